Background: an optimization exercise with open tools, aiming at small area. Do not read the settings as production practice.
The RTL was checked by simulation tests, not by an equivalence proof against the original design.
The runs stand in the order in which they began. Some may have run side by side, so a run need not build on the results above it, and the first need not be the original design.
The series may have gaps, and a smaller design here may also do less where the tests do not look.
Power figures rest on the tool's default switching activity, not on a simulated workload.

$ cat config.mk
export PLATFORM = sky130hd
export DESIGN_NAME = ccsds_framer
export DESIGN_NICKNAME = ccsds_framer
export VERILOG_FILES = /design/flow/design.v
export SDC_FILE = /design/flow/constraint.sdc
export NUM_CORES = 4
export LEC_CHECK = 0
export CAP_MARGIN = 20
export CORE_MARGIN = 2
export CORE_UTILIZATION = 40
export SLEW_MARGIN = 20
$ cat constraint.sdc
create_clock -name core_clock -period 10.0 [get_ports {clk}]
set_input_delay 2.0000 -clock core_clock [delete_from_list [all_inputs] [get_ports {clk}]]
set_output_delay 2.0000 -clock core_clock [all_outputs]
set_load 0.01 [all_outputs]
$ cat design.v
module ccsds_framer (
    input  wire         clk,
    input  wire         rst,           
    input  wire         rx_valid,
    input  wire [1:0]   rx_kind,       
    input  wire [7:0]   rx_data,
    output wire         rx_ready,
    input  wire         stop_req,
    output wire         tx_valid,
    input  wire         tx_ready,
    input  wire         tx_open,
    output wire         tx_eos,
    output wire [2:0]   tx_version,
    output wire         tx_type,
    output wire         tx_shf,
    output wire [10:0]  tx_apid,
    output wire [1:0]   tx_seqflags,
    output wire [13:0]  tx_seqcnt,
    output wire [15:0]  tx_dlen,
    output wire [31:0]  tx_sh_week,
    output wire [31:0]  tx_sh_ms,
    output wire [5:0]   tx_ud_len,
    output wire [495:0] tx_ud,         
    output wire [15:0]  tx_checksum,
    output wire [2:0]   state,
    output wire [3:0]   err_cause,
    output wire [1:0]   err_phase,
    output wire [16:0]  err_count,
    output wire         done,
    output wire         fault
);
    localparam BODY_MAX = 64;
    localparam UD_MAX   = BODY_MAX - 2;
    localparam CHAN_CAP = 4;
    localparam [2:0] S_HDR    = 3'd0,
                     S_BODY   = 3'd1,
                     S_EMIT   = 3'd2,
                     S_STOP   = 3'd3,
                     S_FAULT  = 3'd4;
    localparam [3:0] C_NONE      = 4'd0,
                     C_TRUNC     = 4'd1,
                     C_CHECKSUM  = 4'd3,
                     C_CHCLOSED  = 4'd4,
                     C_UNDERLEN  = 4'd5,
                     C_IOFAIL    = 4'd6,
                     C_TOOLONG   = 4'd7;
    localparam [1:0] P_HEADER = 2'd0,
                     P_BODY   = 2'd1,
                     P_EMIT   = 2'd2;
    localparam [1:0] K_BYTE = 2'd0,
                     K_EOS  = 2'd1;
    function [15:0] crc_step;
        input [15:0] s;
        input [7:0]  b;
        integer i;
        reg [15:0] c;
        begin
            c = s ^ {b, 8'h00};
            for (i = 0; i < 8; i = i + 1)
                c = c[15] ? ((c << 1) ^ 16'h1021) : (c << 1);
            crc_step = c;
        end
    endfunction
    reg [2:0]  st;
    reg [2:0]  hcnt;
    reg [5:0]  bcnt;
    reg [6:0]  blen;               
    reg [7:0]  hdr  [0:5];
    reg [7:0]  body [0:BODY_MAX-1];
    reg [15:0] crc;
    reg        stop;
    reg [3:0]  e_cause;
    reg [1:0]  e_phase;
    reg [5:0]  e_count;
    reg [2:0]   f_version [0:CHAN_CAP-1];
    reg         f_type    [0:CHAN_CAP-1];
    reg         f_shf     [0:CHAN_CAP-1];
    reg [10:0]  f_apid    [0:CHAN_CAP-1];
    reg [1:0]   f_seqflags[0:CHAN_CAP-1];
    reg [13:0]  f_seqcnt  [0:CHAN_CAP-1];
    reg [15:0]  f_dlen    [0:CHAN_CAP-1];
    reg [31:0]  f_week    [0:CHAN_CAP-1];
    reg [31:0]  f_ms      [0:CHAN_CAP-1];
    reg [5:0]   f_udlen   [0:CHAN_CAP-1];
    reg [495:0] f_ud      [0:CHAN_CAP-1];
    reg [15:0]  f_ck      [0:CHAN_CAP-1];
    reg [1:0]   wptr, rptr;
    reg [2:0]   count;
    wire closed = (st == S_STOP) || (st == S_FAULT);
    wire        d_shf     = hdr[0][3];
    wire [6:0]  d_hdrlen  = d_shf ? 7'd8 : 7'd0;
    wire        d_under   = (blen < d_hdrlen + 7'd2);
    wire        d_ck_bad  = (crc != 16'h0000);
    wire [6:0]  d_udlen   = blen - 7'd2 - d_hdrlen;
    wire [6:0]  d_ckpos   = blen - 7'd2;
    wire [5:0]  d_ckhi    = d_ckpos[5:0];
    wire [5:0]  d_cklo    = d_ckpos[5:0] + 6'd1;
    wire [15:0] d_ck      = {body[d_ckhi], body[d_cklo]};
    reg [495:0] d_ud;
    integer k;
    always @(*) begin
        for (k = 0; k < UD_MAX; k = k + 1) begin
            if (d_shf)
                d_ud[8*k +: 8] = (k + 8 < BODY_MAX) ? body[(k + 8) % BODY_MAX] : 8'h00;
            else
                d_ud[8*k +: 8] = body[k];
        end
    end
    assign rx_ready = ((st == S_HDR) && !(hcnt == 3'd0 && stop)) || (st == S_BODY);
    wire   rx_fire  = rx_valid && rx_ready;
    wire   pop      = tx_valid && tx_ready;
    wire [15:0] crc_in   = (st == S_HDR && hcnt == 3'd0) ? 16'hFFFF : crc;
    wire [15:0] crc_next = crc_step(crc_in, rx_data);
    wire [16:0] new_blen = {1'b0, hdr[4], rx_data} + 17'd1;
    wire emit_ok = (st == S_EMIT) && !d_under && !d_ck_bad && tx_open;
    wire push    = emit_ok && (count != CHAN_CAP);
    always @(posedge clk) begin
        if (rst) begin
            st      <= S_HDR;
            hcnt    <= 3'd0;
            bcnt    <= 6'd0;
            blen    <= 7'd0;
            crc     <= 16'hFFFF;
            stop    <= 1'b0;
            e_cause <= C_NONE;
            e_phase <= P_HEADER;
            e_count <= 6'd0;
        end else begin
            if (stop_req)
                stop <= 1'b1;
            case (st)
            S_HDR: begin
                if (hcnt == 3'd0 && stop) begin
                    st <= S_STOP;
                end else if (rx_fire) begin
                    if (rx_kind == K_BYTE) begin
                        hdr[hcnt] <= rx_data;
                        crc       <= crc_next;
                        if (hcnt != 3'd5) begin
                            hcnt <= hcnt + 3'd1;
                        end else if (new_blen > BODY_MAX) begin
                            st      <= S_FAULT;
                            e_cause <= C_TOOLONG;
                            e_phase <= P_HEADER;
                            e_count <= 6'd5;
                        end else begin
                            blen <= new_blen[6:0];
                            hcnt <= 3'd0;
                            bcnt <= 6'd0;
                            st   <= S_BODY;
                        end
                    end else if (rx_kind == K_EOS && hcnt == 3'd0) begin
                        st <= S_STOP;
                    end else begin
                        st      <= S_FAULT;
                        e_cause <= (rx_kind == K_EOS) ? C_TRUNC : C_IOFAIL;
                        e_phase <= P_HEADER;
                        e_count <= {3'b000, hcnt};
                    end
                end
            end
            S_BODY: begin
                if (rx_fire) begin
                    if (rx_kind == K_BYTE) begin
                        body[bcnt] <= rx_data;
                        crc        <= crc_next;
                        if ({1'b0, bcnt} + 7'd1 < blen) begin
                            bcnt <= bcnt + 6'd1;
                        end else begin
                            bcnt <= 6'd0;
                            st   <= S_EMIT;
                        end
                    end else begin
                        st      <= S_FAULT;
                        e_cause <= (rx_kind == K_EOS) ? C_TRUNC : C_IOFAIL;
                        e_phase <= P_BODY;
                        e_count <= bcnt;
                    end
                end
            end
            S_EMIT: begin
                if (d_under) begin
                    st      <= S_FAULT;
                    e_cause <= C_UNDERLEN;
                    e_phase <= P_EMIT;
                    e_count <= 6'd0;
                end else if (d_ck_bad) begin
                    st      <= S_FAULT;
                    e_cause <= C_CHECKSUM;
                    e_phase <= P_EMIT;
                    e_count <= 6'd0;
                end else if (!tx_open) begin
                    st      <= S_FAULT;
                    e_cause <= C_CHCLOSED;
                    e_phase <= P_EMIT;
                    e_count <= 6'd0;
                end else if (push) begin
                    st <= stop ? S_STOP : S_HDR;
                end
            end
            default: ;    
            endcase
        end
    end
    always @(posedge clk) begin
        if (push) begin
            f_version [wptr] <= hdr[0][7:5];
            f_type    [wptr] <= hdr[0][4];
            f_shf     [wptr] <= d_shf;
            f_apid    [wptr] <= {hdr[0][2:0], hdr[1]};
            f_seqflags[wptr] <= hdr[2][7:6];
            f_seqcnt  [wptr] <= {hdr[2][5:0], hdr[3]};
            f_dlen    [wptr] <= {hdr[4], hdr[5]};
            f_week    [wptr] <= {body[0], body[1], body[2], body[3]};
            f_ms      [wptr] <= {body[4], body[5], body[6], body[7]};
            f_udlen   [wptr] <= d_udlen[5:0];
            f_ud      [wptr] <= d_ud;
            f_ck      [wptr] <= d_ck;
        end
    end
    always @(posedge clk) begin
        if (rst) begin
            wptr  <= 2'd0;
            rptr  <= 2'd0;
            count <= 3'd0;
        end else begin
            if (push)
                wptr <= wptr + 2'd1;
            if (pop)
                rptr <= rptr + 2'd1;
            count <= count + {2'b00, push} - {2'b00, pop};
        end
    end
    assign tx_valid    = (count != 3'd0);
    assign tx_eos      = (count == 3'd0) && closed;
    assign tx_version  = f_version [rptr];
    assign tx_type     = f_type    [rptr];
    assign tx_shf      = f_shf     [rptr];
    assign tx_apid     = f_apid    [rptr];
    assign tx_seqflags = f_seqflags[rptr];
    assign tx_seqcnt   = f_seqcnt  [rptr];
    assign tx_dlen     = f_dlen    [rptr];
    assign tx_sh_week  = f_week    [rptr];
    assign tx_sh_ms    = f_ms      [rptr];
    assign tx_ud_len   = f_udlen   [rptr];
    assign tx_ud       = f_ud      [rptr];
    assign tx_checksum = f_ck      [rptr];
    assign state     = st;
    assign err_cause = e_cause;
    assign err_phase = e_phase;
    assign err_count = {11'd0, e_count};
    assign done      = (st == S_STOP);
    assign fault     = (st == S_FAULT);
endmodule
$ cat run.sh
#!/bin/bash
# synth_recipe.tcl (not shown) runs the flow's synth.tcl, then flattens the netlist and writes it again
# the make line also repeats each setting of config.mk as NAME=value (left out here)
make -C /OpenROAD-flow-scripts/flow DESIGN_CONFIG=/design/flow/config.mk WORK_HOME=/design/flow/orfs CLKGATE_MAP_FILE= SYNTH_SCRIPT=/design/flow/synth_recipe.tcl finish
==> impl_metrics.csv, run 1 <==
group,metric,value,unit
worst_setup_path,cp-endpoint,"tx_ud[0]",
worst_setup_path,rr_endpoint,"f_apid[3][5]",
place,pre_cts_ws,4.26,ns
yosys,synth.distinct_cells,78,
yosys,synth-edff-count,3080,
clock_tree,clkTransAtPathRegs,0.06,ns
routing,avgRoutedWirePerCell,36.4,um
global_route,grt_max_degree,171,
outcome,outcome,"timing/DRC/antenna clean",
yosys,synth_top_cell_by_area,"edfxtp_1",
power_and_ir_drop,p_seq_frac,0.447,
final_layout,fill_cells,25342,
sta,hold_viol,0,
hold_path,worstHoldPathType,"flop to flop",
power_and_ir_drop,total_power,32.3,mW
routing,drtIter0Drc,9799,
floorplanning,coreArea,312000,um2
power_and_ir_drop,peakVddDrop,0.144,mV
routing,finalWirelength,388000,um
run,maxCapViolCount,0,
clock_tree,cts_setup_buffers,0,
yosys,syn_avg_cell_area,23.1,um2
yosys,synth_warnings,1,
power_and_ir_drop,p_leak,44.9,nW
worst_setup_path,path_class,"flop to output port",
sta,tightest_slew,1.30,ns
final_layout,layout-drive-gt1-share,0.315,
clock_tree,hold_buffers,0,
global_route,grt_pass1_vias,61864,
yosys,synth-xor-area-share,0.00349,
clock_tree,clk_latency,0.94,ns
sta,slew_violations,0,
routing,vias,63917,
global_route,grt_antenna_before_repair,37,
clock_tree,htree_levels,5,
worst_setup_path,r2r_setup_slack,4.35,ns
worst_setup_path,crit_arrival,4.32,ns
power_and_ir_drop,p_switching,8.23,mW
worst_setup_path,r2r_cells,10,
floorplanning,initial_core_util,0.402,
power_and_ir_drop,clkPwrFrac,0.374,
yosys,synthAdderAreaFrac,0.00226,
sta,period_share,0.632,
routing,ant_nets,0,
floorplanning,io_pins,677,
power_and_ir_drop,p_sw_frac,0.255,
final_layout,fin_area,148000,um2
global_route,grt_pass1_wl,523000,um
worst_setup_path,crit_fanout,32,
routing,vias_per_cell,6.01,
final_layout,nNetsFinal,6258,
place,hpwl,266000,um
place,gp_congestion,0.899,
yosys,synth.top_cell.area_share,0.739,
yosys,synth_seq_cells,3136,
sta,fin_crit,6.32,ns
worst_setup_path,rr_startpoint,"blen[1]",
yosys,synth_async_sr_flop_share,0,
sta,fin_worst_hold_slack,0.478,ns
sta,rsz0062_at_grt,"no",
yosys,syn_inst,5425,
yosys,post_synth_instance_area,125000,um2
power_and_ir_drop,p_comb_frac,0.180,
routing,first_pass_iters,5,
final_layout,area_growth,18.0,%
worst_setup_path,startpoint_type,"flop",
yosys,yosysSeqAreaShare,0.748,
yosys,synth-compound-area-share,0.00632,
clock_tree,cts_resized,0,
yosys,synthMuxAreaShare,0.214,
floorplanning,die_y,563,um
global_route,groute.usage.overall,0.240,
sta,layout_setup_ws,3.68,ns
yosys,synth_ff_type,"edfxtp_1",
clock_tree,cts.sinks,3136,
yosys,synth.area.top_cells,"edfxtp_1 74%, mux4_2 17%, mux2_2 4.1%",
clock_tree,cts-root-buf,"clkbuf_16",
sta,max_freq,0.158,GHz
sta,fin_skew,0.0619,ns
sta,slew_headroom,0.132,
worst_setup_path,critPathRequiredTime,8.00,ns
floorplanning,die_x,563,um
floorplanning,rows,205,
yosys,synth-simple-area-share,0.0143,
floorplanning,die-area,317000,um2
power_and_ir_drop,p_int,24.1,mW
sta,setup_viol_count_final,0,
worst_setup_path,endpoint_kind,"output port",
clock_tree,numCtsBuffers,327,
place,io_buffers,664,
clock_tree,cts_tree,"done",
power_and_ir_drop,powerDensity,219,nW/um2
yosys,synth_comb_area_leader,"multiplexers",
clock_tree,clockBufferDepth,4,
global_route,overflow,0,
place,place_area,137000,um2
routing,route.detailed.drc,0,
==> per-layer routing <==
metal / GRT usage / wire [um] / vias to the layer above
li1: - / - / 24741
met1: 0.354 / 159000 / 34801
met2: 0.359 / 176000 / 3882
met3: 0.0530 / 40400 / 479
met4: 0.0697 / 11600 / 14
met5: 0 / 90 / -
==> area by class of cell <==
cell class	count	area (um2)	share of cell area
clock buffer	386	8450	0.0572
clock inverter	212	2200	0.0149
tap	4140	5180	0.0351
multi-input combinational	1961	30200	0.205
sequential	3136	93600	0.634
antenna	8	20.0	0.000136
timing repair buffer	770	7870	0.0533
inverter	24	90.1	0.000610
==> power by group through the flow <==
stage | registers [mW] | clock network, mW | logic, mW
final | 14.4 | 12.1 | 5.80
after global routing | 14.4 | 12.8 | 6.08
after CTS | 14.4 | 12.3 | 5.91
after detailed placement | 14.7 | 0 | 5.88
after global placement | 14.7 | 0 | 5.90
after floorplan | 14.6 | 0 | 3.04
==> cells in the mapped netlist (3+ instances only) <==
cell,n
a211oi_1,16
and3_1,3
ha_1,21
inv_1,23
a211o_2,3
nor3b_1,3
or3_1,4
nand3_1,18
and2_1,11
nand2b_1,4
a21o_1,3
buf_1,121
nor3_1,13
o21ai_0,18
buf_4,19
edfxtp_1,3080
a21oi_1,31
nand2_1,52
nor2b_1,69
dfxtp_1,56
o22ai_1,3
mux2_2,451
o211ai_1,15
nor4_1,9
mux2i_1,13
nand3b_1,6
a31o_2,5
nand4_1,5
o21a_1,4
nor2_1,122
clkbuf_8,7
mux4_2,958
or2_2,4
xor2_1,10
clkbuf_1,134
xnor2_1,33
buf_2,29
nor4b_1,4
==> layout by cell type (no fill, tap or decap), types with 52 or more instances in the layout <==
| cell | Yosys | final |
|---|---|---|
| buf_4 | 19 | 78 |
| clkbuf_1 | 134 | 57 |
| clkbuf_16 | 0 | 329 |
| clkdlybuf4s50_1 | 0 | 656 |
| clkinv_1 | 1 | 74 |
| clkinv_2 | 0 | 60 |
| dfxtp_1 | 56 | 52 |
| edfxtp_1 | 3080 | 3080 |
| mux2_2 | 451 | 451 |
| mux4_2 | 958 | 958 |
| nand2_1 | 52 | 52 |
| nor2_1 | 122 | 120 |
| nor2b_1 | 69 | 69 |
==> worst min path at each step <==
stage,startpoint,to,depth (start not counted)
final,hdr[2][6],f_seqflags[2][0],0
after global routing,hdr[2][6],f_seqflags[2][0],0
after CTS,hdr[2][6],f_seqflags[2][0],0
after detailed placement,e_cause[2],e_cause[2],2
after global placement,hdr[1][5],f_apid[2][5],0
after floorplan,hdr[1][0],f_apid[0][0],0
==> worst max-delay path, stage by stage (launching register included) <==
cell and delay, ns:
dfxtp_4 0.86, buf_4 0.64, buf_4 0.61, mux4_2 0.61, clkdlybuf4s50_1 0.52
==> stage by stage <==
| stage | cells | util | setup TNS, ns |
|---|---|---|---|
| after floorplan | 5436 | - | -1769.09 |
| after global placement | 10029 | 0.439 | 0 |
| after detailed placement | 10030 | 0.439 | 0 |
| after CTS | 10628 | 0.474 | 0 |
| after global routing | 10632 | 0.474 | 0 |
| final | 10637 | 0.474 | 0 |
==> state kept, by name (all words and copies together) (netlist names), 7 cells and up, named ones only <==
register    flops
crc            16
f_udlen        24
f_dlen         64
f_ms          128
f_week        128
f_apid         44
f_seqflags      8
blen            7
f_version      12
f_ud         1984
body          512
f_ck           64
hdr            48
f_seqcnt       56
==> logic make-up after synthesis <==
group | after synthesis
mux | 1422
other cells | 1
xor+xnor | 46
flops | 3136
fa+ha+maj | 22
simple gates | 344
compound gates | 115
buf+inv | 339
==> run 2: changes to the inputs <==
==> design.v (replaced) <==
module ccsds_framer (
    input  wire         clk,
    input  wire         rst,           
    input  wire         rx_valid,
    input  wire [1:0]   rx_kind,       
    input  wire [7:0]   rx_data,
    output wire         rx_ready,
    input  wire         stop_req,
    output wire         tx_valid,
    input  wire         tx_ready,
    input  wire         tx_open,
    output wire         tx_eos,
    output wire [2:0]   tx_version,
    output wire         tx_type,
    output wire         tx_shf,
    output wire [10:0]  tx_apid,
    output wire [1:0]   tx_seqflags,
    output wire [13:0]  tx_seqcnt,
    output wire [15:0]  tx_dlen,
    output wire [31:0]  tx_sh_week,
    output wire [31:0]  tx_sh_ms,
    output wire [5:0]   tx_ud_len,
    output wire [495:0] tx_ud,         
    output wire [15:0]  tx_checksum,
    output wire [2:0]   state,
    output wire [3:0]   err_cause,
    output wire [1:0]   err_phase,
    output wire [16:0]  err_count,
    output wire         done,
    output wire         fault
);
    localparam [2:0] S_HDR    = 3'd0,
                     S_BODY   = 3'd1,
                     S_EMIT   = 3'd2,
                     S_STOP   = 3'd3,
                     S_FAULT  = 3'd4;
    localparam [2:0] C_TRUNC     = 3'd1,
                     C_CHECKSUM  = 3'd3,
                     C_CHCLOSED  = 3'd4,
                     C_UNDERLEN  = 3'd5,
                     C_IOFAIL    = 3'd6,
                     C_TOOLONG   = 3'd7;
    localparam W = 32 + 6 + 62*8 + 16;     
    function [15:0] crc_step;
        input [15:0] s;
        input [7:0]  b;
        integer i;
        reg [15:0] c;
        begin
            c = s ^ {b, 8'h00};
            for (i = 0; i < 8; i = i + 1)
                c = c[15] ? ((c << 1) ^ 16'h1021) : (c << 1);
            crc_step = c;
        end
    endfunction
    reg [2:0]  st;
    reg [5:0]  cnt;                
    reg [15:0] crc;
    reg        stop;
    reg [2:0]  e_cause;
    reg        e_body;             
    reg        nz4;                
    reg [7:0]   r_h0, r_h1, r_h2, r_h3;
    reg [5:0]   r_dlen;
    reg [495:0] r_d;
    reg [15:0]  r_ck;
    reg [W-1:0] f0, f1, f2, f3;
    reg [1:0]   wptr;
    reg [3:0]   rsel;              
    reg [2:0]   count;
    wire closed = (st == S_STOP) || (st == S_FAULT);
    wire r_shf  = r_h0[3];
    wire in_hdr   = (st == S_HDR);
    wire in_body  = (st == S_BODY);
    wire boundary = (cnt == 6'd0);
    assign rx_ready = (in_hdr && !(boundary && stop)) || in_body;
    wire   rx_fire  = rx_valid && rx_ready;
    wire   rx_byte  = rx_fire && (rx_kind == 2'd0);
    wire   pop      = tx_valid && tx_ready;
    wire [15:0] crc_in   = (in_hdr && boundary) ? 16'hFFFF : crc;
    wire [15:0] crc_next = crc_step(crc_in, rx_data);
    wire d_under  = r_shf ? (r_dlen < 6'd9) : (r_dlen == 6'd0);
    wire d_ck_bad = (crc != 16'h0000);
    wire full     = count[2];
    wire push     = (st == S_EMIT) && !d_under && !d_ck_bad && tx_open && !full;
    always @(posedge clk) begin
        if (rst) begin
            st      <= S_HDR;
            cnt     <= 6'd0;
            stop    <= 1'b0;
            e_cause <= 3'd0;
            e_body  <= 1'b0;
        end else begin
            if (stop_req)
                stop <= 1'b1;
            case (st)
            S_HDR: begin
                if (boundary && stop) begin
                    st <= S_STOP;
                end else if (rx_fire) begin
                    if (rx_kind == 2'd0) begin
                        if (cnt != 6'd5) begin
                            cnt <= cnt + 6'd1;
                        end else if (nz4 || rx_data[7:6] != 2'b00) begin
                            st      <= S_FAULT;
                            e_cause <= C_TOOLONG;
                        end else begin
                            cnt <= 6'd0;
                            st  <= S_BODY;
                        end
                    end else if (rx_kind == 2'd1 && boundary) begin
                        st <= S_STOP;
                    end else begin
                        st      <= S_FAULT;
                        e_cause <= (rx_kind == 2'd1) ? C_TRUNC : C_IOFAIL;
                    end
                end
            end
            S_BODY: begin
                if (rx_fire) begin
                    if (rx_kind == 2'd0) begin
                        if (cnt != r_dlen) begin
                            cnt <= cnt + 6'd1;
                        end else begin
                            cnt <= 6'd0;
                            st  <= S_EMIT;
                        end
                    end else begin
                        st      <= S_FAULT;
                        e_cause <= (rx_kind == 2'd1) ? C_TRUNC : C_IOFAIL;
                        e_body  <= 1'b1;
                    end
                end
            end
            S_EMIT: begin
                if (d_under) begin
                    st      <= S_FAULT;
                    e_cause <= C_UNDERLEN;
                end else if (d_ck_bad) begin
                    st      <= S_FAULT;
                    e_cause <= C_CHECKSUM;
                end else if (!tx_open) begin
                    st      <= S_FAULT;
                    e_cause <= C_CHCLOSED;
                end else if (!full) begin
                    st <= stop ? S_STOP : S_HDR;
                end
            end
            default: ;    
            endcase
        end
    end
    always @(posedge clk) begin
        if (rx_byte)
            crc <= crc_next;
    end
    wire hdr_wr  = rx_byte && in_hdr;
    wire body_wr = rx_byte && in_body;
    always @(posedge clk) begin
        if (hdr_wr && cnt == 6'd0) r_h0 <= rx_data;
        if (hdr_wr && cnt == 6'd1) r_h1 <= rx_data;
        if (hdr_wr && cnt == 6'd2) r_h2 <= rx_data;
        if (hdr_wr && cnt == 6'd3) r_h3 <= rx_data;
        if (hdr_wr && cnt == 6'd4) nz4  <= (rx_data != 8'h00);
        if (hdr_wr && cnt == 6'd5) r_dlen <= rx_data[5:0];
        if (body_wr)               r_ck <= {r_ck[7:0], rx_data};
    end
    wire [63:0] dec = 64'd1 << cnt;
    genvar p;
    generate
        for (p = 0; p < 62; p = p + 1) begin : g_rd
            localparam integer PS = (p < 54) ? p + 8 : p - 54;
            wire we = body_wr && (r_shf ? dec[PS] : dec[p]);
            always @(posedge clk)
                if (we) r_d[8*p +: 8] <= rx_data;
        end
    endgenerate
    wire [W-1:0] r_pkt = {r_ck, r_d, r_dlen, r_h3, r_h2, r_h1, r_h0};
    always @(posedge clk) begin
        if (push && wptr == 2'd0) f0 <= r_pkt;
        if (push && wptr == 2'd1) f1 <= r_pkt;
        if (push && wptr == 2'd2) f2 <= r_pkt;
        if (push && wptr == 2'd3) f3 <= r_pkt;
    end
    always @(posedge clk) begin
        if (rst) begin
            wptr  <= 2'd0;
            rsel  <= 4'b0001;
            count <= 3'd0;
        end else begin
            if (push)
                wptr <= wptr + 2'd1;
            if (pop)
                rsel <= {rsel[2:0], rsel[3]};
            count <= count + {2'b00, push} - {2'b00, pop};
        end
    end
    wire [W-1:0] head = ({W{rsel[0]}} & f0) | ({W{rsel[1]}} & f1) |
                        ({W{rsel[2]}} & f2) | ({W{rsel[3]}} & f3);
    wire [7:0]  h0   = head[7:0];
    wire [7:0]  h1   = head[15:8];
    wire [7:0]  h2   = head[23:16];
    wire [7:0]  h3   = head[31:24];
    wire [5:0]  dlen = head[37:32];
    wire [495:0] d   = head[533:38];
    wire [15:0] ck   = head[549:534];
    assign tx_valid    = (count != 3'd0);
    assign tx_eos      = (count == 3'd0) && closed;
    assign tx_version  = h0[7:5];
    assign tx_type     = h0[4];
    assign tx_shf      = h0[3];
    assign tx_apid     = {h0[2:0], h1};
    assign tx_seqflags = h2[7:6];
    assign tx_seqcnt   = {h2[5:0], h3};
    assign tx_dlen     = {10'd0, dlen};
    assign tx_sh_week  = {d[8*54 +: 8], d[8*55 +: 8], d[8*56 +: 8], d[8*57 +: 8]};
    assign tx_sh_ms    = {d[8*58 +: 8], d[8*59 +: 8], d[8*60 +: 8], d[8*61 +: 8]};
    assign tx_ud_len   = dlen - 6'd1 - {h0[3], 3'b000};
    assign tx_ud       = d;
    assign tx_checksum = ck;
    wire is_fault = (st == S_FAULT);
    wire ph_emit  = (e_cause == C_CHECKSUM) || (e_cause == C_CHCLOSED) ||
                    (e_cause == C_UNDERLEN);
    assign state     = st;
    assign err_cause = {1'b0, e_cause};
    assign err_phase = {ph_emit, e_body};
    assign err_count = {11'd0, is_fault ? cnt : 6'd0};
    assign done      = (st == S_STOP);
    assign fault     = is_fault;
endmodule
==> run 2 against run 1 <==
Now fails the layout checks on slew limit. Sequential power is about 10% lower. Setup slack worse by 0.0095 ns. Count of clock-buffer cells in the layout is 27 lower. Clock skew hardly changed. Critical endpoint is now tx_ud[471]. Wire length is 34% lower. Fmax is 0.15% lower. Combinational power is 28% lower. Non-clock buffer count is 11 lower. Register-to-register slack better by 1.3 ns. Die area is 22% lower. Area after synthesis is 22% lower. Largest power group unchanged.
==> impl_metrics.csv, run 2 <==
group,metric,value,unit
outcome,outcome,"complete, but fails checks",
global_route,grt_max_degree,155,
final_layout,fin_area,117000,um2
power_and_ir_drop,p_sw_frac,0.250,
sta,slew_violations,33,
yosys,synth_async_sr_flop_share,0,
sta,hold_viol,0,
yosys,post_synth_instance_area,97800,um2
global_route,grt_pass1_vias,50015,
place,io_buffers,654,
clock_tree,clkTransAtPathRegs,0.06,ns
place,place_area,108000,um2
yosys,synth_warnings,1,
worst_setup_path,r2r_cells,6,
clock_tree,clk_latency,0.94,ns
clock_tree,hold_buffers,0,
final_layout,layout_common_cells,"2767 x edfxtp_1, 1103 x a22oi_1, 646 x clkdlybuf4s50_1",
final_layout,layout-drive-gt1-share,0.0906,
worst_setup_path,crit_arrival,4.33,ns
worst_setup_path,endpoint_kind,"output port",
routing,ant_nets,0,
floorplanning,die-area,248000,um2
clock_tree,cts_tree,"done",
clock_tree,htree_levels,5,
routing,drtIter0Drc,5259,
final_layout,final_common_cell,"edfxtp_1",
yosys,yosysSeqAreaShare,0.854,
floorplanning,io_pins,677,
routing,finalWirelength,257000,um
sta,slew_headroom,-0.0280,
final_layout,area_growth,19.6,%
sta,max_freq,0.158,GHz
power_and_ir_drop,clkPwrFrac,0.375,
power_and_ir_drop,p_leak,37.3,nW
floorplanning,initial_core_util,0.402,
global_route,grt_pass1_wl,363000,um
hold_path,min_path_cells,0,
sta,setup_tns,0,ns
clock_tree,cts.sinks,2790,
clock_tree,cts-root-buf,"clkbuf_16",
worst_setup_path,path_class,"flop to output port",
sta,layout_setup_ws,3.67,ns
hold_path,worstHoldPathType,"flop to flop",
global_route,grt_antenna_before_repair,20,
yosys,syn_avg_cell_area,18.9,um2
power_and_ir_drop,powerDensity,233,nW/um2
worst_setup_path,startpoint_type,"flop",
clock_tree,numCtsBuffers,301,
final_layout,register_area,83600,um2
place,gp_congestion,0.787,
yosys,synth.distinct_cells,61,
outcome,violatedChecks,"slew limit",
power_and_ir_drop,p_int,20.4,mW
sta,rsz0062_at_grt,"no",
worst_setup_path,critPathRequiredTime,8.00,ns
routing,route.detailed.drc,0,
final_layout,nNetsFinal,5934,
global_route,overflow,0,
run,maxCapViolCount,0,
worst_setup_path,crit_fanout,150,
power_and_ir_drop,p_switching,6.81,mW
routing,vias_per_cell,5.46,
yosys,ys_top_cells_by_count,"2767 x edfxtp_1, 1103 x a22oi_1, 584 x nand2_1, 230 x clkbuf_1, 101 x nor2_1",
global_route,groute.usage.overall,0.201,
power_and_ir_drop,p_seq_frac,0.471,
yosys,synth_ff_type,"edfxtp_1",
final_layout,fin_util,0.481,
yosys,synth.top_cell.area_share,0.849,
floorplanning,coreArea,243000,um2
routing,first_pass_iters,5,
power_and_ir_drop,total_power,27.3,mW
sta,fin_crit,6.33,ns
sta,period_share,0.633,
yosys,synth-edff-count,2767,
power_and_ir_drop,p_comb_frac,0.153,
yosys,syn_inst,5168,
sta,fin_skew,0.0619,ns
yosys,synth_most_common_cell,"edfxtp_1",
power_and_ir_drop,peakVddDrop,0.162,mV
floorplanning,rows,181,
yosys,synth.area.top_cells,"edfxtp_1 85%, a22oi_1 8.5%, nand2_1 2.2%",
sta,tightest_slew,1.54,ns
yosys,synth_seq_cells,2790,
floorplanning,die_y,498,um
final_layout,multi_input_area,12700,um2
clock_tree,cts_resized,0,
routing,avgRoutedWirePerCell,27.6,um
yosys,synth_top_cell_by_area,"edfxtp_1",
place,pre_cts_ws,4.18,ns
routing,vias,50883,
clock_tree,cts_setup_buffers,0,
floorplanning,die_x,498,um
sta,setup_viol_count_final,0,
place,hpwl,142000,um
final_layout,fill_cells,20005,
clock_tree,clockBufferDepth,4,
[run 2: cell types whose count changed in the layout (fill, tap and decap cells not counted), sizes merged, moves of 12 or more]
cell | previous run | this run
nor2 | 122 | 101
mux4 | 958 | 0
a21oi | 32 | 11
clkbuf | 386 | 359
a22oi | 0 | 1103
clkinv | 154 | 121
nand2 | 52 | 584
dfxtp | 56 | 23
o21ai | 19 | 6
nor2b | 69 | 6
edfxtp | 3080 | 2767
o211ai | 15 | 2
a211oi | 16 | 4
mux2 | 451 | 1
[run 2: worst max-delay path, cell delays in order (launching register included)]
cell and delay (ns):
dfxtp_4 0.91, buf_12 0.46, buf_12 0.51, a22oi_1 0.15, nand2_1 0.29, clkdlybuf4s50_1 0.60
[run 2: cell type report]
| cell class | instances | area share |
|---|---|---|
| Antenna cell | 3 | 0.0000642 |
| Clock buffer | 359 | 0.0666 |
| Clock inverter | 158 | 0.0101 |
| Inverter | 28 | 0.000899 |
| Multi-Input combinational cell | 2023 | 0.108 |
| Sequential cell | 2790 | 0.714 |
| Tap cell | 3202 | 0.0343 |
| Timing Repair Buffer | 759 | 0.0652 |
[run 2: cell families after synthesis]
| logic type | after synthesis | share of synthesized area |
|---|---|---|
| flops | 2790 | 0.854 |
| compound gates | 1157 | 0.0889 |
| simple gates | 777 | 0.0322 |
| buf+inv | 376 | 0.0179 |
| xor+xnor | 45 | 0.00403 |
| fa+ha+maj | 16 | 0.00210 |
| mux | 6 | 0.000665 |
| other cells | 1 | 0.0000383 |
[run 2: final timing paths]
| kind | slack (ns) | end | startpoint |
|---|---|---|---|
| min reg2reg | 0.46 | f3[201] | r_d[163] |
| min | 0.46 | f3[201] | r_d[163] |
| max reg2reg | 5.67 | f1[515] | crc[14] |
| max | 3.67 | tx_ud[471] | rsel[3] |
[run 2: per-layer routing]
metal	routed length, um	track usage	share of wire
met5	0	0	0
met4	5180	0.0504	0.020
met3	17700	0.0319	0.069
met2	126000	0.327	0.49
met1	108000	0.282	0.42
[run 2: per-stage QoR]
step	std cells	hold WS (ns)
2_1_floorplan	5189	0.438
3_3_place_gp	8794	0.461
3_5_place_dp	8802	0.477
4_1_cts	9319	0.461
5_1_grt	9320	0.477
6_report	9322	0.456
[run 2: power by group through the flow]
stage / logic [mW] / clock network, mW / registers, mW
floorplan: 1.87 / 0 / 13.0
global placement: 4.24 / 0 / 13.1
detailed placement: 4.24 / 0 / 13.1
CTS: 4.26 / 10.4 / 12.9
global route: 4.43 / 10.9 / 12.9
finish: 4.18 / 10.2 / 12.9
==> run 3: changes to the inputs <==
--- a/config.mk
+++ b/config.mk
@@ -8,4 +8,6 @@
 export CAP_MARGIN = 20
 export CORE_MARGIN = 2
-export CORE_UTILIZATION = 40
+export CORE_UTILIZATION = 65
+export CTS_BUF_LIST = sky130_fd_sc_hd__clkbuf_8
+export PLACE_DENSITY = 0.72
 export SLEW_MARGIN = 20
==> run 3 against run 2 <==
Still fails the layout checks on slew limit. Power shrank 8.1%. First-iteration DRC count grew 15%. Largest cell class unchanged. Highest routed layer unchanged. Wire length shrank 8.6%. Critical path type unchanged. Count of clock-buffer cells in the layout grew 67. Non-clock buffer count shrank 35. Critical path depth is the same. Combinational power shrank 3%. Utilization grew 28 points. Register-to-register slack lost 0.26 ns. Die area shrank 38%. Area after synthesis is the same. Clock power shrank about 20%.
==> impl_metrics.csv, run 3 <==
group,metric,value,unit
outcome,outcome,"complete, but fails checks",
outcome,violatedChecks,"slew limit",
sta,rsz0062_at_grt,"no",
yosys,yosysSeqAreaShare,0.854,
final_layout,layout_common_cells,"2767 x edfxtp_1, 1103 x a22oi_1, 646 x clkdlybuf4s50_1",
yosys,synth_top_cell_by_area,"edfxtp_1",
sta,max_freq,0.145,GHz
yosys,syn_avg_cell_area,18.9,um2
worst_setup_path,endpoint_kind,"output port",
worst_setup_path,cpPeakStageDelay,0.92,ns
place,dp.cells,7580,
worst_setup_path,crit_buf_inv,3,
global_route,groute.usage.overall,0.303,
sta,slew_headroom,-0.00677,
global_route,grt_pass1_vias,50328,
clock_tree,clkTransAtPathRegs,0.06,ns
worst_setup_path,startpoint_type,"flop",
final_layout,final_cells,8312,
clock_tree,clk_latency,1.07,ns
global_route,globalRouteMet3Util,0.0705,
power_and_ir_drop,powerDensity,221,nW/um2
global_route,grt_max_degree,186,
global_route,global_route.usage.met1,0.441,
routing,finalWirelength,235000,um
sta,tightest_slew,1.51,ns
power_and_ir_drop,peakVddDrop,0.158,mV
yosys,synth_seq_cells,2790,
sta,fin_skew,0.0803,ns
sta,fin_crit,6.92,ns
place,hpwl,128000,um
power_and_ir_drop,p_int,18.6,mW
global_route,grt_antenna_before_repair,11,
final_layout,layout-drive-gt1-share,0.0951,
sta,hold_viol,0,
worst_setup_path,crit_family,"buffers and inverters",
floorplanning,die_x,392,um
clock_tree,cts-root-buf,"clkbuf_8",
global_route,grt_pass1_wl,335000,um
global_route,gr-max-usage-layer,"met2",
power_and_ir_drop,p_sw_frac,0.260,
final_layout,fin_area,113000,um2
power_and_ir_drop,p_leak,36.9,nW
yosys,synth_warnings,1,
final_layout,nNetsFinal,6020,
floorplanning,initial_core_util,0.654,
final_layout,fill_cells,8393,
yosys,synth_ff_type,"edfxtp_1",
place,io_buffers,654,
sta,slew_violations,28,
hold_path,worstHoldPathType,"flop to flop",
yosys,synth_async_sr_flop_share,0,
worst_setup_path,path_class,"flop to output port",
sta,period_share,0.692,
yosys,ys_top_cells_by_count,"2767 x edfxtp_1, 1103 x a22oi_1, 584 x nand2_1, 230 x clkbuf_1, 101 x nor2_1",
yosys,synth.area.top_cells,"edfxtp_1 85%, a22oi_1 8.5%, nand2_1 2.2%",
final_layout,area_growth,15.9,%
yosys,synth.distinct_cells,61,
yosys,synth-edff-count,2767,
final_layout,final_common_cell,"edfxtp_1",
yosys,synth_most_common_cell,"edfxtp_1",
clock_tree,cts_resized,0,
clock_tree,cts_tree,"done",
global_route,use_met2,0.462,
worst_setup_path,cpMaxStageDelayCell,"dfxtp_4",
place,gp_congestion,0.830,
clock_tree,cts_setup_buffers,0,
routing,avgRoutedWirePerCell,28.3,um
worst_setup_path,crit_arrival,4.92,ns
worst_setup_path,crit_fanout,168,
floorplanning,die-area,154000,um2
power_and_ir_drop,clkPwrFrac,0.324,
clock_tree,numCtsBuffers,422,
yosys,post_synth_instance_area,97800,um2
routing,ant_nets,0,
run,maxCapViolCount,0,
worst_setup_path,critPathRequiredTime,8.00,ns
clock_tree,htree_levels,5,
routing,drtIter0Drc,6050,
floorplanning,coreArea,150000,um2
sta,setup_viol_count_final,0,
power_and_ir_drop,p_seq_frac,0.514,
yosys,synth.top_cell.area_share,0.849,
power_and_ir_drop,total_power,25.1,mW
routing,vias,52018,
place,place_area,106000,um2
floorplanning,io_pins,677,
floorplanning,die_y,392,um
routing,route.detailed.drc,0,
clock_tree,cts.sinks,2790,
power_and_ir_drop,p_switching,6.50,mW
clock_tree,clockBufferDepth,4,
worst_setup_path,crit_path_cell_trace,"buf_4 -> buf_12 -> a22oi_1 -> nand2_1 -> clkdlybuf4s50_1",
power_and_ir_drop,p_comb_frac,0.162,
global_route,overflow,0,
routing,first_pass_iters,6,
yosys,syn_inst,5168,
routing,vias_per_cell,6.26,
clock_tree,hold_buffers,0,
floorplanning,rows,142,
## run 3: final timing paths
path         slack (ns)  startpoint  cells after the start    endpoint
min                0.46    r_d[216]                      0     f3[254]
min reg2reg        0.46    r_d[216]                      0     f3[254]
max                3.08     rsel[2]                      5  tx_ud[478]
max reg2reg        5.41       st[0]                      5    r_d[303]
## run 3: kinds of logic after synthesis
kind of cell | after synthesis | synth area share
AO/OA/AOI/OAI | 1157 | 0.0889
AND/OR/NAND/NOR | 777 | 0.0322
multiplexers | 6 | 0.000665
other | 1 | 0.0000383
buffers and inverters | 376 | 0.0179
XOR/XNOR | 45 | 0.00403
adder cells (fa/ha/maj) | 16 | 0.00210
flip-flops | 2790 | 0.854
## run 3: worst register-to-register path, stage by stage (launching register included)
cell	delay, ns
dfxtp_1	0.75
nor3b_2	0.79
nand3_1	0.65
inv_1	0.22
nand3_1	0.86
nor2_1	0.97
## run 3: per-stage QoR
| step | setup slack [ns] | util | hold slack, ns | TNS (ns) |
|---|---|---|---|---|
| finish | 3.08 | 0.758 | 0.462 | 0 |
| floorplan | -5.96 | - | 0.438 | -3277.92 |
| CTS | 3.10 | 0.757 | 0.455 | 0 |
| global route | 2.92 | 0.758 | 0.469 | 0 |
| global placement | 3.98 | 0.709 | 0.459 | 0 |
| detailed placement | 3.81 | 0.709 | 0.478 | 0 |
## run 3: power groups by stage
stage	clock [mW]	combinational [mW]	sequential [mW]
global placement	0	4.04	13.1
floorplan	0	1.87	13.0
finish	8.11	4.07	12.9
detailed placement	0	4.06	13.1
global route	8.74	4.28	12.9
CTS	8.23	4.08	12.9
## run 3: cell type report
cell class | instances | area (um2) | area share
diodes | 9 | 22.5 | 0.000199
clock buffers | 426 | 5860 | 0.0517
clock inverters | 296 | 1330 | 0.0117
inverters | 28 | 105 | 0.000927
multi-input cells | 2023 | 12700 | 0.112
flip-flops and latches | 2790 | 83600 | 0.737
well taps | 2016 | 2520 | 0.0223
repair buffers | 724 | 7270 | 0.0642
## run 3: layer usage
metal	up-vias	wire, um	share of wire
met5	-	0	0
met4	0	6970	0.030
met3	327	24100	0.10
met2	2909	112000	0.48
met1	26436	91700	0.39
li1	22346	-	-
==> run 4: changes to the inputs <==
==> flow/run.sh (new file) <==
#!/bin/bash
# Standard ORFS layout with three changes:
#  - ports are buffered with the smallest buffer (buf_1)
#  - CTS inserts no dummy loads
set -euo pipefail
cd "$(dirname "$0")/.."
bash standard.sh \
  "BUFFER_PORTS_ARGS=-buffer_cell sky130_fd_sc_hd__buf_1" \
  "CTS_ARGS=-sink_clustering_enable -repair_clock_nets -dont_use_dummy_load -buf_list sky130_fd_sc_hd__clkbuf_8" \
  finish > flow_make.log 2>&1
==> standard.sh (new file) <==
#!/bin/bash
# synth_recipe.tcl (not shown) runs the flow's synth.tcl, then flattens the netlist and writes it again
# the make line also repeats each setting of config.mk as NAME=value (left out here)
make -C /OpenROAD-flow-scripts/flow DESIGN_CONFIG=/design/flow/config.mk WORK_HOME=/design/flow/orfs CLKGATE_MAP_FILE= SYNTH_SCRIPT=/design/flow/synth_recipe.tcl "${@:-finish}"
removed: run.sh
==> run 4 against run 3 <==
The run now finishes clean. Sequential power about the same. Combinational power down 23%. Non-clock buffer count up 13. Wire length down 2.0%. Setup slack better by 0.60 ns. Critical endpoint is now tx_ud[183]. Largest cell class unchanged.
==> impl_metrics.csv, run 4 <==
group,metric,value,unit
worst_setup_path,r2r_cells,6,
hold_path,min_path_cells,0,
power_and_ir_drop,peakVddDrop,0.167,mV
yosys,synth.distinct_cells,61,
routing,drtIter0Drc,5997,
clock_tree,htree_levels,5,
yosys,synth_ff_type,"edfxtp_1",
global_route,grt_pass1_vias,49420,
place,gp_congestion,0.831,
routing,vias_per_cell,6.42,
power_and_ir_drop,p_seq_frac,0.551,
floorplanning,rows,142,
place,hpwl,127000,um
yosys,syn_inst,5168,
yosys,synth_most_common_cell,"edfxtp_1",
worst_setup_path,crit_arrival,4.31,ns
global_route,overflow,0,
sta,slew_headroom,0.0747,
sta,tightest_slew,1.39,ns
routing,first_pass_iters,5,
clock_tree,cts-root-buf,"clkbuf_8",
sta,setup_viol_count_final,0,
clock_tree,clkTransAtPathRegs,0.06,ns
final_layout,final_common_cell,"edfxtp_1",
clock_tree,numCtsBuffers,424,
place,io_buffers,654,
worst_setup_path,r2r_setup_slack,5.29,ns
global_route,groute.usage.overall,0.296,
floorplanning,coreArea,150000,um2
sta,fin_skew,0.0813,ns
yosys,synth-edff-count,2767,
sta,period_share,0.631,
power_and_ir_drop,total_power,23.4,mW
place,pre_cts_ws,4.20,ns
worst_setup_path,crit_family,"buffers and inverters",
worst_setup_path,critPathRequiredTime,8.00,ns
worst_setup_path,crit_top_cell,"buf_4",
floorplanning,io_pins,677,
power_and_ir_drop,p_sw_frac,0.259,
routing,route.detailed.drc,0,
power_and_ir_drop,p_leak,34.1,nW
yosys,synth_warnings,1,
clock_tree,clk_latency,1.04,ns
global_route,grt_max_degree,172,
worst_setup_path,path_class,"flop to output port",
yosys,synth_seq_cells,2790,
final_layout,fin_util,0.722,
hold_path,min_to,"f2[209]",
worst_setup_path,startpoint_type,"flop",
clock_tree,cts_resized,0,
worst_setup_path,cp.depth,5,
sta,layout_setup_ws,3.69,ns
run,maxCapViolCount,0,
power_and_ir_drop,clkPwrFrac,0.315,
power_and_ir_drop,p_switching,6.05,mW
yosys,synth_top_cell_by_area,"edfxtp_1",
sta,hold_viol,0,
yosys,synth_async_sr_flop_share,0,
routing,vias,51517,
routing,ant_nets,0,
clock_tree,cts_setup_buffers,0,
yosys,yosysSeqAreaShare,0.854,
hold_path,worstHoldPathType,"flop to flop",
clock_tree,cts.sinks,2790,
worst_setup_path,crit_buf_inv,3,
worst_setup_path,crit_path_cell_trace,"buf_4 -> buf_4 -> a22oi_1 -> nand2_1 -> buf_1",
final_layout,area_growth,10.4,%
worst_setup_path,rr_endpoint,"f2[200]",
worst_setup_path,cpPeakStageDelay,0.89,ns
floorplanning,initial_core_util,0.654,
final_layout,layout-drive-gt1-share,0.0911,
final_layout,nNetsFinal,6035,
floorplanning,die-area,154000,um2
worst_setup_path,endpoint_kind,"output port",
yosys,synth.area.top_cells,"edfxtp_1 85%, a22oi_1 8.5%, nand2_1 2.2%",
yosys,post_synth_instance_area,97800,um2
yosys,synth.top_cell.area_share,0.849,
worst_setup_path,crit_fanout,77,
floorplanning,die_y,392,um
power_and_ir_drop,p_comb_frac,0.134,
global_route,grt_antenna_before_repair,13,
yosys,ys_top_cells_by_count,"2767 x edfxtp_1, 1103 x a22oi_1, 584 x nand2_1, 230 x clkbuf_1, 101 x nor2_1",
worst_setup_path,cpMaxStageDelayCell,"buf_4",
clock_tree,clockBufferDepth,4,
routing,avgRoutedWirePerCell,28.7,um
yosys,syn_avg_cell_area,18.9,um2
outcome,outcome,"timing/DRC/antenna clean",
hold_path,hp-start,"r_d[171]",
worst_setup_path,rr_startpoint,"crc[14]",
sta,setup_tns,0,ns
final_layout,layout_common_cells,"2767 x edfxtp_1, 1103 x a22oi_1, 646 x buf_1",
sta,max_freq,0.158,GHz
clock_tree,cts_tree,"done",
power_and_ir_drop,powerDensity,217,nW/um2
floorplanning,die_x,392,um
global_route,grt_pass1_wl,326000,um
sta,fin_crit,6.31,ns
power_and_ir_drop,p_int,17.3,mW
sta,slew_violations,0,
sta,rsz0062_at_grt,"no",
routing,finalWirelength,230000,um
clock_tree,hold_buffers,0,
==> run 4: cell families (layout without fill, tap and decap cells) <==
group | Yosys count | in the layout | synth area share
flip-flops | 2790 | 2790 | 0.854
adder cells (fa/ha/maj) | 16 | 16 | 0.00210
other | 1 | 27 | 0.0000383
AO/OA/AOI/OAI | 1157 | 1157 | 0.0889
XOR/XNOR | 45 | 45 | 0.00403
AND/OR/NAND/NOR | 777 | 777 | 0.0322
buffers and inverters | 376 | 1189 | 0.0179
multiplexers | 6 | 6 | 0.000665
==> run 4: worst register-to-register path: stages (launching register included) <==
cell	delay, ns
edfxtp_1	0.49
nor4_1	0.39
nand4_1	0.41
a2111oi_4	0.71
and2_4	0.78
buf_4	0.53
buf_12	0.51
==> run 4: how the worst max path moves through the flow <==
stage / start / end / slack [ns]
after global placement: rx_kind[0] / r_d[257] / 4.40
final: rsel[0] / tx_ud[183] / 3.69
after CTS: rsel[0] / tx_ud[183] / 3.58
after detailed placement: rx_kind[0] / r_d[403] / 4.20
after global routing: rsel[2] / tx_ud_len[4] / 3.46
after floorplan: tx_open / f0[0] / -5.96
==> run 4: cell type report <==
type / count / area (um2)
antenna: 5 / 12.5
clock buffer: 424 / 5840
fill: 8958 / 41600
inverter: 28 / 105
multi-input combinational: 2023 / 12700
sequential: 2790 / 83600
tap: 2016 / 2520
timing repair buffer: 737 / 3260
==> run 4: power by group through the flow <==
| stage | Sequential (mW) | Clock (mW) | Combinational, mW |
|---|---|---|---|
| 6_report | 12.9 | 7.37 | 3.13 |
| 4_1_cts | 12.9 | 7.49 | 3.13 |
| 3_3_place_gp | 13.1 | 0 | 3.10 |
| 5_1_grt | 12.9 | 7.95 | 3.34 |
| 2_1_floorplan | 13.0 | 0 | 1.87 |
| 3_5_place_dp | 13.1 | 0 | 3.12 |
==> run 4: per-stage QoR <==
step / cell area [um2] / hold WS (ns) / std cells
2_1_floorplan: 97900 / 0.438 / 5189
3_3_place_gp: 102000 / 0.461 / 7593
3_5_place_dp: 102000 / 0.477 / 7594
4_1_cts: 108000 / 0.431 / 8018
5_1_grt: 108000 / 0.452 / 8022
6_report: 108000 / 0.438 / 8023
==> run 4: per-layer routing <==
| metal | routed length (um) | track usage | vias to the layer above |
|---|---|---|---|
| li1 | - | - | 22044 |
| met1 | 88600 | 0.421 | 26214 |
| met2 | 110000 | 0.455 | 2926 |
| met3 | 24000 | 0.0720 | 329 |
| met4 | 7000 | 0.103 | 4 |
| met5 | 26 | 0 | - |
==> run 5: changes to the inputs <==
--- a/design.v
+++ b/design.v
@@ -60,12 +60,11 @@
     reg [2:0]  e_cause;
     reg        e_body;             
-    reg        nz4;                
+    reg        flag;               
     reg [7:0]   r_h0, r_h1, r_h2, r_h3;
     reg [5:0]   r_dlen;
     reg [495:0] r_d;
-    reg [15:0]  r_ck;
     reg [W-1:0] f0, f1, f2, f3;
     reg [1:0]   wptr;
-    reg [3:0]   rsel;              
+    reg [3:0]   nsel;              
     reg [2:0]   count;
     wire closed = (st == S_STOP) || (st == S_FAULT);
@@ -81,5 +80,5 @@
     wire [15:0] crc_next = crc_step(crc_in, rx_data);
     wire d_under  = r_shf ? (r_dlen < 6'd9) : (r_dlen == 6'd0);
-    wire d_ck_bad = (crc != 16'h0000);
+    wire d_ck_bad = !flag;
     wire full     = count[2];
     wire push     = (st == S_EMIT) && !d_under && !d_ck_bad && tx_open && !full;
@@ -102,5 +101,5 @@
                         if (cnt != 6'd5) begin
                             cnt <= cnt + 6'd1;
-                        end else if (nz4 || rx_data[7:6] != 2'b00) begin
+                        end else if (flag || rx_data[7:6] != 2'b00) begin
                             st      <= S_FAULT;
                             e_cause <= C_TOOLONG;
@@ -151,30 +150,39 @@
         end
     end
-    always @(posedge clk) begin
-        if (rx_byte)
+    wire ck_hi = in_body && (cnt == r_dlen - 6'd1);
+    wire ck_lo = in_body && (cnt == r_dlen);
+    always @(posedge clk) begin
+        if (rx_byte && !ck_hi && !ck_lo)
             crc <= crc_next;
     end
     wire hdr_wr  = rx_byte && in_hdr;
     wire body_wr = rx_byte && in_body;
-    always @(posedge clk) begin
-        if (hdr_wr && cnt == 6'd0) r_h0 <= rx_data;
-        if (hdr_wr && cnt == 6'd1) r_h1 <= rx_data;
-        if (hdr_wr && cnt == 6'd2) r_h2 <= rx_data;
-        if (hdr_wr && cnt == 6'd3) r_h3 <= rx_data;
-        if (hdr_wr && cnt == 6'd4) nz4  <= (rx_data != 8'h00);
-        if (hdr_wr && cnt == 6'd5) r_dlen <= rx_data[5:0];
-        if (body_wr)               r_ck <= {r_ck[7:0], rx_data};
-    end
-    wire [63:0] dec = 64'd1 << cnt;
+    wire [7:0] dlo = 8'd1 << cnt[2:0];
+    wire [7:0] dhi = 8'd1 << cnt[5:3];
+    wire [7:0] wlo = dlo & {8{body_wr}};
+    wire [7:0] hlo = dlo & {8{hdr_wr && dhi[0]}};
+    always @(posedge clk) begin
+        if (hlo[0]) r_h0 <= rx_data;
+        if (hlo[1]) r_h1 <= rx_data;
+        if (hlo[2]) r_h2 <= rx_data;
+        if (hlo[3]) r_h3 <= rx_data;
+        if (hlo[4])
+            flag <= (rx_data != 8'h00);
+        else if (rx_byte && ck_hi)
+            flag <= (rx_data == crc[15:8]);
+        else if (rx_byte && ck_lo)
+            flag <= flag && (rx_data == crc[7:0]);
+        if (hlo[5]) r_dlen <= rx_data[5:0];
+    end
     genvar p;
     generate
         for (p = 0; p < 62; p = p + 1) begin : g_rd
-            localparam integer PS = (p < 54) ? p + 8 : p - 54;
-            wire we = body_wr && (r_shf ? dec[PS] : dec[p]);
+            localparam integer HS = (p < 54) ? (p / 8) + 1 : 0;
+            wire we = wlo[p % 8] && (r_shf ? dhi[HS] : dhi[p / 8]);
             always @(posedge clk)
                 if (we) r_d[8*p +: 8] <= rx_data;
         end
     endgenerate
-    wire [W-1:0] r_pkt = {r_ck, r_d, r_dlen, r_h3, r_h2, r_h1, r_h0};
+    wire [W-1:0] r_pkt = {crc, r_d, r_dlen, r_h3, r_h2, r_h1, r_h0};
     always @(posedge clk) begin
         if (push && wptr == 2'd0) f0 <= r_pkt;
@@ -186,5 +194,5 @@
         if (rst) begin
             wptr  <= 2'd0;
-            rsel  <= 4'b0001;
+            nsel  <= 4'b1110;
             count <= 3'd0;
         end else begin
@@ -192,10 +200,10 @@
                 wptr <= wptr + 2'd1;
             if (pop)
-                rsel <= {rsel[2:0], rsel[3]};
+                nsel <= {nsel[2:0], nsel[3]};
             count <= count + {2'b00, push} - {2'b00, pop};
         end
     end
-    wire [W-1:0] head = ({W{rsel[0]}} & f0) | ({W{rsel[1]}} & f1) |
-                        ({W{rsel[2]}} & f2) | ({W{rsel[3]}} & f3);
+    wire [W-1:0] head = ({W{nsel[0]}} | f0) & ({W{nsel[1]}} | f1) &
+                        ({W{nsel[2]}} | f2) & ({W{nsel[3]}} | f3);
     wire [7:0]  h0   = head[7:0];
     wire [7:0]  h1   = head[15:8];
@@ -214,6 +222,6 @@
     assign tx_seqcnt   = {h2[5:0], h3};
     assign tx_dlen     = {10'd0, dlen};
-    assign tx_sh_week  = {d[8*54 +: 8], d[8*55 +: 8], d[8*56 +: 8], d[8*57 +: 8]};
-    assign tx_sh_ms    = {d[8*58 +: 8], d[8*59 +: 8], d[8*60 +: 8], d[8*61 +: 8]};
+    assign tx_sh_week  = {d[8*56 +: 8], d[8*57 +: 8], d[8*58 +: 8], d[8*59 +: 8]};
+    assign tx_sh_ms    = {d[8*60 +: 8], d[8*61 +: 8], d[8*54 +: 8], d[8*55 +: 8]};
     assign tx_ud_len   = dlen - 6'd1 - {h0[3], 3'b000};
     assign tx_ud       = d;
==> flow/run.sh (replaced) <==
#!/bin/bash
# Standard ORFS layout (standard.sh) with two changes:
#  - ports are buffered with the smallest buffer (buf_1)
#  - CTS uses clkbuf_8 and inserts no dummy loads
# make's full output goes to flow_make.log; ORFS keeps each tool's log under orfs/logs.
set -euo pipefail
cd "$(dirname "$0")/.."
bash standard.sh \
  "BUFFER_PORTS_ARGS=-buffer_cell sky130_fd_sc_hd__buf_1" \
  "CTS_ARGS=-sink_clustering_enable -repair_clock_nets -dont_use_dummy_load -buf_list {sky130_fd_sc_hd__clkbuf_8}" \
  finish > flow_make.log 2>&1
--- a/config.mk
+++ b/config.mk
@@ -9,5 +9,4 @@
 export CORE_MARGIN = 2
 export CORE_UTILIZATION = 65
-export CTS_BUF_LIST = sky130_fd_sc_hd__clkbuf_8
 export PLACE_DENSITY = 0.72
 export SLEW_MARGIN = 20
==> run 5 against run 4 <==
Area after synthesis down 1.8%. Clock skew up 0.018 ns. First-iteration DRC count up 0.87%. Power up 8.6%.
==> impl_metrics.csv, run 5 <==
group,metric,value,unit
sta,slew_headroom,0.201,
yosys,synth.area.top_cells,"edfxtp_1 86%, o22ai_1 7.2%, nor2_1 2.5%",
worst_setup_path,critPathRequiredTime,8.00,ns
sta,setup_tns,0,ns
final_layout,fin_area,106000,um2
sta,fin_crit,6.52,ns
power_and_ir_drop,p_comb_frac,0.197,
yosys,yosysSeqAreaShare,0.865,
place,dp.cells,7492,
global_route,grt_antenna_before_repair,9,
power_and_ir_drop,clkPwrFrac,0.289,
routing,avgRoutedWirePerCell,29.0,um
clock_tree,cts-root-buf,"clkbuf_8",
yosys,synth.top_cell.area_share,0.860,
place,pre_cts_ws,4.47,ns
final_layout,multi_input_area,11300,um2
sta,rsz0062_at_grt,"no",
clock_tree,cts_resized,0,
routing,route.detailed.drc,0,
routing,first_pass_iters,6,
yosys,synth_seq_cells,2774,
place,io_buffers,654,
power_and_ir_drop,p_leak,32.5,nW
hold_path,worstHoldPathType,"flop to flop",
sta,hold_viol,0,
global_route,grt_pass1_wl,327000,um
sta,max_freq,0.153,GHz
yosys,ys_top_cells_by_count,"2751 x edfxtp_1, 1099 x o22ai_1, 652 x nor2_1, 231 x clkbuf_1, 88 x buf_4",
routing,finalWirelength,230000,um
final_layout,layout-drive-gt1-share,0.0891,
floorplanning,rows,141,
final_layout,area_growth,10.4,%
clock_tree,cts_setup_buffers,0,
final_layout,fill_cells,8880,
final_layout,final_cells,7924,
clock_tree,clockBufferDepth,4,
floorplanning,die-area,151000,um2
final_layout,layout_common_cells,"2751 x edfxtp_1, 1099 x o22ai_1, 650 x nor2_1",
power_and_ir_drop,p_seq_frac,0.514,
place,gp_congestion,0.800,
worst_setup_path,crit_arrival,4.52,ns
routing,ant_nets,0,
final_layout,nNetsFinal,6019,
yosys,syn_avg_cell_area,18.6,um2
power_and_ir_drop,p_sw_frac,0.293,
power_and_ir_drop,total_power,25.4,mW
yosys,synth_most_common_cell,"edfxtp_1",
yosys,synth-edff-count,2751,
floorplanning,initial_core_util,0.653,
sta,layout_setup_ws,3.48,ns
clock_tree,cts.sinks,2774,
yosys,post_synth_instance_area,96000,um2
sta,fin_skew,0.0990,ns
clock_tree,clk_latency,1.04,ns
power_and_ir_drop,p_switching,7.44,mW
floorplanning,coreArea,147000,um2
clock_tree,numCtsBuffers,422,
clock_tree,htree_levels,5,
worst_setup_path,endpoint_kind,"output port",
run,maxCapViolCount,0,
clock_tree,hold_buffers,0,
floorplanning,io_pins,677,
global_route,grt_pass1_vias,49399,
final_layout,register_area,83100,um2
global_route,overflow,0,
yosys,synth_warnings,1,
routing,vias,51321,
routing,drtIter0Drc,6049,
sta,setup_viol_count_final,0,
worst_setup_path,crit_fanout,147,
clock_tree,clkTransAtPathRegs,0.06,ns
final_layout,final_common_cell,"edfxtp_1",
place,hpwl,126000,um
clock_tree,cts_tree,"done",
yosys,synth_async_sr_flop_share,0,
yosys,synth_top_cell_by_area,"edfxtp_1",
sta,slew_violations,0,
floorplanning,die_x,388,um
sta,period_share,0.652,
floorplanning,die_y,388,um
outcome,outcome,"timing/DRC/antenna clean",
place,place_area,100000,um2
global_route,grt_max_degree,166,
global_route,groute.usage.overall,0.300,
final_layout,fin_util,0.721,
sta,tightest_slew,1.19,ns
sta,fin_worst_hold_slack,0.425,ns
worst_setup_path,path_class,"flop to output port",
power_and_ir_drop,peakVddDrop,0.187,mV
power_and_ir_drop,p_int,18.0,mW
worst_setup_path,startpoint_type,"flop",
yosys,synth_ff_type,"edfxtp_1",
yosys,synth.distinct_cells,61,
yosys,syn_inst,5160,
power_and_ir_drop,powerDensity,240,nW/um2
routing,vias_per_cell,6.48,
run 5: cell count changes after synthesis, moves of 4 or more:
cell,delta
xor2_1,+12
o22ai_1,+1099
nor2_1,+551
and2_1,-6
a21oi_1,+5
nand3_1,-5
buf_1,+4
or4_1,+4
nand2_1,-553
a22oi_1,-1102
edfxtp_1,-16
o21ai_0,+4
xnor2_1,+8
run 5: layout make-up:
class / count / area share
sequential: 2774 / 0.784
inverter: 25 / 0.000885
clock buffer: 422 / 0.0548
multi-input combinational: 2029 / 0.107
timing repair buffer: 735 / 0.0309
tap: 1930 / 0.0228
antenna: 9 / 0.000212
run 5: final timing paths:
check / startpoint / to / slack [ns] / depth (start not counted)
setup / recovery: nsel[2] / tx_ud[119] / 3.48 / 5
hold / removal: r_d[66] / f2[104] / 0.43 / 0
setup reg to reg: r_dlen[0] / f3[217] / 5.35 / 8
hold reg to reg: r_d[66] / f2[104] / 0.43 / 0
run 5: cells by family after synthesis:
logic type	share of synthesized area
other cells	0.0000390
mux	0.000573
flops	0.865
compound gates	0.0757
fa+ha+maj	0.00227
xor+xnor	0.00593
buf+inv	0.0183
simple gates	0.0321
run 5: metal layers:
layer	vias to the layer above	part of all wire	GRT usage
met4	2	0.032	0.107
met2	3052	0.49	0.469
met1	25934	0.38	0.426
li1	21973	-	-
met3	360	0.10	0.0652
met5	-	0.000052	0
run 5: power groups by stage:
| stage | clock network [mW] | logic, mW | registers (mW) |
|---|---|---|---|
| final | 7.34 | 5.00 | 13.1 |
| after floorplan | 0 | 3.03 | 13.2 |
| after global placement | 0 | 4.98 | 13.3 |
| after CTS | 7.46 | 5.01 | 13.1 |
| after global routing | 7.91 | 5.28 | 13.1 |
| after detailed placement | 0 | 4.99 | 13.3 |
run 5: critical path, stage by stage (launching register included):
cell and delay (ns):
dfxtp_4 0.88, buf_12 0.64, buf_4 0.98, o22ai_1 0.21, nor2_1 0.35, buf_1 0.20
==> run 6: changes to the inputs <==
==> flow/run.sh (replaced) <==
#!/bin/bash
# Standard ORFS layout (standard.sh) with two changes:
#  - ports are buffered with the smallest buffer (buf_1)
#  - CTS: clkbuf_16 root, clkbuf_8 elsewhere, sink clusters of up to 20
#    within 60 um, and no dummy loads
# make's full output goes to flow_make.log; ORFS keeps each tool's log under orfs/logs.
set -euo pipefail
cd "$(dirname "$0")/.."
bash standard.sh \
  "BUFFER_PORTS_ARGS=-buffer_cell sky130_fd_sc_hd__buf_1" \
  "CTS_ARGS=-sink_clustering_enable -repair_clock_nets -dont_use_dummy_load -buf_list {sky130_fd_sc_hd__clkbuf_8} -root_buf sky130_fd_sc_hd__clkbuf_16 -sink_clustering_size 20 -sink_clustering_max_diameter 60" \
  finish > flow_make.log 2>&1
==> run 6 against run 5 <==
Wire length fell by 1.7%. Final area fell by 3.3%. Clock skew fell by 0.025 ns. Flip-flop and latch count did not move. Worst hold slack improved by 0.033 ns. Highest routed layer unchanged. Area after synthesis did not move.
==> impl_metrics.csv, run 6 <==
group,metric,value,unit
outcome,outcome,"timing/DRC/antenna clean",
routing,route.detailed.drc,0,
final_layout,fin_util,0.697,
sta,rsz0062_at_grt,"no",
yosys,synth_async_sr_flop_share,0,
hold_path,min_to,"f0[89]",
global_route,overflow,0,
sta,setup_viol_count_final,0,
final_layout,layout_common_cells,"2751 x edfxtp_1, 1099 x o22ai_1, 650 x nor2_1",
routing,avgRoutedWirePerCell,29.5,um
sta,tightest_slew,1.19,ns
routing,finalWirelength,226000,um
worst_setup_path,rr_endpoint,"f3[462]",
final_layout,final_cells,7662,
hold_path,worstHoldPathType,"flop to flop",
routing,vias,50004,
floorplanning,rows,141,
power_and_ir_drop,p_leak,30.7,nW
clock_tree,numCtsBuffers,166,
final_layout,fin_area,102000,um2
yosys,post_synth_instance_area,96000,um2
floorplanning,die_x,388,um
final_layout,final_common_cell,"edfxtp_1",
yosys,synth_top_cell_by_area,"edfxtp_1",
worst_setup_path,crit_path_cell_trace,"buf_12 -> buf_4 -> o22ai_1 -> nor2_1 -> buf_1",
routing,drtIter0Drc,6338,
place,hpwl,126000,um
worst_setup_path,crit_family,"buffers and inverters",
run,maxCapViolCount,0,
global_route,grt_antenna_before_repair,6,
floorplanning,io_pins,677,
yosys,syn_inst,5160,
worst_setup_path,crit_fanout,147,
clock_tree,cts_setup_buffers,0,
yosys,synth_warnings,1,
floorplanning,die_y,388,um
yosys,syn_avg_cell_area,18.6,um2
yosys,synth_seq_cells,2774,
yosys,synth.top_cell.area_share,0.860,
clock_tree,clockBufferDepth,3,
sta,period_share,0.630,
clock_tree,clkTransAtPathRegs,0.11,ns
sta,slew_headroom,0.206,
global_route,grt_pass1_vias,47187,
clock_tree,htree_levels,4,
clock_tree,cts-root-buf,"clkbuf_16",
final_layout,layout-drive-gt1-share,0.0482,
global_route,grt_max_degree,166,
worst_setup_path,rr_startpoint,"r_dlen[0]",
worst_setup_path,startpoint_type,"flop",
yosys,yosysSeqAreaShare,0.865,
final_layout,area_growth,6.71,%
yosys,synth_most_common_cell,"edfxtp_1",
worst_setup_path,crit_buf_inv,3,
yosys,synth_ff_type,"edfxtp_1",
yosys,synth.distinct_cells,61,
worst_setup_path,r2r_setup_slack,5.28,ns
routing,vias_per_cell,6.53,
hold_path,hp-start,"r_d[51]",
worst_setup_path,r2r_cells,8,
worst_setup_path,crit_arrival,4.30,ns
worst_setup_path,critPathRequiredTime,8.00,ns
place,dp.cells,7492,
routing,ant_nets,0,
clock_tree,cts_resized,0,
sta,hold_viol,0,
place,io_buffers,654,
sta,max_freq,0.159,GHz
place,gp_congestion,0.800,
global_route,grt_pass1_wl,320000,um
place,place_area,100000,um2
worst_setup_path,cpMaxStageDelayCell,"buf_4",
sta,slew_violations,0,
worst_setup_path,cpPeakStageDelay,0.97,ns
sta,fin_worst_hold_slack,0.459,ns
global_route,groute.usage.overall,0.294,
power_and_ir_drop,powerDensity,221,nW/um2
floorplanning,coreArea,147000,um2
yosys,synth.area.top_cells,"edfxtp_1 86%, o22ai_1 7.2%, nor2_1 2.5%",
floorplanning,die-area,151000,um2
worst_setup_path,path_class,"flop to output port",
clock_tree,clk_latency,0.78,ns
sta,fin_crit,6.30,ns
floorplanning,initial_core_util,0.653,
clock_tree,cts.sinks,2774,
power_and_ir_drop,total_power,22.6,mW
yosys,synth-edff-count,2751,
routing,first_pass_iters,6,
final_layout,nNetsFinal,5762,
sta,fin_skew,0.0739,ns
yosys,ys_top_cells_by_count,"2751 x edfxtp_1, 1099 x o22ai_1, 652 x nor2_1, 231 x clkbuf_1, 88 x buf_4",
worst_setup_path,endpoint_kind,"output port",
hold_path,min_path_cells,0,
clock_tree,cts_tree,"done",
power_and_ir_drop,peakVddDrop,0.182,mV
clock_tree,hold_buffers,0,
-- run 6: logic make-up (layout without fill, tap and decap cells) --
family,Yosys count,count (layout),share of synthesized area
compound gates,1156,1156,0.0757
fa+ha+maj,17,17,0.00227
simple gates,764,764,0.0321
buf+inv,378,925,0.0183
xor+xnor,65,65,0.00593
other cells,1,26,0.0000390
mux,5,5,0.000573
flops,2774,2774,0.865
-- run 6: power breakdown --
group / switching, mW / total, mW / leakage, nW / internal, mW
logic: 3.58 / 4.99 / 4.59 / 1.41
registers: 0.209 / 13.0 / 24.9 / 12.8
clock network: 3.11 / 4.62 / 1.20 / 1.51
total: 6.90 / 22.6 / 30.7 / 15.7
-- run 6: final cells by class --
cell class	count	area [um2]
Tap cell	1930	2410
Antenna cell	4	10.0
Inverter	25	93.8
Multi-Input combinational cell	2029	11300
Fill cell	9284	44700
Clock buffer	166	2300
Timing Repair Buffer	734	3270
Sequential cell	2774	83100
-- run 6: layer usage --
layer,part of all wire,vias up,wire (um),global-route usage
met2,0.49,2692,111000,0.468
li1,-,21421,-,-
met4,0.031,2,7070,0.0967
met5,0.000071,-,16,0
met1,0.39,25571,87100,0.424
met3,0.094,318,21200,0.0493
-- run 6: how the worst max path moves through the flow --
stage	start	cells past startpoint	to	slack [ns]
finish	nsel[2]	5	tx_ud[119]	3.70
global route	nsel[0]	5	tx_ud[379]	3.49
CTS	nsel[0]	5	tx_ud[352]	3.70
detailed placement	tx_open	6	f3[230]	4.47
global placement	tx_open	6	f3[230]	4.50
floorplan	tx_open	3	f0[0]	-5.94
-- run 6: through the flow --
step / setup slack (ns) / setup TNS (ns)
after floorplan: -5.94 / -3266.30
after global placement: 4.50 / 0
after detailed placement: 4.47 / 0
after CTS: 3.70 / 0
after global routing: 3.49 / 0
final: 3.70 / 0
==> run 7: changes to the inputs <==
--- a/design.v
+++ b/design.v
@@ -64,7 +64,6 @@
     reg [5:0]   r_dlen;
     reg [495:0] r_d;
-    reg [W-1:0] f0, f1, f2, f3;
-    reg [1:0]   wptr;
-    reg [3:0]   nsel;              
+    reg [W-1:0] hd, sd, x0, x1;
+    reg         rr, rw;            
     reg [2:0]   count;
     wire closed = (st == S_STOP) || (st == S_FAULT);
@@ -162,9 +161,17 @@
     wire [7:0] wlo = dlo & {8{body_wr}};
     wire [7:0] hlo = dlo & {8{hdr_wr && dhi[0]}};
-    always @(posedge clk) begin
-        if (hlo[0]) r_h0 <= rx_data;
-        if (hlo[1]) r_h1 <= rx_data;
-        if (hlo[2]) r_h2 <= rx_data;
-        if (hlo[3]) r_h3 <= rx_data;
+    wire [7:0] h0_n, h1_n, h2_n, h3_n;
+    wire [5:0] dlen_n;
+    sel2 #(8) u_h0 (.n0(hlo[0]), .n1(!hlo[0]), .a0(r_h0), .a1(rx_data), .y(h0_n));
+    sel2 #(8) u_h1 (.n0(hlo[1]), .n1(!hlo[1]), .a0(r_h1), .a1(rx_data), .y(h1_n));
+    sel2 #(8) u_h2 (.n0(hlo[2]), .n1(!hlo[2]), .a0(r_h2), .a1(rx_data), .y(h2_n));
+    sel2 #(8) u_h3 (.n0(hlo[3]), .n1(!hlo[3]), .a0(r_h3), .a1(rx_data), .y(h3_n));
+    sel2 #(6) u_dl (.n0(hlo[5]), .n1(!hlo[5]), .a0(r_dlen), .a1(rx_data[5:0]), .y(dlen_n));
+    always @(posedge clk) begin
+        r_h0   <= h0_n;
+        r_h1   <= h1_n;
+        r_h2   <= h2_n;
+        r_h3   <= h3_n;
+        r_dlen <= dlen_n;
         if (hlo[4])
             flag <= (rx_data != 8'h00);
@@ -173,5 +180,4 @@
         else if (rx_byte && ck_lo)
             flag <= flag && (rx_data == crc[7:0]);
-        if (hlo[5]) r_dlen <= rx_data[5:0];
     end
     genvar p;
@@ -180,30 +186,57 @@
             localparam integer HS = (p < 54) ? (p / 8) + 1 : 0;
             wire we = wlo[p % 8] && (r_shf ? dhi[HS] : dhi[p / 8]);
+            wire [7:0] nx;
+            sel2 #(8) u_d (.n0(we), .n1(!we), .a0(r_d[8*p +: 8]), .a1(rx_data), .y(nx));
             always @(posedge clk)
-                if (we) r_d[8*p +: 8] <= rx_data;
+                r_d[8*p +: 8] <= nx;
         end
     endgenerate
     wire [W-1:0] r_pkt = {crc, r_d, r_dlen, r_h3, r_h2, r_h1, r_h0};
-    always @(posedge clk) begin
-        if (push && wptr == 2'd0) f0 <= r_pkt;
-        if (push && wptr == 2'd1) f1 <= r_pkt;
-        if (push && wptr == 2'd2) f2 <= r_pkt;
-        if (push && wptr == 2'd3) f3 <= r_pkt;
+    wire c0 = (count == 3'd0);
+    wire c1 = (count == 3'd1);
+    wire c2 = (count == 3'd2);
+    wire ge2 = !c0 && !c1;
+    wire ge3 = ge2 && !c2;
+    wire h_from_s = pop && ge2;
+    wire h_from_r = push && (c0 || (c1 && pop));
+    wire s_from_x = pop && ge3;
+    wire s_from_r = push && ((c1 && !pop) || (c2 && pop));
+    wire x_write  = push && ((c2 && !pop) || ge3);
+    wire nh_hold = h_from_s || h_from_r;
+    wire nh_s    = !h_from_s;
+    wire nh_r    = !h_from_r;
+    wire ns_hold = s_from_x || s_from_r;
+    wire ns_x0   = !(s_from_x && !rr);
+    wire ns_x1   = !(s_from_x && rr);
+    wire ns_r    = !s_from_r;
+    wire x0_w = x_write && !rw;
+    wire x1_w = x_write &&  rw;
+    wire [W-1:0] hd_n, sd_n, x0_n, x1_n;
+    sel3 #(W) u_hd (.n0(nh_hold), .n1(nh_s), .n2(nh_r),
+                    .a0(hd), .a1(sd), .a2(r_pkt), .y(hd_n));
+    sel4 #(W) u_sd (.n0(ns_hold), .n1(ns_x0), .n2(ns_x1), .n3(ns_r),
+                    .a0(sd), .a1(x0), .a2(x1), .a3(r_pkt), .y(sd_n));
+    sel2 #(W) u_x0 (.n0(x0_w), .n1(!x0_w), .a0(x0), .a1(r_pkt), .y(x0_n));
+    sel2 #(W) u_x1 (.n0(x1_w), .n1(!x1_w), .a0(x1), .a1(r_pkt), .y(x1_n));
+    always @(posedge clk) begin
+        hd <= hd_n;
+        sd <= sd_n;
+        x0 <= x0_n;
+        x1 <= x1_n;
     end
     always @(posedge clk) begin
         if (rst) begin
-            wptr  <= 2'd0;
-            nsel  <= 4'b1110;
+            rr    <= 1'b0;
+            rw    <= 1'b0;
             count <= 3'd0;
         end else begin
-            if (push)
-                wptr <= wptr + 2'd1;
-            if (pop)
-                nsel <= {nsel[2:0], nsel[3]};
+            if (s_from_x)
+                rr <= !rr;
+            if (x_write)
+                rw <= !rw;
             count <= count + {2'b00, push} - {2'b00, pop};
         end
     end
-    wire [W-1:0] head = ({W{nsel[0]}} | f0) & ({W{nsel[1]}} | f1) &
-                        ({W{nsel[2]}} | f2) & ({W{nsel[3]}} | f3);
+    wire [W-1:0] head = hd;
     wire [7:0]  h0   = head[7:0];
     wire [7:0]  h1   = head[15:8];
@@ -237,2 +270,23 @@
     assign fault     = is_fault;
 endmodule
+module sel2 #(parameter W = 1) (
+    input  wire         n0, n1,
+    input  wire [W-1:0] a0, a1,
+    output wire [W-1:0] y
+);
+    assign y = ({W{n0}} | a0) & ({W{n1}} | a1);
+endmodule
+module sel3 #(parameter W = 1) (
+    input  wire         n0, n1, n2,
+    input  wire [W-1:0] a0, a1, a2,
+    output wire [W-1:0] y
+);
+    assign y = ({W{n0}} | a0) & ({W{n1}} | a1) & ({W{n2}} | a2);
+endmodule
+module sel4 #(parameter W = 1) (
+    input  wire         n0, n1, n2, n3,
+    input  wire [W-1:0] a0, a1, a2, a3,
+    output wire [W-1:0] y
+);
+    assign y = ({W{n0}} | a0) & ({W{n1}} | a1) & ({W{n2}} | a2) & ({W{n3}} | a3);
+endmodule
--- a/config.mk
+++ b/config.mk
@@ -11,2 +11,3 @@
 export PLACE_DENSITY = 0.72
 export SLEW_MARGIN = 20
+export SYNTH_HIERARCHICAL = 1
==> run 7 against run 6 <==
Still clean. Wire length up 24%. Combinational power up 39%. Global-route usage up 5.7 points. Power up 20%. Critical path depth up 3. Count of clock-buffer cells in the layout up 1. Largest power group unchanged. Highest routed layer unchanged.
==> impl_metrics.csv, run 7 <==
group,metric,value,unit
place,place_area,95100,um2
sta,hold_viol,0,
final_layout,layout_common_cells,"2753 x dfxtp_1, 1700 x nor2_1, 1651 x o22ai_1",
clock_tree,cts.sinks,2770,
sta,period_share,0.520,
floorplanning,die_x,389,um
hold_path,worstHoldPathType,"flop to flop",
worst_setup_path,crit_fanout,104,
routing,drtIter0Drc,6648,
yosys,synth_async_sr_flop_share,0,
clock_tree,clockBufferDepth,3,
yosys,yosysSeqAreaShare,0.578,
routing,route.detailed.drc,0,
sta,tightest_slew,1.22,ns
yosys,synth.top_cell.area_share,0.573,
run,maxCapViolCount,0,
hold_path,hp-start,"sd[277]",
clock_tree,hold_buffers,0,
final_layout,final_common_cell,"dfxtp_1",
yosys,synth_ff_type,"dfxtp_1",
yosys,post_synth_instance_area,96300,um2
hold_path,min_to,"hd[277]",
sta,max_freq,0.192,GHz
final_layout,fin_area,97400,um2
hold_path,min_path_cells,2,
worst_setup_path,critPathRequiredTime,10.72,ns
place,io_buffers,654,
global_route,groute.usage.overall,0.351,
clock_tree,cts_setup_buffers,0,
routing,avgRoutedWirePerCell,25.4,um
yosys,syn_inst,9077,
yosys,synth_most_common_cell,"dfxtp_1",
worst_setup_path,crit_path_start,"tx_open",
global_route,grt_pass1_vias,69726,
routing,finalWirelength,280000,um
final_layout,layout-drive-gt1-share,0.0326,
sta,rsz0062_at_grt,"no",
worst_setup_path,rr_startpoint,"st[1]",
place,hpwl,148000,um
worst_setup_path,crit_arrival,5.92,ns
power_and_ir_drop,powerDensity,279,nW/um2
floorplanning,die_y,389,um
yosys,synth.distinct_cells,66,
sta,slew_headroom,0.185,
worst_setup_path,endpoint_kind,"flop",
floorplanning,io_pins,677,
global_route,grt_max_degree,182,
yosys,synth_top_cell_by_area,"dfxtp_1",
global_route,grt_antenna_before_repair,2,
global_route,grt_pass1_wl,417000,um
global_route,overflow,0,
power_and_ir_drop,peakVddDrop,0.201,mV
place,gp_congestion,0.850,
floorplanning,initial_core_util,0.653,
outcome,outcome,"timing/DRC/antenna clean",
routing,first_pass_iters,8,
yosys,ys_top_cells_by_count,"2753 x dfxtp_1, 1700 x nor2_1, 1651 x o22ai_1, 1634 x o22a_1, 307 x buf_2",
clock_tree,cts_resized,0,
routing,vias_per_cell,6.70,
yosys,synth_warnings,7,
clock_tree,numCtsBuffers,167,
yosys,synth.area.top_cells,"dfxtp_1 57%, o22a_1 15%, o22ai_1 11%",
power_and_ir_drop,p_leak,37.1,nW
floorplanning,die-area,151000,um2
worst_setup_path,rr_endpoint,"x1[424]",
worst_setup_path,r2r_setup_slack,5.03,ns
clock_tree,htree_levels,4,
sta,fin_crit,5.20,ns
clock_tree,clkTransAtPathRegs,0.12,ns
floorplanning,rows,141,
routing,vias,73739,
yosys,synth-edff-count,17,
yosys,syn_avg_cell_area,10.6,um2
clock_tree,clk_latency,0.83,ns
clock_tree,cts-root-buf,"clkbuf_16",
worst_setup_path,path_class,"input pin to flop",
sta,slew_violations,0,
clock_tree,cts_tree,"done",
sta,setup_tns,0,ns
floorplanning,coreArea,147000,um2
final_layout,area_growth,1.20,%
yosys,synth_seq_cells,2770,
sta,setup_viol_count_final,0,
worst_setup_path,startpoint_type,"input pin",
worst_setup_path,r2r_cells,8,
routing,ant_nets,0,
sta,fin_skew,0.102,ns
final_layout,nNetsFinal,9109,
[run 7: layer usage]
layer  global-route usage  share of wire  up-vias
li1                     -              -    33337
met5              0.00574        0.00051        -
met2                0.565           0.46     3107
met1                0.453           0.41    36760
met4                0.164          0.048        4
met3               0.0747          0.088      531
[run 7: power breakdown]
group	internal [mW]	switching, mW
registers	13.6	1.79
logic	2.67	4.29
clock network	1.52	3.27
total	17.8	9.36
[run 7: layout make-up]
cell class | instances | area, um2
multi-input cells | 5317 | 33300
repair buffers | 734 | 3350
inverters | 91 | 357
clock buffers | 167 | 2310
flip-flops and latches | 2770 | 55600
diodes | 3 | 7.51
fillers | 12014 | 49900
well taps | 1930 | 2410
[run 7: worst max path at each step]
stage                          end
after global placement     x1[347]
after CTS                  x1[424]
after floorplan           count[2]
after detailed placement    hd[25]
after global routing        hd[33]
final                      x1[424]
[run 7: metrics by stage]
step	cells	total power, mW	util	worst slack, ns	hold WS [ns]
6_report	11012	27.1	0.661	4.80	0.421
5_1_grt	11010	28.4	0.661	4.62	0.462
4_1_cts	11009	27.1	0.661	4.98	0.423
3_5_place_dp	10842	22.5	0.645	4.12	0.462
3_3_place_gp	10842	22.2	0.645	4.13	0.454
2_1_floorplan	9098	19.9	-	6.17	0.438
[run 7: logic make-up after synthesis]
family | after synthesis | synth area share
buf+inv | 1011 | 0.0773
other cells | 1 | 0.0000390
xor+xnor | 70 | 0.00668
simple gates | 1874 | 0.0762
fa+ha+maj | 13 | 0.00175
flops | 2770 | 0.578
mux | 4 | 0.000416
compound gates | 3334 | 0.260
[run 7: critical path, cell delays in order]
cell,delay (ns)
buf_1,0.11
and3_1,0.21
o31ai_4,0.14
nor3_1,0.57
nand2_4,0.65
inv_8,0.90
buf_4,0.89
o22a_1,0.28
==> run 8: changes to the inputs <==
==> flow/run.sh (replaced) <==
#!/bin/bash
# Standard ORFS layout (standard.sh) with two changes:
#  - ports are buffered with the smallest buffer (buf_1)
#  - CTS: clkbuf_16 root, clkbuf_8 elsewhere, sink clusters of up to 16
#    within 50 um, and no dummy loads
# make's full output goes to flow_make.log; ORFS keeps each tool's log under orfs/logs.
set -euo pipefail
cd "$(dirname "$0")/.."
bash standard.sh \
  "BUFFER_PORTS_ARGS=-buffer_cell sky130_fd_sc_hd__buf_1" \
  "CTS_ARGS=-sink_clustering_enable -repair_clock_nets -dont_use_dummy_load -buf_list {sky130_fd_sc_hd__clkbuf_8} -root_buf sky130_fd_sc_hd__clkbuf_16 -sink_clustering_size 16 -sink_clustering_max_diameter 50" \
  finish > flow_make.log 2>&1
==> run 8 against run 7 <==
Critical path type unchanged. Setup slack got worse by 0.028 ns. Non-clock buffer count did not move. Via count is 0.51% higher. Final area up 0.55%. Power is 1.5% higher. Final cell count grew 0.35%. Fmax is 0.53% lower. Critical path depth is the same. First-iteration DRC count increased by 0.32%.
==> impl_metrics.csv, run 8 <==
group,metric,value,unit
outcome,outcome,"timing/DRC/antenna clean",
sta,setup_viol_count_final,0,
power_and_ir_drop,p_leak,37.4,nW
routing,finalWirelength,280000,um
routing,vias_per_cell,6.71,
routing,vias,74115,
routing,avgRoutedWirePerCell,25.4,um
final_layout,area_growth,1.75,%
hold_path,worstHoldPathType,"flop to flop",
worst_setup_path,r2r_cells,8,
global_route,groute.usage.overall,0.351,
yosys,syn_avg_cell_area,10.6,um2
clock_tree,cts.sinks,2770,
place,gp_congestion,0.850,
yosys,synth_warnings,7,
sta,fin_skew,0.121,ns
routing,route.detailed.drc,0,
place,io_buffers,654,
sta,tightest_slew,1.19,ns
global_route,grt_max_degree,182,
sta,fin_crit,5.23,ns
clock_tree,cts_resized,0,
yosys,yosysSeqAreaShare,0.578,
yosys,synth_seq_cells,2770,
sta,slew_violations,0,
clock_tree,numCtsBuffers,206,
worst_setup_path,crit_path_start,"tx_open",
routing,first_pass_iters,6,
sta,rsz0062_at_grt,"no",
floorplanning,coreArea,147000,um2
yosys,synth-edff-count,17,
worst_setup_path,startpoint_type,"input pin",
yosys,syn_inst,9077,
clock_tree,clockBufferDepth,3,
worst_setup_path,crit_arrival,5.95,ns
clock_tree,cts_setup_buffers,0,
yosys,synth_top_cell_by_area,"dfxtp_1",
power_and_ir_drop,peakVddDrop,0.200,mV
final_layout,layout_common_cells,"2753 x dfxtp_1, 1700 x nor2_1, 1651 x o22ai_1",
place,hpwl,148000,um
worst_setup_path,critPathRequiredTime,10.72,ns
yosys,synth_ff_type,"dfxtp_1",
worst_setup_path,r2r_setup_slack,4.98,ns
worst_setup_path,rr_endpoint,"x1[345]",
hold_path,min_path_cells,2,
worst_setup_path,rr_startpoint,"st[1]",
sta,slew_headroom,0.209,
final_layout,nNetsFinal,9148,
yosys,synth_most_common_cell,"dfxtp_1",
power_and_ir_drop,powerDensity,281,nW/um2
global_route,overflow,0,
yosys,ys_top_cells_by_count,"2753 x dfxtp_1, 1700 x nor2_1, 1651 x o22ai_1, 1634 x o22a_1, 307 x buf_2",
clock_tree,hold_buffers,0,
routing,ant_nets,0,
sta,max_freq,0.191,GHz
clock_tree,htree_levels,4,
sta,setup_tns,0,ns
floorplanning,rows,141,
hold_path,min_to,"hd[416]",
floorplanning,initial_core_util,0.653,
final_layout,fin_area,97900,um2
global_route,grt_pass1_vias,70138,
clock_tree,clk_latency,0.81,ns
final_layout,layout-drive-gt1-share,0.0367,
floorplanning,die-area,151000,um2
final_layout,final_cells,11051,
yosys,synth.top_cell.area_share,0.573,
yosys,synth.distinct_cells,66,
final_layout,fin_util,0.665,
floorplanning,die_x,389,um
clock_tree,cts-root-buf,"clkbuf_16",
floorplanning,die_y,389,um
hold_path,hp-start,"sd[416]",
clock_tree,cts_tree,"done",
worst_setup_path,path_class,"input pin to flop",
final_layout,final_common_cell,"dfxtp_1",
clock_tree,clkTransAtPathRegs,0.09,ns
yosys,synth.area.top_cells,"dfxtp_1 57%, o22a_1 15%, o22ai_1 11%",
global_route,grt_antenna_before_repair,2,
run,maxCapViolCount,0,
yosys,post_synth_instance_area,96300,um2
place,dp.cells,10842,
routing,drtIter0Drc,6669,
sta,period_share,0.523,
worst_setup_path,crit_fanout,104,
floorplanning,io_pins,677,
sta,hold_viol,0,
worst_setup_path,endpoint_kind,"flop",
global_route,grt_pass1_wl,419000,um
yosys,synth_async_sr_flop_share,0,
place,place_area,95100,um2
[run 8: worst max-delay path by stage]
stage,endpoint,slack (ns),depth (start not counted)
after floorplan,count[2],6.17,11
after global placement,x1[347],4.13,8
after detailed placement,hd[25],4.12,9
after CTS,hd[56],4.94,9
after global routing,hd[56],4.61,9
final,x1[345],4.77,8
[run 8: kinds of logic after synthesis]
| logic type | after synthesis | synth area share |
|---|---|---|
| flops | 2770 | 0.578 |
| mux | 4 | 0.000416 |
| other cells | 1 | 0.0000390 |
| simple gates | 1874 | 0.0762 |
| fa+ha+maj | 13 | 0.00175 |
| compound gates | 3334 | 0.260 |
| buf+inv | 1011 | 0.0773 |
| xor+xnor | 70 | 0.00668 |
[run 8: cell type report]
class                           instances  area, um2
Sequential cell                      2770      55600
Fill cell                           11963      49400
Multi-Input combinational cell       5317      33300
Timing Repair Buffer                  734       3350
Clock buffer                          206       2850
Tap cell                             1930       2410
Inverter                               91        357
Antenna cell                            3       7.51
[run 8: per-layer routing]
metal / track usage / routed length, um / up-vias
met5: 0 / 13 / -
met4: 0.159 / 12900 / 2
met3: 0.0741 / 25300 / 543
met2: 0.567 / 128000 / 3248
met1: 0.455 / 114000 / 36930
li1: - / - / 33392
[run 8: through the flow]
step                      power (mW)  hold slack, ns  setup WS (ns)
after CTS                       27.5           0.404           4.94
final                           27.6           0.409           4.77
after global routing            28.9           0.454           4.61
after detailed placement        22.5           0.462           4.12
after floorplan                 19.9           0.438           6.17
after global placement          22.2           0.454           4.13
[run 8: worst max-delay path, cell delays in order]
cell and delay, ns:
buf_1 0.10, and3_1 0.21, o31ai_4 0.14, nor3_1 0.59, nand2_4 0.66, inv_8 0.90
buf_4 0.90, o22a_1 0.28
[run 8: power breakdown]
part	internal, mW	switching, mW
registers	13.6	1.80
clock network	1.85	3.35
logic	2.67	4.29
==> run 9: changes to the inputs <==
--- a/config.mk
+++ b/config.mk
@@ -8,6 +8,6 @@
 export CAP_MARGIN = 20
 export CORE_MARGIN = 2
-export CORE_UTILIZATION = 65
-export PLACE_DENSITY = 0.72
+export CORE_UTILIZATION = 80
+export PLACE_DENSITY = 0.86
 export SLEW_MARGIN = 20
 export SYNTH_HIERARCHICAL = 1
==> run 9 against run 8 <==
Global-route usage grew 7.0 points. Combinational power grew 2%. Register-to-register slack lost 0.66 ns. Synthesized cell count is the same. Die area shrank 19%. Flip-flop and latch count is the same. Wire length shrank 2.4%. Sequential power is essentially flat. Sequential share of layout area grew 0.32 points. Critical endpoint is now hd[392].
==> impl_metrics.csv, run 9 <==
group,metric,value,unit
outcome,outcome,"timing/DRC/antenna clean",
yosys,synth.top_cell.area_share,0.573,
global_route,grt_pass1_wl,407000,um
sta,setup_tns,0,ns
routing,avgRoutedWirePerCell,25.5,um
yosys,syn_avg_cell_area,10.6,um2
routing,ant_nets,0,
sta,tightest_slew,1.25,ns
floorplanning,rows,127,
final_layout,layout-drive-gt1-share,0.0357,
sta,rsz0062_at_grt,"no",
power_and_ir_drop,p_leak,37.3,nW
yosys,synth_ff_type,"dfxtp_1",
run,maxCapViolCount,0,
yosys,synth.area.top_cells,"dfxtp_1 57%, o22a_1 15%, o22ai_1 11%",
yosys,post_synth_instance_area,96300,um2
yosys,synth.distinct_cells,66,
yosys,ys_top_cells_by_count,"2753 x dfxtp_1, 1700 x nor2_1, 1651 x o22ai_1, 1634 x o22a_1, 307 x buf_2",
yosys,yosysSeqAreaShare,0.578,
sta,setup_viol_count_final,0,
worst_setup_path,crit_arrival,6.41,ns
clock_tree,cts_resized,0,
floorplanning,coreArea,120000,um2
floorplanning,die-area,123000,um2
routing,vias_per_cell,7.08,
yosys,synth_most_common_cell,"dfxtp_1",
routing,first_pass_iters,6,
clock_tree,clkTransAtPathRegs,0.10,ns
place,gp_congestion,0.916,
hold_path,worstHoldPathType,"flop to flop",
clock_tree,numCtsBuffers,198,
sta,fin_crit,5.68,ns
final_layout,final_common_cell,"dfxtp_1",
power_and_ir_drop,powerDensity,283,nW/um2
sta,slew_headroom,0.168,
sta,max_freq,0.176,GHz
clock_tree,cts_setup_buffers,0,
yosys,synth-edff-count,17,
worst_setup_path,rr_startpoint,"r_dlen[0]",
floorplanning,initial_core_util,0.804,
yosys,synth_async_sr_flop_share,0,
worst_setup_path,crit_path_start,"r_dlen[0]",
hold_path,hp-start,"sd[131]",
routing,route.detailed.drc,0,
sta,hold_viol,0,
yosys,synth_top_cell_by_area,"dfxtp_1",
sta,period_share,0.568,
yosys,syn_inst,9077,
final_layout,nNetsFinal,9139,
floorplanning,die_x,351,um
worst_setup_path,path_class,"flop to flop",
clock_tree,cts.sinks,2770,
worst_setup_path,critPathRequiredTime,10.72,ns
floorplanning,io_pins,677,
global_route,grt_pass1_vias,71971,
global_route,overflow,0,
final_layout,layout_common_cells,"2753 x dfxtp_1, 1700 x nor2_1, 1651 x o22ai_1",
worst_setup_path,crit_fanout,160,
global_route,grt_antenna_before_repair,5,
clock_tree,hold_buffers,0,
routing,vias,75924,
power_and_ir_drop,peakVddDrop,0.201,mV
sta,fin_worst_hold_slack,0.457,ns
final_layout,area_growth,1.19,%
place,io_buffers,654,
worst_setup_path,startpoint_type,"flop",
clock_tree,clockBufferDepth,3,
clock_tree,cts-root-buf,"clkbuf_16",
worst_setup_path,endpoint_kind,"flop",
routing,drtIter0Drc,8766,
yosys,synth_seq_cells,2770,
place,hpwl,148000,um
clock_tree,htree_levels,4,
sta,fin_skew,0.0582,ns
yosys,synth_warnings,7,
sta,slew_violations,0,
global_route,groute.usage.overall,0.421,
clock_tree,clk_latency,0.84,ns
routing,finalWirelength,273000,um
clock_tree,cts_tree,"done",
global_route,grt_max_degree,199,
floorplanning,die_y,351,um
## run 9: cell type report
cell class | count | area [um2]
inverter | 91 | 357
timing repair buffer | 733 | 3320
antenna | 4 | 10.0
fill | 7610 | 22300
clock buffer | 198 | 2740
tap | 1612 | 2020
sequential | 2770 | 55600
multi-input combinational | 5317 | 33300
## run 9: cells by family after synthesis
family          synth area share
fa+ha+maj                0.00175
other cells            0.0000390
simple gates              0.0762
mux                     0.000416
xor+xnor                 0.00668
buf+inv                   0.0773
flops                      0.578
compound gates             0.260
## run 9: layer usage
metal | wire, um | share of wire | GRT usage
met4 | 17200 | 0.063 | 0.264
met3 | 31500 | 0.12 | 0.109
met2 | 123000 | 0.45 | 0.667
met5 | 26 | 0.000095 | 0
met1 | 102000 | 0.37 | 0.515
## run 9: stage by stage
step | area, um2 | worst slack [ns] | power (mW) | std cells | utilization
after global placement | 94700 | 4.01 | 22.0 | 10523 | 0.791
after CTS | 97400 | 4.68 | 27.3 | 10721 | 0.814
after global routing | 97400 | 4.39 | 28.7 | 10722 | 0.814
after floorplan | 96300 | 6.17 | 19.9 | 9098 | -
final | 97400 | 4.32 | 27.6 | 10725 | 0.814
after detailed placement | 94700 | 3.91 | 22.4 | 10523 | 0.791
## run 9: worst paths after layout
kind | slack (ns) | cells after the start | end
setup / recovery | 4.32 | 12 | hd[392]
hold / removal | 0.46 | 2 | hd[131]
setup reg to reg | 4.32 | 12 | hd[392]
hold reg to reg | 0.46 | 2 | hd[131]
## run 9: critical path, cell delays in order (launching register included)
cell      delay [ns]
dfxtp_1         0.44
inv_1           0.11
ha_1            0.24
nand2b_4        0.07
maj3_2          0.35
o31ai_4         0.44
nor3_1          0.16
nand2_4         0.54
buf_12          0.61
buf_4           0.95
buf_4           0.87
o22ai_1         0.17
nor2_1          0.16
## run 9: power by group
part	internal [mW]	total [mW]	switching, mW
combinational	2.67	7.09	4.42
clock	1.78	5.07	3.29
sequential	13.6	15.4	1.83
total	18.0	27.6	9.54
==> run 10: changes to the inputs <==
==> flow/run.sh (replaced) <==
#!/bin/bash
# Standard ORFS layout (standard.sh) with two changes:
#  - ports are buffered with the smallest buffer (buf_1)
#  - CTS: clkbuf_16 root, clkbuf_8 elsewhere, sink clusters of up to 20
#    within 60 um, and no dummy loads
# make's full output goes to flow_make.log; ORFS keeps each tool's log under orfs/logs.
set -euo pipefail
cd "$(dirname "$0")/.."
bash standard.sh \
  "BUFFER_PORTS_ARGS=-buffer_cell sky130_fd_sc_hd__buf_1" \
  "CTS_ARGS=-sink_clustering_enable -repair_clock_nets -dont_use_dummy_load -buf_list {sky130_fd_sc_hd__clkbuf_8} -root_buf sky130_fd_sc_hd__clkbuf_16 -sink_clustering_size 20 -sink_clustering_max_diameter 60" \
  finish > flow_make.log 2>&1
==> run 10 against run 9 <==
Still clean on timing, DRC and antenna. Sequential power about the same. Register-to-register slack improved by 0.02 ns. Combinational power about the same.
==> impl_metrics.csv, run 10 <==
group,metric,value,unit
yosys,ys_top_cells_by_count,"2753 x dfxtp_1, 1700 x nor2_1, 1651 x o22ai_1, 1634 x o22a_1, 307 x buf_2",
clock_tree,clockBufferDepth,3,
worst_setup_path,crit_path_start,"r_dlen[0]",
floorplanning,coreArea,120000,um2
place,place_area,94700,um2
sta,fin_skew,0.0661,ns
floorplanning,die_x,351,um
power_and_ir_drop,peakVddDrop,0.202,mV
routing,ant_nets,0,
run,maxCapViolCount,0,
outcome,outcome,"timing/DRC/antenna clean",
sta,layout_setup_ws,4.34,ns
worst_setup_path,r2r_cells,12,
clock_tree,cts_setup_buffers,0,
worst_setup_path,rr_endpoint,"hd[383]",
yosys,syn_inst,9077,
yosys,synth.top_cell.area_share,0.573,
yosys,synth_warnings,7,
global_route,groute.usage.overall,0.418,
clock_tree,cts_resized,0,
global_route,overflow,0,
floorplanning,rows,127,
sta,slew_violations,0,
yosys,synth.area.top_cells,"dfxtp_1 57%, o22a_1 15%, o22ai_1 11%",
place,gp_congestion,0.916,
final_layout,final_cells,10688,
worst_setup_path,rr_startpoint,"r_dlen[0]",
routing,first_pass_iters,6,
routing,finalWirelength,272000,um
worst_setup_path,path_class,"flop to flop",
yosys,synth.distinct_cells,66,
routing,vias,75632,
yosys,synth_most_common_cell,"dfxtp_1",
place,dp.cells,10523,
power_and_ir_drop,powerDensity,280,nW/um2
hold_path,worstHoldPathType,"flop to flop",
clock_tree,clk_latency,0.82,ns
worst_setup_path,startpoint_type,"flop",
worst_setup_path,crit_arrival,6.38,ns
floorplanning,io_pins,677,
final_layout,final_common_cell,"dfxtp_1",
global_route,grt_max_degree,199,
yosys,syn_avg_cell_area,10.6,um2
worst_setup_path,r2r_setup_slack,4.34,ns
sta,setup_viol_count_final,0,
clock_tree,htree_levels,4,
sta,setup_tns,0,ns
floorplanning,initial_core_util,0.804,
worst_setup_path,cpPeakStageDelay,0.93,ns
sta,fin_worst_hold_slack,0.430,ns
place,pre_cts_ws,3.91,ns
sta,rsz0062_at_grt,"no",
yosys,synth_seq_cells,2770,
place,hpwl,148000,um
hold_path,hp-start,"sd[20]",
routing,drtIter0Drc,9304,
power_and_ir_drop,total_power,27.1,mW
final_layout,layout_common_cells,"2753 x dfxtp_1, 1700 x nor2_1, 1651 x o22ai_1",
final_layout,layout-drive-gt1-share,0.0315,
hold_path,min_to,"hd[20]",
floorplanning,die-area,123000,um2
yosys,yosysSeqAreaShare,0.578,
clock_tree,numCtsBuffers,159,
clock_tree,cts_tree,"done",
sta,fin_crit,5.66,ns
worst_setup_path,cpMaxStageDelayCell,"buf_4",
yosys,synth-edff-count,17,
worst_setup_path,crit_path_cell_trace,"inv_1 -> ha_1 -> nand2b_4 -> maj3_2 -> o31ai_4 -> nor3_1 -> nand2_4 -> buf_12 -> buf_4 -> buf_4 -> o22ai_1 -> nor2_1",
worst_setup_path,crit_top_cell,"buf_4",
routing,vias_per_cell,7.08,
worst_setup_path,crit_fanout,160,
clock_tree,hold_buffers,0,
worst_setup_path,endpoint_kind,"flop",
final_layout,area_growth,0.638,%
yosys,post_synth_instance_area,96300,um2
global_route,grt_antenna_before_repair,3,
yosys,synth_top_cell_by_area,"dfxtp_1",
sta,slew_headroom,0.147,
sta,max_freq,0.177,GHz
routing,avgRoutedWirePerCell,25.5,um
clock_tree,clkTransAtPathRegs,0.12,ns
yosys,synth_ff_type,"dfxtp_1",
yosys,synth_async_sr_flop_share,0,
hold_path,min_path_cells,2,
floorplanning,die_y,351,um
global_route,grt_pass1_vias,71187,
routing,route.detailed.drc,0,
place,io_buffers,654,
sta,hold_viol,0,
final_layout,fin_area,96900,um2
global_route,grt_pass1_wl,405000,um
power_and_ir_drop,p_leak,37.1,nW
final_layout,fin_util,0.810,
worst_setup_path,critPathRequiredTime,10.72,ns
clock_tree,cts-root-buf,"clkbuf_16",
final_layout,nNetsFinal,9100,
sta,tightest_slew,1.28,ns
clock_tree,cts.sinks,2770,
sta,period_share,0.566,
[run 10: cell counts after synthesis]
Identical to the previous run, type by type.
[run 10: how the worst max path moves through the flow]
stage | endpoint | slack [ns] | cells after the start
global route | hd[496] | 4.42 | 12
finish | hd[383] | 4.34 | 12
floorplan | count[2] | 6.17 | 11
global placement | hd[403] | 4.01 | 10
detailed placement | hd[392] | 3.91 | 10
CTS | hd[383] | 4.72 | 12
[run 10: layout make-up]
cell class / count / area, um2
Inverter: 91 / 357
Sequential cell: 2770 / 55600
Clock buffer: 159 / 2200
Fill cell: 7743 / 22800
Multi-Input combinational cell: 5317 / 33300
Antenna cell: 6 / 15.0
Timing Repair Buffer: 733 / 3320
Tap cell: 1612 / 2020
[run 10: kinds of logic (layout without fill, tap and decap cells)]
kind of cell / count (synthesis) / count (layout) / share of synthesized area
compound gates: 3334 / 3334 / 0.260
flops: 2770 / 2770 / 0.578
simple gates: 1874 / 1874 / 0.0762
buf+inv: 1011 / 983 / 0.0773
xor+xnor: 70 / 70 / 0.00668
fa+ha+maj: 13 / 13 / 0.00175
mux: 4 / 4 / 0.000416
other cells: 1 / 28 / 0.0000390
[run 10: routing by layer]
layer | track usage | share of wire
met1 | 0.516 | 0.37
met5 | 0 | 0
met4 | 0.261 | 0.065
met3 | 0.102 | 0.11
met2 | 0.661 | 0.45
[run 10: where the power goes]
part           switching (mW)  internal [mW]  leakage (nW)
Clock                    3.20           1.45          1.15
Combinational            4.40           2.67          13.2
Sequential               1.82           13.6          22.7
Total                    9.42           17.7          37.1
[run 10: worst max-delay path, delay by kind of cell, from the launching register on]
kind | cells | cell delay, ns
AO/OA/AOI/OAI | 2 | 0.62
adder cells (fa/ha/maj) | 2 | 0.58
buffers and inverters | 4 | 2.54
flip-flops | 1 | 0.45
AND/OR/NAND/NOR | 4 | 0.90
==> run 11: changes to the inputs <==
--- a/config.mk
+++ b/config.mk
@@ -6,8 +6,8 @@
 export NUM_CORES = 4
 export LEC_CHECK = 0
-export CAP_MARGIN = 20
+export CAP_MARGIN = 10
 export CORE_MARGIN = 2
 export CORE_UTILIZATION = 80
 export PLACE_DENSITY = 0.86
-export SLEW_MARGIN = 20
+export SLEW_MARGIN = 10
 export SYNTH_HIERARCHICAL = 1
==> run 11 against run 10 <==
Register-to-register slack hardly changed. Critical endpoint unchanged. Final area unchanged. Utilization unchanged. Sequential share of layout area is the same. Power is the same. Non-clock buffer count unchanged. Global-route usage unchanged. Count of clock-buffer cells in the layout is the same. Critical path type unchanged. Synthesized cell count unchanged. Clock power is essentially flat. Flip-flop and latch count did not move. Die area did not move.
==> impl_metrics.csv, run 11 <==
group,metric,value,unit
floorplanning,die-area,123000,um2
clock_tree,clockBufferDepth,3,
yosys,synth-xor-area-share,0.00668,
routing,finalWirelength,272000,um
worst_setup_path,crit_fanout,160,
yosys,synthAdderAreaFrac,0.00175,
yosys,synth_warnings,7,
worst_setup_path,cpMaxStageDelayCell,"buf_4",
final_layout,fin_util,0.810,
yosys,post_synth_instance_area,96300,um2
worst_setup_path,startpoint_type,"flop",
global_route,groute.usage.overall,0.418,
place,place_area,94700,um2
floorplanning,io_pins,677,
yosys,syn_avg_cell_area,10.6,um2
power_and_ir_drop,clkPwrFrac,0.171,
routing,avgRoutedWirePerCell,25.5,um
sta,fin_skew,0.0661,ns
worst_setup_path,crit_path_cell_trace,"inv_1 -> ha_1 -> nand2b_4 -> maj3_2 -> o31ai_4 -> nor3_1 -> nand2_4 -> buf_12 -> buf_4 -> buf_4 -> o22ai_1 -> nor2_1",
clock_tree,cts.sinks,2770,
yosys,yosysSeqAreaShare,0.578,
floorplanning,coreArea,120000,um2
floorplanning,die_y,351,um
yosys,synth_ff_type,"dfxtp_1",
yosys,synth.distinct_cells,66,
worst_setup_path,cpPeakStageDelay,0.93,ns
global_route,grt_pass1_wl,405000,um
hold_path,worstHoldPathType,"flop to flop",
routing,drtIter0Drc,9304,
clock_tree,hold_buffers,0,
worst_setup_path,crit_buf_inv,4,
worst_setup_path,crit_family,"buffers and inverters",
power_and_ir_drop,p_seq_frac,0.568,
global_route,grt_pass1_vias,71187,
clock_tree,clk_latency,0.82,ns
sta,fin_crit,5.66,ns
sta,setup_tns,0,ns
yosys,synth-edff-count,17,
clock_tree,cts_resized,0,
worst_setup_path,endpoint_kind,"flop",
run,maxCapViolCount,0,
yosys,syn_inst,9077,
sta,hold_viol,0,
global_route,grt_max_degree,199,
power_and_ir_drop,total_power,27.1,mW
routing,vias_per_cell,7.08,
power_and_ir_drop,peakVddDrop,0.202,mV
routing,vias,75632,
worst_setup_path,critPathRequiredTime,10.72,ns
place,hpwl,148000,um
place,gp_congestion,0.916,
global_route,grt_antenna_before_repair,3,
place,pre_cts_ws,3.91,ns
global_route,overflow,0,
sta,setup_viol_count_final,0,
floorplanning,initial_core_util,0.804,
yosys,ys_top_cells_by_count,"2753 x dfxtp_1, 1700 x nor2_1, 1651 x o22ai_1, 1634 x o22a_1, 307 x buf_2",
clock_tree,cts_tree,"done",
final_layout,layout_common_cells,"2753 x dfxtp_1, 1700 x nor2_1, 1651 x o22ai_1",
sta,tightest_slew,1.28,ns
final_layout,layout-drive-gt1-share,0.0315,
floorplanning,die_x,351,um
yosys,synth_seq_cells,2770,
final_layout,nNetsFinal,9100,
power_and_ir_drop,p_switching,9.42,mW
routing,route.detailed.drc,0,
yosys,synth-simple-area-share,0.0762,
final_layout,final_common_cell,"dfxtp_1",
outcome,outcome,"timing/DRC/antenna clean",
yosys,synth.area.top_cells,"dfxtp_1 57%, o22a_1 15%, o22ai_1 11%",
worst_setup_path,crit_arrival,6.38,ns
final_layout,area_growth,0.638,%
sta,layout_setup_ws,4.34,ns
power_and_ir_drop,p_sw_frac,0.347,
power_and_ir_drop,p_int,17.7,mW
power_and_ir_drop,p_comb_frac,0.261,
yosys,synth.top_cell.area_share,0.573,
sta,slew_violations,0,
yosys,synth_async_sr_flop_share,0,
sta,period_share,0.566,
worst_setup_path,crit_top_cell,"buf_4",
place,io_buffers,654,
power_and_ir_drop,p_leak,37.1,nW
yosys,synth-compound-area-share,0.260,
sta,slew_headroom,0.147,
yosys,synthMuxAreaShare,0.000416,
sta,rsz0062_at_grt,"no",
clock_tree,clkTransAtPathRegs,0.12,ns
routing,first_pass_iters,6,
final_layout,fin_area,96900,um2
clock_tree,htree_levels,4,
yosys,synth_top_cell_by_area,"dfxtp_1",
power_and_ir_drop,powerDensity,280,nW/um2
worst_setup_path,path_class,"flop to flop",
routing,ant_nets,0,
sta,max_freq,0.177,GHz
clock_tree,numCtsBuffers,159,
yosys,synth_most_common_cell,"dfxtp_1",
floorplanning,rows,127,
clock_tree,cts_setup_buffers,0,
yosys,synth_comb_area_leader,"compound AO/OA/AOI/OAI gates",
clock_tree,cts-root-buf,"clkbuf_16",
==> run 11: layer usage <==
layer | part of all wire | vias up | GRT usage
met2 | 0.45 | 4370 | 0.661
met5 | 0 | - | 0
met4 | 0.065 | 0 | 0.261
met1 | 0.37 | 37098 | 0.516
li1 | - | 33330 | -
met3 | 0.11 | 834 | 0.102
==> run 11: worst paths after layout <==
path              startpoint  endpoint  slack, ns  cells after the start
setup reg to reg   r_dlen[0]   hd[383]       4.34                     12
hold / removal        sd[20]    hd[20]       0.43                      2
setup / recovery   r_dlen[0]   hd[383]       4.34                     12
hold reg to reg       sd[20]    hd[20]       0.43                      2
==> run 11: logic make-up after synthesis <==
group,Yosys count
flip-flops,2770
other,1
XOR/XNOR,70
multiplexers,4
AO/OA/AOI/OAI,3334
buffers and inverters,1011
adder cells (fa/ha/maj),13
AND/OR/NAND/NOR,1874
==> run 11: layout make-up <==
| class | count | area, um2 |
|---|---|---|
| diodes | 6 | 15.0 |
| clock buffers | 159 | 2200 |
| fillers | 7743 | 22800 |
| inverters | 91 | 357 |
| multi-input cells | 5317 | 33300 |
| flip-flops and latches | 2770 | 55600 |
| well taps | 1612 | 2020 |
| repair buffers | 733 | 3320 |
==> run 11: worst reg2reg max path: stages, from the launching register on <==
cell and delay, ns:
dfxtp_1 0.45, inv_1 0.11, ha_1 0.23, nand2b_4 0.07
maj3_2 0.35, o31ai_4 0.46, nor3_1 0.16, nand2_4 0.53
buf_12 0.69, buf_4 1.22, buf_4 0.96, o22ai_1 0.22
nor2_1 0.14
==> run 11: per-stage QoR <==
stage | hold WS (ns) | cells
final | 0.430 | 10688
after global routing | 0.442 | 10683
after CTS | 0.435 | 10682
after detailed placement | 0.462 | 10523
after global placement | 0.454 | 10523
after floorplan | 0.438 | 9098
==> run 11: power groups by stage <==
stage / clock network, mW / logic [mW] / registers [mW]
3_3_place_gp: 0 / 6.60 / 15.4
6_report: 4.65 / 7.07 / 15.4
2_1_floorplan: 0 / 4.41 / 15.5
3_5_place_dp: 0 / 6.88 / 15.6
5_1_grt: 5.01 / 7.67 / 15.6
4_1_cts: 4.64 / 6.90 / 15.3

## port drivers added, routing unchanged
No port has a modelled driver above. Below, the same layouts with a new extraction and two added sets of constraints.
Step 1 sets driving cells, clkbuf_16 on the clock port and buf_2 on the other inputs (assumed; they add their load-dependent delay and slew).
Step 2 moves the port delays by t, midway between the first and last clock arrival at a register: inputs arrive t later, outputs are due t later. That takes back most of the time a late clock gives input paths.
a / b / c = ideal / step 1 / step 2; a / b = the first two.
| run | t, ns | slack for setup (ns) | hold WS [ns] |
|---|---|---|---|
| run 1 | 1.006 | 3.682 / 3.578 / 4.209 | 0.478 / 0.478 / 0.478 |
| run 2 | 0.991 | 3.672 / 3.587 / 4.194 | 0.456 / 0.456 / 0.456 |
| run 3 | 1.115 | 3.085 / 3.003 / 3.750 | 0.462 / 0.462 / 0.462 |
| run 4 | 1.080 | 3.690 / 3.606 / 4.081 | 0.438 / 0.438 / 0.438 |
| run 5 | 1.086 | 3.483 / 3.395 / 4.338 | 0.425 / 0.425 / 0.425 |
| run 6 | 0.840 | 3.704 / 3.618 / 4.342 | 0.459 / 0.459 / 0.459 |
| run 7 | 0.862 | 4.800 / 4.866 / 4.004 | 0.421 / 0.421 / 0.421 |
| run 8 | 0.842 | 4.773 / 4.838 / 3.996 | 0.409 / 0.409 / 0.409 |
| run 9 | 0.886 | 4.318 / 4.318 / 3.563 | 0.457 / 0.457 / 0.457 |
| run 10 | 0.865 | 4.340 / 4.340 / 3.580 | 0.430 / 0.430 / 0.430 |
| run 11 | 0.865 | 4.340 / 4.340 / 3.580 | 0.430 / 0.430 / 0.430 |
The setup slack of run 7, which loses most, moves by +0.066 ns with the drivers and by -0.796 ns with both steps.
